Background: an optimization exercise with open tools, aiming at small area, a short achievable clock period and few clock cycles. Do not read the settings as production practice. The RTL was checked by simulation tests, not by an equivalence proof against the original design. Order is by start time. A run may have started before the one above it ended, and the first run may already hold edits. Not every run is shown, and edits may drop behaviour that the tests do not exercise.

`flow/flow/run.sh`:
```
#!/bin/bash
# The standard layout (standard synthesis, floorplan, placement, CTS, routing), with
# two changes: the port buffers are buf_4 cells (buffer_ports otherwise picks
# clkdlybuf4s50_1, a slow delay cell, for most ports), and a timing repair with a
# setup margin runs after detailed placement (flow/post_dpl.tcl).
set -euo pipefail
F=$PWD/flow
bash standard.sh synth > synth.log 2>&1
bash standard.sh "BUFFER_PORTS_ARGS=-buffer_cell sky130_fd_sc_hd__buf_4" \
    "POST_DETAIL_PLACE_TCL=$F/post_dpl.tcl" finish > layout.log 2>&1
```
`flow/flow/post_dpl.tcl`:
```
# Runs at the end of ORFS's detailed placement (POST_DETAIL_PLACE_TCL): repair setup
# timing towards a period below the clock's, then legalize the placement again.
set_dont_use $::env(DONT_USE_CELLS)
estimate_parasitics -placement
repair_timing -setup -setup_margin 4.5 -repair_tns 20 -verbose
detailed_placement
optimize_mirroring
utl::info FLW 912 "Placement violations after post-placement repair [check_placement -verbose]."
estimate_parasitics -placement
```
`flow/standard.sh`:
```
#!/bin/bash
# synth_recipe.tcl (not shown) runs the flow's synth.tcl, then flattens the netlist and writes it again
# the make line also repeats each setting of config.mk as NAME=value (left out here)
make -C /OpenROAD-flow-scripts/flow DESIGN_CONFIG=/design/flow/config.mk WORK_HOME=/design/flow/orfs CLKGATE_MAP_FILE= SYNTH_SCRIPT=/design/flow/synth_recipe.tcl "${@:-finish}"
```
`flow/config.mk`:
```
export PLATFORM = sky130hd
export DESIGN_NAME = wscf
export DESIGN_NICKNAME = wscf
export VERILOG_FILES = /design/flow/design.v
export SDC_FILE = /design/flow/constraint.sdc
export NUM_CORES = 4
export LEC_CHECK = 0
export CAP_MARGIN = 20
export CORE_MARGIN = 2
export CORE_UTILIZATION = 25
export GPL_ROUTABILITY_DRIVEN = 1
export PLACE_DENSITY = 0.45
export SETUP_SLACK_MARGIN = 4.5
export SLEW_MARGIN = 20
export TNS_END_PERCENT = 10
```
`flow/constraint.sdc`:
```
create_clock -name core_clock -period 12.0 [get_ports {clk}]
set_input_delay 2.4000 -clock core_clock [delete_from_list [all_inputs] [get_ports {clk}]]
set_output_delay 2.4000 -clock core_clock [all_outputs]
set_load 0.01 [all_outputs]
```
`flow/design.v`:
```
module wscf (
    input  wire        clk,
    input  wire        rst,       
    input  wire        req,
    input  wire        we,
    input  wire [8:0]  addr,
    input  wire [31:0] wdata,
    output wire        ack,
    output reg  [31:0] rdata
);
    localparam [31:0] ID_VALUE = 32'h57534346;
    localparam [3:0] E_ILLEGAL = 4'd1, E_NOCAL = 4'd2, E_NOTFINE = 4'd3,
                     E_CALLOCK = 4'd4, E_HOST = 4'd5;
    localparam [1:0] S_IDLE = 2'd0, S_RUN = 2'd1, S_ACK = 2'd2;
    localparam [3:0] M_TPDEC = 4'h0, M_T32T10 = 4'h1, M_C10F10 = 4'h2, M_LUXDEC = 4'h3,
                     M_C100F10 = 4'h4, M_PAINHG = 4'h5, M_TPSAMPLE = 4'h6, M_LUXSAMPLE = 4'h7,
                     M_COMPT = 4'h8, M_COMPH = 4'h9, M_COMPP = 4'hA, M_ENV = 4'hB;
    localparam [5:0] U_TPD = 6'd0, U_TPS1 = 6'd1, U_TPS2 = 6'd2,
                     U_C100_1 = 6'd3, U_C100_2 = 6'd4, U_C100_3 = 6'd5,
                     U_C10_1 = 6'd6, U_C10_2 = 6'd7, U_C10_3 = 6'd8,
                     U_PA1 = 6'd9, U_PA2 = 6'd10, U_LX = 6'd11,
                     U_T1 = 6'd13, U_T2 = 6'd14, U_T3 = 6'd15, U_T4 = 6'd16,
                     U_T5 = 6'd17, U_T6 = 6'd18,
                     U_H1 = 6'd19, U_H2 = 6'd20, U_H3 = 6'd21, U_H4 = 6'd22,
                     U_H5 = 6'd23, U_H6 = 6'd24, U_H7 = 6'd25, U_H8 = 6'd26,
                     U_H9 = 6'd27, U_H10 = 6'd28, U_H11 = 6'd29,
                     U_P1 = 6'd30, U_P2 = 6'd31, U_P3 = 6'd32, U_P4 = 6'd33,
                     U_P5 = 6'd34, U_P6 = 6'd35, U_P7 = 6'd36, U_P8 = 6'd37,
                     U_P9 = 6'd38, U_DIVI = 6'd39, U_DIVL = 6'd40, U_P11 = 6'd41,
                     U_P12 = 6'd42, U_P13 = 6'd43, U_P14 = 6'd44, U_P15 = 6'd45,
                     U_C100F1 = 6'd46, U_C100F2 = 6'd47, U_C10F = 6'd48, U_PAF = 6'd49;
    localparam [63:0] M10   = 64'd3435973837;    
    localparam [63:0] M5    = 64'd3435973837;    
    localparam [63:0] M1693 = 64'd2597782937;    
    localparam [63:0] M100  = 64'd171798692;     
    localparam [63:0] M51   = 64'd41121;         
    localparam [63:0] M5x9  = 64'd30923764533;   
    localparam [63:0] M10x18 = 64'd61847529066;  
    localparam [63:0] KC    = 64'd11012296146945;  
    localparam [63:0] M1693x50 = 64'd129889146850;  
    localparam [63:0] K100  = 64'd8589934600;    
    function [63:0] sx32;
        input [31:0] v;
        sx32 = {{32{v[31]}}, v};
    endfunction
    function [63:0] sx16;
        input [15:0] v;
        sx16 = {{48{v[15]}}, v};
    endfunction
    reg [31:0] xr [0:15];
    reg [15:0] xv;                      
    reg [7:0]  raw [0:7];
    reg [15:0] cT1, cT2, cT3, cP1, cP2, cP3, cP4, cP5, cP6, cP7, cP8, cP9, cH2;
    reg [7:0]  cH1, cH3, cH6;
    reg [11:0] cH4, cH5;
    reg [31:0] tfine;
    reg [31:0] rd_t100, rd_rh10, rd_pa, rd_tpint, rd_tpext, rd_lux;
    reg        st_cal, st_tfv, st_envv, st_tpv, st_luxv, st_pzero, st_hclo, st_hchi;
    reg        st_err, st_eovf;
    reg [3:0]  st_ecode;
    reg [31:0] einfo;
    wire [31:0] status = {8'd0, st_ecode, 2'b00, st_eovf, st_err, 8'd0,
                          st_hchi, st_hclo, st_pzero, st_luxv, st_tpv, st_envv, st_tfv, st_cal};
    function [31:0] xget;
        input [3:0] i;
        integer j;
        begin
            xget = 32'd0;
            for (j = 0; j < 16; j = j + 1)
                if (i == j && xv[j]) xget = xr[j];
        end
    endfunction
    function [31:0] calv;
        input [4:0] k;
        begin
            case (k)
                5'd0:  calv = {16'd0, cT1};
                5'd1:  calv = {{16{cT2[15]}}, cT2};
                5'd2:  calv = {{16{cT3[15]}}, cT3};
                5'd3:  calv = {16'd0, cP1};
                5'd4:  calv = {{16{cP2[15]}}, cP2};
                5'd5:  calv = {{16{cP3[15]}}, cP3};
                5'd6:  calv = {{16{cP4[15]}}, cP4};
                5'd7:  calv = {{16{cP5[15]}}, cP5};
                5'd8:  calv = {{16{cP6[15]}}, cP6};
                5'd9:  calv = {{16{cP7[15]}}, cP7};
                5'd10: calv = {{16{cP8[15]}}, cP8};
                5'd11: calv = {{16{cP9[15]}}, cP9};
                5'd12: calv = {24'd0, cH1};
                5'd13: calv = {{16{cH2[15]}}, cH2};
                5'd14: calv = {24'd0, cH3};
                5'd15: calv = {20'd0, cH4};
                5'd16: calv = {20'd0, cH5};
                default: calv = {{24{cH6[7]}}, cH6};
            endcase
        end
    endfunction
    reg  [1:0] st;
    wire       idle   = (st == S_IDLE);
    wire       is_cmd = (addr == 9'h010);
    wire [6:0] widx   = addr[8:2];
    wire       a_mis  = (addr[1:0] != 2'b00);
    wire       a_x    = (widx[6:4] == 3'b001);
    wire       a_raw  = (widx[6:3] == 4'b0100);
    wire       a_cal  = (widx >= 7'd40 && widx < 7'd58);
    wire       a_rd   = (widx[6:3] == 4'b1000) && (widx[2:0] != 3'd7);
    wire       a_ctl  = (widx < 7'd5);
    wire       a_resv = !(a_ctl || a_x || a_raw || a_cal || a_rd);
    wire       a_ro   = (widx == 7'd0) || (widx == 7'd3) || a_rd;
    wire [4:0] a_cali = widx[4:0] - 5'd8;
    wire [7:0]  wop = wdata[31:24];
    wire [3:0]  wa  = wdata[23:20];
    wire [3:0]  wb  = wdata[19:16];
    wire [15:0] wc  = wdata[15:0];
    wire        w_long = (wop[7:3] == 5'b00100) || (wop[7:2] == 6'b001100);
    reg w_illegal;
    always @(*) begin
        case (wop)
            8'h00, 8'h06, 8'h07, 8'h33: w_illegal = (wdata[23:0] != 24'd0);
            8'h01, 8'h02:               w_illegal = (wb != 4'd0);
            8'h03: w_illegal = (wb != 4'd0) || (wc[15:4] != 12'd0) || (wc[3:0] > 4'd7);
            8'h04: w_illegal = (wa != 4'd0) || (wc[15:3] != 13'd0);
            8'h05: w_illegal = (wa != 4'd0) || (wc[15:5] != 11'd0) || (wc[4:0] > 5'd17);
            8'h12, 8'h27: w_illegal = (wa != 4'd0) || (wc != 16'd0);
            8'h26: w_illegal = (wa != 4'd0) || (wc[11:0] != 12'd0);
            8'h10, 8'h11, 8'h13, 8'h14, 8'h15,
            8'h20, 8'h21, 8'h22, 8'h23, 8'h24, 8'h25,
            8'h30, 8'h31, 8'h32: w_illegal = (wc != 16'd0);
            default: w_illegal = 1'b1;
        endcase
    end
    reg [3:0]  mode;
    reg [3:0]  fa, fb, fcx;
    reg [5:0]  upc;
    reg [49:0] uoh;                     
    reg        cfin;                    
    reg        cont;                    
    reg [63:0] acc, ma, mb;
    reg        mbc;
    reg [39:0] g0;
    reg [31:0] g1, g2;
    reg        sgn;
    reg [63:0] dq;                      
    reg [30:0] dr;                      
    reg [30:0] dd;                      
    reg        dneg, nneg;
    reg [3:0]  dcnt;
    wire env = (mode == M_ENV);
    wire [3:0]  xidx = idle ? wb : fcx;
    wire [31:0] xp   = xget(xidx);
    reg  [31:0] xbr;
    wire        xp_c100 = (xp <= 32'd238609294);
    wire        xp_c10  = (xp <= 32'd119304646);
    wire        xp_pa   = (xp <= 32'd42949672);
    wire [31:0] xb   = xbr;
    wire [63:0] T1z = {48'd0, cT1};
    wire [63:0] T2s = sx16(cT2);
    wire [63:0] T3s = sx16(cT3);
    wire [63:0] P1z = {48'd0, cP1};
    wire [63:0] P2s = sx16(cP2);
    wire [63:0] P3s = sx16(cP3);
    wire [63:0] P4s = sx16(cP4);
    wire [63:0] P5s = sx16(cP5);
    wire [63:0] P6s = sx16(cP6);
    wire [63:0] P7s = sx16(cP7);
    wire [63:0] P8s = sx16(cP8);
    wire [63:0] P9s = sx16(cP9);
    wire [63:0] H1z = {56'd0, cH1};
    wire [63:0] H2s = sx16(cH2);
    wire [63:0] H3z = {56'd0, cH3};
    wire [63:0] H4z = {52'd0, cH4};
    wire [12:0] nh5 = 13'd0 - {1'b0, cH5};
    wire [63:0] NH5 = {{51{nh5[12]}}, nh5};
    wire [63:0] H6s = {{56{cH6[7]}}, cH6};
    wire [63:0] xbs   = sx32(xb);
    wire [63:0] fld_b = {{50{xb[15]}}, xb[15:2]};
    wire [63:0] adct  = env ? {44'd0, raw[3], raw[4], raw[5][7:4]} : xbs;
    wire [63:0] adch  = env ? {48'd0, raw[6], raw[7]} : xbs;
    wire [63:0] adcp  = env ? {44'd0, raw[0], raw[1], raw[2][7:4]} : xbs;
    wire        p0ovf = !env && xb[31] && (xb[30:21] == 10'd0) && (!xb[20] || (xb[19:0] == 20'd0));
    wire [63:0] a32  = sx32(acc[31:0]);
    wire [63:0] g0s  = sx32(g0[31:0]);
    wire [63:0] g0l  = {{24{g0[39]}}, g0};
    wire [63:0] g1s  = sx32(g1[31:0]);
    wire [63:0] g2s  = sx32(g2[31:0]);
    wire [63:0] tfs  = sx32(tfine);
    wire [63:0] lxm  = M100 << xb[15:12];
    wire [63:0] adct_env = {44'd0, raw[3], raw[4], raw[5][7:4]};
    wire        h_lo = acc[31];
    wire        h_hi = !acc[31] && (acc[30:0] > 31'd419430400);
    wire [63:0] h_n  = h_lo ? 64'd0 : h_hi ? 64'd51200 : {45'd0, acc[31:13]};    
    wire        a3zero = (acc[63:33] == 31'd0);
    wire [30:0] a3     = acc[63:33];
    wire [30:0] a3abs  = acc[63] ? (31'd0 - a3) : a3;
    reg [63:0] op_a, op_v, op_c, op_e, op_k;
    reg        op_cin;
    reg        op_u16;                  
    wire s_a_0 = uoh[U_TPD];
    wire s_v_1 = uoh[U_TPD] | uoh[U_TPS1] | uoh[U_TPS2];
    wire s_k_2 = uoh[U_TPD] | uoh[U_TPS1] | uoh[U_TPS2];
    wire s_a_3 = uoh[U_TPS1];
    wire s_a_4 = uoh[U_TPS2];
    wire s_a_5 = uoh[U_C100_1] | uoh[U_C10_1] | uoh[U_PA1];
    wire s_v_6 = uoh[U_C100_1];
    wire s_a_7 = uoh[U_C100_2];
    wire s_v_8 = uoh[U_C100_2] | uoh[U_C10_2];
    wire s_a_9 = uoh[U_C100_3];
    wire s_v_10 = uoh[U_C100_3] | uoh[U_C10_3];
    wire s_k_11 = uoh[U_C100_3] | uoh[U_C10_1];
    wire s_v_12 = uoh[U_C10_1];
    wire s_a_13 = uoh[U_C10_2];
    wire s_a_14 = uoh[U_C10_3];
    wire s_k_15 = uoh[U_C10_3];
    wire s_v_16 = uoh[U_PA1];
    wire s_a_17 = uoh[U_PA2];
    wire s_v_18 = uoh[U_PA2];
    wire s_a_19 = uoh[U_LX];
    wire s_v_20 = uoh[U_LX];
    wire s_k_21 = uoh[U_LX];
    wire s_a_22 = uoh[U_C100F1];
    wire s_v_23 = uoh[U_C100F1] | uoh[U_C10F];
    wire s_a_24 = uoh[U_C100F2];
    wire s_v_25 = uoh[U_C100F2];
    wire s_k_26 = uoh[U_C100F2] | uoh[U_C10F];
    wire s_a_27 = uoh[U_C10F];
    wire s_a_28 = uoh[U_PAF];
    wire s_v_29 = uoh[U_PAF];
    wire s_a_30 = uoh[U_T1] | idle;
    wire s_v_31 = uoh[U_T1] | idle;
    wire s_c_32 = uoh[U_T1];
    wire s_a_33 = uoh[U_T2] | uoh[U_T6] | uoh[U_H2];
    wire s_v_34 = uoh[U_T2];
    wire s_a_35 = uoh[U_T3];
    wire s_v_36 = uoh[U_T3];
    wire s_a_37 = uoh[U_T4];
    wire s_v_38 = uoh[U_T4];
    wire s_a_39 = uoh[U_T5] | uoh[U_H7];
    wire s_v_40 = uoh[U_T5] | uoh[U_H1] | uoh[U_P1] | uoh[U_P15];
    wire s_c_41 = uoh[U_T5];
    wire s_v_42 = uoh[U_T6];
    wire s_k_43 = uoh[U_T6];
    wire s_a_44 = uoh[U_H1] | uoh[U_P1];
    wire s_k_45 = uoh[U_H1];
    wire s_v_46 = uoh[U_H2];
    wire s_c_47 = uoh[U_H2];
    wire s_e_48 = uoh[U_H2];
    wire s_k_49 = uoh[U_H2];
    wire s_a_50 = uoh[U_H3] | uoh[U_H4];
    wire s_v_51 = uoh[U_H3];
    wire s_v_52 = uoh[U_H4];
    wire s_a_53 = uoh[U_H5];
    wire s_v_54 = uoh[U_H5];
    wire s_c_55 = uoh[U_H5];
    wire s_a_56 = uoh[U_H6];
    wire s_v_57 = uoh[U_H6];
    wire s_c_58 = uoh[U_H6];
    wire s_k_59 = uoh[U_H6];
    wire s_v_60 = uoh[U_H7];
    wire s_a_61 = uoh[U_H8];
    wire s_v_62 = uoh[U_H8];
    wire s_a_63 = uoh[U_H9];
    wire s_v_64 = uoh[U_H9];
    wire s_a_65 = uoh[U_H10];
    wire s_v_66 = uoh[U_H10] | uoh[U_P8] | uoh[U_DIVI];
    wire s_c_67 = uoh[U_H10];
    wire s_a_68 = uoh[U_H11];
    wire s_v_69 = uoh[U_H11];
    wire s_e_70 = uoh[U_H11];
    wire s_k_71 = uoh[U_P1];
    wire s_a_72 = uoh[U_P2] | uoh[U_P3] | uoh[U_P7] | uoh[U_P9] | uoh[U_DIVI] | uoh[U_P13];
    wire s_v_73 = uoh[U_P2];
    wire s_v_74 = uoh[U_P3];
    wire s_a_75 = uoh[U_P4];
    wire s_v_76 = uoh[U_P4];
    wire s_c_77 = uoh[U_P4] | cont;
    wire s_e_78 = uoh[U_P4];
    wire s_a_79 = uoh[U_P5] | uoh[U_P11] | uoh[U_P14];
    wire s_v_80 = uoh[U_P5];
    wire s_a_81 = uoh[U_P6];
    wire s_v_82 = uoh[U_P6];
    wire s_c_83 = uoh[U_P6];
    wire s_v_84 = uoh[U_P7];
    wire s_c_85 = uoh[U_P7];
    wire s_e_86 = uoh[U_P7];
    wire s_a_87 = uoh[U_P8];
    wire s_c_88 = uoh[U_P8];
    wire s_k_89 = uoh[U_P8];
    wire s_v_90 = uoh[U_P9];
    wire s_v_91 = uoh[U_P11];
    wire s_a_92 = uoh[U_P12];
    wire s_v_93 = uoh[U_P12];
    wire s_v_94 = uoh[U_P13];
    wire s_v_95 = uoh[U_P14];
    wire s_c_96 = uoh[U_P14];
    wire s_a_97 = uoh[U_P15];
    wire s_c_98 = uoh[U_P15];
    wire s_e_99 = uoh[U_P15];
    wire s_c_100 = idle;
    wire s_a_101 = cont;
    wire s_v_102 = cont;
    always @(*) begin
        op_a = ({64{s_a_0}} & ((mode == M_TPDEC) ? fld_b : xbs))
            | ({64{s_a_3}} & (fld_b))
            | ({64{s_a_4}} & ({{50{g0[15]}}, g0[15:2]}))
            | ({64{s_a_5}} & (xbs))
            | ({64{s_a_7}} & (acc[31] ? (64'd0 - M5) : M5))
            | ({64{s_a_9}} & ({34'd0, acc[63:34]}))
            | ({64{s_a_13}} & (acc[31] ? (64'd0 - M10) : M10))
            | ({64{s_a_14}} & ({35'd0, acc[63:35]}))
            | ({64{s_a_17}} & (M1693))
            | ({64{s_a_19}} & (lxm))
            | ({64{s_a_22}} & (M5x9))
            | ({64{s_a_24}} & (M10))
            | ({64{s_a_27}} & (M10x18))
            | ({64{s_a_28}} & (M1693x50))
            | ({64{s_a_30}} & (T1z))
            | ({64{s_a_33}} & (a32))
            | ({64{s_a_35}} & ({g0s[63], g0s[63:1]}))
            | ({64{s_a_37}} & ({{12{a32[63]}}, a32[63:12]}))
            | ({64{s_a_39}} & ({{14{a32[63]}}, a32[63:14]}))
            | ({64{s_a_44}} & (tfs))
            | ({64{s_a_50}} & (g0s))
            | ({64{s_a_53}} & (g2s))
            | ({64{s_a_56}} & ({{10{a32[63]}}, a32[63:10]}))
            | ({64{s_a_61}} & ({{15{a32[63]}}, a32[63:15]}))
            | ({64{s_a_63}} & ({{7{a32[63]}}, a32[63:7]}))
            | ({64{s_a_65}} & ({{4{a32[63]}}, a32[63:4]}))
            | ({64{s_a_68}} & (M51))
            | ({64{s_a_72}} & (acc))
            | ({64{s_a_75}} & (g0l << 17))
            | ({64{s_a_79}} & (dq))
            | ({64{s_a_81}} & (g0l << 12))
            | ({64{s_a_87}} & (adcp << 31))
            | ({64{s_a_92}} & ({{13{dq[63]}}, dq[63:13]}))
            | ({64{s_a_97}} & ({{19{acc[63]}}, acc[63:19]}))
            | ({64{s_a_101}} & (ma));
        op_v = ({64{s_v_1}} & (64'd10))
            | ({64{s_v_6}} & (64'd9))
            | ({64{s_v_8}} & (a32))
            | ({64{s_v_10}} & (sgn ? {64{1'b1}} : 64'd1))
            | ({64{s_v_12}} & (64'd18))
            | ({64{s_v_16}} & (64'd100))
            | ({64{s_v_18}} & ({33'd0, acc[31:1]}))
            | ({64{s_v_20}} & ({52'd0, xb[11:0]}))
            | ({64{s_v_23}} & (xbs))
            | ({64{s_v_25}} & ({34'd0, acc[63:34]}))
            | ({64{s_v_29}} & ({32'd0, xb}))
            | ({64{s_v_31}} & ({{63{1'b1}}, 1'b0}))
            | ({64{s_v_34}} & (T2s))
            | ({64{s_v_36}} & ({g0s[63], g0s[63:1]}))
            | ({64{s_v_38}} & (T3s))
            | ({64{s_v_40}} & (64'd1))
            | ({64{s_v_42}} & (64'd5))
            | ({64{s_v_46}} & (NH5))
            | ({64{s_v_51}} & (H6s))
            | ({64{s_v_52}} & (H3z))
            | ({64{s_v_54}} & ({{11{a32[63]}}, a32[63:11]}))
            | ({64{s_v_57}} & (H2s))
            | ({64{s_v_60}} & (g1s))
            | ({64{s_v_62}} & ({{15{a32[63]}}, a32[63:15]}))
            | ({64{s_v_64}} & (H1z))
            | ({64{s_v_66}} & ({64{1'b1}}))
            | ({64{s_v_69}} & (h_n))
            | ({64{s_v_73}} & (acc))
            | ({64{s_v_74}} & (P6s))
            | ({64{s_v_76}} & (P5s))
            | ({64{s_v_80}} & (P3s))
            | ({64{s_v_82}} & (P2s))
            | ({64{s_v_84}} & (P1z))
            | ({64{s_v_90}} & (64'd3125))
            | ({64{s_v_91}} & ((nneg ^ dneg) ? {64{1'b1}} : 64'd1))
            | ({64{s_v_93}} & (P9s))
            | ({64{s_v_94}} & ({{13{dq[63]}}, dq[63:13]}))
            | ({64{s_v_95}} & (P8s))
            | ({64{s_v_102}} & (mb));
        op_c = ({64{s_c_32}} & ({{3{adct[63]}}, adct[63:3]}))
            | ({64{s_c_41}} & (g1s))
            | ({64{s_c_47}} & (adch << 14))
            | ({64{s_c_55}} & (g2s << 15))
            | ({64{s_c_58}} & (H2s << 21))
            | ({64{s_c_67}} & (g2s))
            | ({64{s_c_77}} & (acc))
            | ({64{s_c_83}} & ({{8{acc[63]}}, acc[63:8]}))
            | ({64{s_c_85}} & (P1z << 47))
            | ({64{s_c_88}} & (~dq))
            | ({64{s_c_96}} & (P7s << 31))
            | ({64{s_c_98}} & (dq))
            | ({64{s_c_100}} & ({3'd0, adct_env[63:3]}));
        op_e = ({64{s_e_48}} & (~(H4z << 20)))
            | ({64{s_e_70}} & (h_n[15] ? (M51 << 16) : 64'd0))
            | ({64{s_e_78}} & (P4s << 35))
            | ({64{s_e_86}} & (cP1[15] ? (acc << 16) : 64'd0))
            | ({64{s_e_99}} & (g0l));
        op_k = ({64{s_k_2}} & (64'd16))
            | ({64{s_k_11}} & (64'd5))
            | ({64{s_k_15}} & (64'd320))
            | ({64{s_k_21}} & (K100))
            | ({64{s_k_26}} & (KC))
            | ({64{s_k_43}} & (64'd128))
            | ({64{s_k_45}} & (-64'sd76800))
            | ({64{s_k_49}} & (64'd16385))
            | ({64{s_k_59}} & (64'd8192))
            | ({64{s_k_71}} & (-64'sd128000))
            | ({64{s_k_89}} & ({p0ovf, 63'd0} + (64'd1 << 51) + 64'd1));
        op_u16 = uoh[U_H11]|uoh[U_P7];
        op_cin = cont & mbc;
    end
    wire [16:0] bv = {op_v[15:0], op_cin};
    reg  [63:0] pp [0:7];
    reg  [63:0] pn;
    reg  [63:0] bsel;
    integer bj;
    always @(*) begin
        pn = 64'd0;
        for (bj = 0; bj < 8; bj = bj + 1) begin
            case (bv[2*bj +: 3])
                3'b001, 3'b010, 3'b101, 3'b110: bsel = op_a;
                3'b011, 3'b100:                 bsel = op_a << 1;
                default:                        bsel = 64'd0;
            endcase
            pn[2 * bj] = bv[2*bj + 2] && (bv[2*bj +: 2] != 2'b11);
            if (pn[2 * bj]) bsel = ~bsel;
            pp[bj] = bsel << (2 * bj);
        end
    end
    wire [63:0] mout = pp[0] + pp[1] + pp[2] + pp[3] + pp[4] + pp[5] + pp[6] + pp[7]
                     + pn + op_c + op_e + op_k;
    wire               more = !op_u16 && !((&op_v[63:15]) || !(|op_v[63:15]));
    reg  [31:0] d3;                     
    reg  [30:0] dv_r;
    reg  [63:0] dv_q;
    reg  [31:0] dv_s;
    reg  [32:0] dv_1, dv_2, dv_3;
    integer di;
    always @(*) begin
        dv_r = dr; dv_q = dq;
        for (di = 0; di < 2; di = di + 1) begin
            dv_s = {dv_r[29:0], dv_q[63:62]};
            dv_1 = {1'b0, dv_s} - {2'b00, dd};
            dv_2 = {1'b0, dv_s} - {1'b0, dd, 1'b0};
            dv_3 = {1'b0, dv_s} - {1'b0, d3};
            if (!dv_3[32]) begin
                dv_r = dv_3[30:0]; dv_q = {dv_q[61:0], 2'd3};
            end else if (!dv_2[32]) begin
                dv_r = dv_2[30:0]; dv_q = {dv_q[61:0], 2'd2};
            end else if (!dv_1[32]) begin
                dv_r = dv_1[30:0]; dv_q = {dv_q[61:0], 2'd1};
            end else begin
                dv_r = dv_s[30:0]; dv_q = {dv_q[61:0], 2'd0};
            end
        end
    end
    reg [2:0] dsk;
    always @(*) begin
        if (|dd[30:28])      dsk = 3'd7;
        else if (|dd[27:24]) dsk = 3'd6;
        else if (|dd[23:20]) dsk = 3'd5;
        else if (|dd[19:16]) dsk = 3'd4;
        else if (|dd[15:12]) dsk = 3'd3;
        else if (|dd[11:8])  dsk = 3'd2;
        else if (|dd[7:4])   dsk = 3'd1;
        else                 dsk = 3'd0;
    end
    wire [94:0] dpre = {31'd0, acc} << {dsk, 2'b00};
    wire run     = (st == S_RUN);
    wire mac_op  = run && !uoh[U_DIVL] && !(uoh[U_DIVI] && !(acc[63] && !nneg));
    wire last    = !more;
    reg  fin_u;
    always @(*) begin
        case (upc)
            U_TPD, U_TPS2, U_C10_3, U_PA2, U_LX, U_P15,
            U_C100F2, U_C10F, U_PAF: fin_u = 1'b1;
            U_T6:  fin_u = (mode == M_COMPT);
            U_H11: fin_u = (mode == M_COMPH);
            U_P8:  fin_u = a3zero;
            default: fin_u = 1'b0;
        endcase
    end
    wire xb_s16 = (&xb[31:15]) || !(|xb[31:15]);
    wire xb_u15 = !(|xb[31:15]);
    wire mb_one = (&mb[63:15]) || !(|mb[63:15]);
    wire fin = run && (uoh[U_TPD] || uoh[U_TPS2] || uoh[U_C10_3] || uoh[U_LX] || uoh[U_P15]
                       || (uoh[U_T6] && mode == M_COMPT) || (uoh[U_H11] && mode == M_COMPH)
                       || (uoh[U_P8] && a3zero) || (uoh[U_PA2] && !(|acc[31:16]))
                       || (uoh[U_C100F2] && !(|acc[63:49])) || (uoh[U_C10F] && xb_s16)
                       || (uoh[U_PAF] && xb_u15) || (cont && cfin && mb_one));
    assign ack = req && ((idle && !(we && is_cmd && w_long)) || (st == S_ACK) || fin);
    wire [31:0] r_tp   = {{5{mout[31]}}, mout[31:5]};
    wire [31:0] r_t100 = {{8{mout[31]}}, mout[31:8]};
    wire [31:0] r_rh   = mout[52:21];
    wire [31:0] r_cf   = {3'd0, mout[63:35]};
    wire [31:0] mres = ({32{upc == U_TPD}} & r_tp) | ({32{upc == U_C10_3}} & mout[31:0])
                     | ({32{upc == U_PA2 || upc == U_PAF}} & r_pa8)
                     | ({32{upc == U_C100F2 || upc == U_C10F}} & r_cf)
                     | ({32{upc == U_LX}} & r_lx) | ({32{upc == U_T6}} & r_t100)
                     | ({32{upc == U_H11}} & r_rh) | ({32{upc == U_P15}} & r_pa);
    wire [31:0] r_pa   = {8'd0, mout[39:16]};
    wire [31:0] r_pa8  = {10'd0, mout[63:42]};
    wire [31:0] r_lx   = {2'd0, mout[63:34]};
    integer ri;
    always @(*) begin
        rdata = 32'd0;
        for (ri = 0; ri < 16; ri = ri + 1)
            if (addr == 9'h040 + 4 * ri && xv[ri]) rdata = rdata | xr[ri];
        for (ri = 0; ri < 8; ri = ri + 1)
            if (addr == 9'h080 + 4 * ri) rdata = rdata | {24'd0, raw[ri]};
        for (ri = 0; ri < 18; ri = ri + 1)
            if (addr == 9'h0A0 + 4 * ri) rdata = rdata | calv(ri);
        if (addr == 9'h100) rdata = rdata | tfine;
        if (addr == 9'h104) rdata = rdata | rd_t100;
        if (addr == 9'h108) rdata = rdata | rd_rh10;
        if (addr == 9'h10C) rdata = rdata | rd_pa;
        if (addr == 9'h110) rdata = rdata | rd_tpint;
        if (addr == 9'h114) rdata = rdata | rd_tpext;
        if (addr == 9'h118) rdata = rdata | rd_lux;
        if (addr == 9'h000) rdata = rdata | ID_VALUE;
        if (addr == 9'h008) rdata = rdata | status;
        if (addr == 9'h00C) rdata = rdata | einfo;
    end
    wire [31:0] xbw = xp;
    reg [31:0] getr_v;
    always @(*) begin
        case (wc[2:0])
            3'd0: getr_v = tfine;
            3'd1: getr_v = rd_t100;
            3'd2: getr_v = rd_rh10;
            3'd3: getr_v = rd_pa;
            3'd4: getr_v = rd_tpint;
            3'd5: getr_v = rd_tpext;
            3'd6: getr_v = rd_lux;
            default: getr_v = status;
        endcase
    end
    reg        exc;
    reg [5:0]  un;
    reg [3:0]  exc_code;
    reg [31:0] exc_info;
    reg        do_reset;
    reg        xw_lo, xw_hi;
    reg [3:0]  xw_a;
    reg [31:0] xw_d;
    reg  [31:0] xw_dd;
    reg        cw;
    reg [4:0]  cw_k;
    reg [15:0] cw_d;
    integer i;
    always @(posedge clk) begin
        exc      = 1'b0;
        exc_code = 4'd0;
        exc_info = 32'd0;
        do_reset = rst;
        xw_lo    = 1'b0;
        xw_hi    = 1'b0;
        xw_a     = fa;
        xw_d     = 32'd0;
        cw       = 1'b0;
        cw_k     = 5'd0;
        cw_d     = 16'd0;
        if (!rst) begin
            case (st)
            S_IDLE: begin
              acc  <= mout;
              if (req) begin
                if (we && is_cmd) begin
                    xw_a = wa;
                    if (w_illegal) begin
                        exc = 1'b1; exc_code = E_ILLEGAL; exc_info = wdata;
                    end else if (w_long) begin
                        if ((wop[7:4] == 4'h3) && !st_cal) begin
                            exc = 1'b1; exc_code = E_NOCAL; exc_info = wdata;
                        end else if ((wop == 8'h31 || wop == 8'h32) && !st_tfv) begin
                            exc = 1'b1; exc_code = E_NOTFINE; exc_info = wdata;
                        end
                    end else begin
                        case (wop)
                        8'h01: begin xw_lo = 1'b1; xw_hi = 1'b1; xw_d = {16'd0, wc}; end
                        8'h02: begin xw_hi = 1'b1; xw_lo = !xv[wa]; xw_d = {wc, 16'd0}; end
                        8'h03: begin xw_lo = 1'b1; xw_hi = 1'b1; xw_d = getr_v; end
                        8'h04: raw[wc[2:0]] <= xbw[7:0];
                        8'h05:
                            if (st_cal) begin
                                exc = 1'b1; exc_code = E_CALLOCK; exc_info = wdata;
                            end else begin
                                cw = 1'b1; cw_k = wc[4:0]; cw_d = xbw[15:0];
                            end
                        8'h06: st_cal <= 1'b1;
                        8'h07: begin st_cal <= 1'b0; st_tfv <= 1'b0; end
                        8'h10: begin xw_lo = 1'b1; xw_hi = 1'b1; xw_d = {12'd0, xbw[23:4]}; end
                        8'h11: begin xw_lo = 1'b1; xw_hi = 1'b1; xw_d = {16'd0, xbw[15:0]}; end
                        8'h12:
                            if (st_cal) begin
                                exc = 1'b1; exc_code = E_CALLOCK; exc_info = wdata;
                            end else begin
                                cH4 <= {xbw[31:24], xbw[19:16]};
                                cH5 <= {xbw[7:0], xbw[15:12]};
                            end
                        8'h13: begin xw_lo = 1'b1; xw_hi = 1'b1; xw_d = {{18{xbw[15]}}, xbw[15:2]}; end
                        8'h14: begin xw_lo = 1'b1; xw_hi = 1'b1; xw_d = {28'd0, xbw[15:12]}; end
                        8'h15: begin xw_lo = 1'b1; xw_hi = 1'b1; xw_d = {20'd0, xbw[11:0]}; end
                        default: ;
                        endcase
                    end
                    if (w_long) begin
                        st   <= exc ? S_ACK : S_RUN;
                        mode <= {wop[4], wop[2:0]};
                        fa   <= wa;
                        fb   <= wb;
                        fcx  <= wc[15:12];
                        xbr  <= xp;
                        cont <= 1'b0;
                        nneg <= 1'b0;
                        case ({wop[4], wop[2:0]})
                            M_TPDEC, M_T32T10: un = U_TPD;
                            M_C10F10:          un = xp_c10 ? U_C10F : U_C10_1;
                            M_C100F10:         un = xp_c100 ? U_C100F1 : U_C100_1;
                            M_PAINHG:          un = xp_pa ? U_PAF : U_PA1;
                            M_TPSAMPLE:        un = U_TPS1;
                            M_LUXDEC, M_LUXSAMPLE: un = U_LX;
                            M_ENV:             un = U_T2;
                            M_COMPH:           un = U_H1;
                            M_COMPP:           un = U_P1;
                            default:           un = U_T1;
                        endcase
                        upc <= un;
                        uoh <= exc ? 50'd0 : (50'd1 << un);
                    end
                end else if (a_mis || a_resv || (we && a_ro)) begin
                    exc = 1'b1; exc_code = E_HOST; exc_info = {23'd0, addr};
                end else if (we) begin
                    if (a_x) begin
                        xw_lo = 1'b1; xw_hi = 1'b1; xw_a = widx[3:0]; xw_d = wdata;
                    end else if (a_raw)
                        raw[widx[2:0]] <= wdata[7:0];
                    else if (a_cal) begin
                        if (st_cal) begin
                            exc = 1'b1; exc_code = E_CALLOCK; exc_info = {23'd0, addr};
                        end else begin
                            cw = 1'b1; cw_k = a_cali; cw_d = wdata[15:0];
                        end
                    end else if (widx == 7'd1) begin
                        if (wdata[0]) do_reset = 1'b1;
                    end else if (widx == 7'd2) begin
                        if (wdata[16]) begin
                            st_err <= 1'b0; st_eovf <= 1'b0; st_ecode <= 4'd0; einfo <= 32'd0;
                        end
                    end
                end
            end
            end
            S_ACK: if (req) st <= S_IDLE;
            S_RUN: begin
                un = upc;
                if (mac_op) begin
                    acc <= mout;
                    ma  <= op_a << 16;
                    mb  <= {{16{op_v[63]}}, op_v[63:16]};
                    mbc <= op_v[15];
                    cont <= more;
                    if (more) cfin <= fin_u;
                end
                if (!cont) begin
                    case (upc)
                        U_C100_2, U_C10_2: sgn <= acc[31];
                        U_TPS1: g0 <= {8'd0, xp};
                        U_T2:  g0 <= {8'd0, acc[31:0]};
                        U_T3:  g1 <= a32[42:11];
                        U_T6:  begin tfine <= acc[31:0]; st_tfv <= 1'b1; end
                        U_H2:  g0 <= {8'd0, acc[31:0]};
                        U_H3:  g1 <= a32[46:15];
                        U_H4:  g2 <= a32[41:10];
                        U_H8:  g2 <= acc[31:0];
                        U_H11: begin st_hclo <= h_lo; st_hchi <= h_hi; end
                        U_P2:  g0 <= acc[39:0];
                        U_P3, U_P5: dq <= acc;              
                        U_P8:  begin dd <= a3abs; dneg <= acc[63]; end
                        U_P14: g0 <= {acc[63], acc[63:25]};
                        default: ;
                    endcase
                end
                if (last || upc == U_P8 || upc == U_DIVI || upc == U_DIVL) begin
                    un = upc + 6'd1;
                    case (upc)
                    U_TPD:  begin xw_lo = 1'b1; xw_hi = 1'b1; end
                    U_TPS1: rd_tpint <= r_tp;
                    U_TPS2: begin rd_tpext <= r_tp; st_tpv <= 1'b1; end
                    U_C100_3: un = U_C10_2;
                    U_C10_3: begin xw_lo = 1'b1; xw_hi = 1'b1; end
                    U_PA2:  begin xw_lo = 1'b1; xw_hi = 1'b1; end
                    U_C100F2, U_C10F: begin xw_lo = 1'b1; xw_hi = 1'b1; end
                    U_PAF:  begin xw_lo = 1'b1; xw_hi = 1'b1; end
                    U_LX:
                        if (mode == M_LUXSAMPLE) begin
                            rd_lux <= r_lx; st_luxv <= 1'b1;
                        end else begin
                            xw_lo = 1'b1; xw_hi = 1'b1; 
                        end
                    U_T6:
                        if (mode == M_COMPT) begin
                            xw_lo = 1'b1; xw_hi = 1'b1; 
                        end else
                            rd_t100 <= r_t100;
                    U_H11:
                        if (mode == M_COMPH) begin
                            xw_lo = 1'b1; xw_hi = 1'b1; 
                        end else
                            rd_rh10 <= r_rh;
                    U_P8:
                        if (a3zero) begin
                            st_pzero <= 1'b1;
                            if (mode == M_COMPP) begin
                                xw_lo = 1'b1; xw_hi = 1'b1; 
                            end else begin
                                rd_pa <= 32'd0; st_envv <= 1'b1;
                            end
                        end
                    U_DIVI:
                        if (acc[63] && !nneg) begin
                            nneg <= 1'b1;
                            un = U_DIVI;
                        end else begin
                            dr   <= dpre[94:64];
                            dq   <= dpre[63:0];
                            dcnt <= 4'd15 - {1'b0, dsk};
                        end
                    U_DIVL: begin
                        dr <= dv_r;
                        dq <= dv_q;
                        dcnt <= dcnt - 4'd1;
                        if (dcnt != 4'd0) un = U_DIVL;
                        else if (!(nneg ^ dneg)) un = U_P12;
                    end
                    U_P11: dq <= mout;                   
                    U_P15: begin
                        st_pzero <= 1'b0;
                        if (mode == M_COMPP) begin
                            xw_lo = 1'b1; xw_hi = 1'b1; 
                        end else begin
                            rd_pa <= r_pa; st_envv <= 1'b1;
                        end
                    end
                    default: ;
                    endcase
                end
                upc <= un;
                uoh <= (fin || (mac_op && more)) ? 50'd0 : (50'd1 << un);
                if (fin) st <= req ? S_IDLE : S_ACK;
            end
            default: st <= S_IDLE;
            endcase
            d3 <= {dd, 1'b0} + {1'b0, dd};
            xw_dd = run ? mres : xw_d;
            if (xw_lo) xr[xw_a][15:0]  <= xw_dd[15:0];
            if (xw_hi) xr[xw_a][31:16] <= xw_dd[31:16];
            if (xw_lo || xw_hi) xv[xw_a] <= 1'b1;
            if (cw) begin
                case (cw_k)
                    5'd0:  cT1 <= cw_d;
                    5'd1:  cT2 <= cw_d;
                    5'd2:  cT3 <= cw_d;
                    5'd3:  cP1 <= cw_d;
                    5'd4:  cP2 <= cw_d;
                    5'd5:  cP3 <= cw_d;
                    5'd6:  cP4 <= cw_d;
                    5'd7:  cP5 <= cw_d;
                    5'd8:  cP6 <= cw_d;
                    5'd9:  cP7 <= cw_d;
                    5'd10: cP8 <= cw_d;
                    5'd11: cP9 <= cw_d;
                    5'd12: cH1 <= cw_d[7:0];
                    5'd13: cH2 <= cw_d;
                    5'd14: cH3 <= cw_d[7:0];
                    5'd15: cH4 <= cw_d[11:0];
                    5'd16: cH5 <= cw_d[11:0];
                    default: cH6 <= cw_d[7:0];
                endcase
            end
            if (exc) begin
                if (!st_err) begin
                    st_err   <= 1'b1;
                    st_ecode <= exc_code;
                    einfo    <= exc_info;
                end else
                    st_eovf  <= 1'b1;
            end
        end
        if (do_reset) begin
            st       <= S_IDLE;
            cont     <= 1'b0;
            uoh      <= 50'd0;
            xv       <= 16'd0;
            for (i = 0; i < 8; i = i + 1) raw[i] <= 8'd0;
            cT1 <= 16'd0; cT2 <= 16'd0; cT3 <= 16'd0; cP1 <= 16'd0; cP2 <= 16'd0;
            cP3 <= 16'd0; cP4 <= 16'd0; cP5 <= 16'd0; cP6 <= 16'd0; cP7 <= 16'd0;
            cP8 <= 16'd0; cP9 <= 16'd0; cH1 <= 8'd0; cH2 <= 16'd0; cH3 <= 8'd0;
            cH4 <= 12'd0; cH5 <= 12'd0; cH6 <= 8'd0;
            tfine    <= 32'd0;
            rd_t100  <= 32'd0; rd_rh10 <= 32'd0; rd_pa <= 32'd0;
            rd_tpint <= 32'd0; rd_tpext <= 32'd0; rd_lux <= 32'd0;
            st_cal   <= 1'b0; st_tfv  <= 1'b0; st_envv  <= 1'b0; st_tpv  <= 1'b0;
            st_luxv  <= 1'b0; st_pzero <= 1'b0; st_hclo <= 1'b0; st_hchi <= 1'b0;
            st_err   <= 1'b0; st_eovf <= 1'b0; st_ecode <= 4'd0;
            einfo    <= 32'd0;
        end
    end
endmodule
```
==> results of run 1 <==
==> worst register-to-register path: cells and delay by family (launching register included) <==
| kind | cells | cell delay (ns) |
|---|---|---|
| AOI/OAI and AO/OA | 9 | 3.53 |
| xor gates and xnor gates | 2 | 0.54 |
| adders and majority gates | 6 | 3.32 |
| buffers and inverters | 8 | 1.46 |
| DFF | 1 | 0.49 |
| and+or+nand+nor | 3 | 1.08 |
==> registers in the layout, indices dropped and copies added (netlist names), 40 cells and up <==
register and count:
xr 512, acc 64, dq 64, raw 64, uoh 49, ma 48
mb 48, g0 40
==> cells by family after synthesis <==
logic type,after synthesis
AO/OA/AOI/OAI,4574
XOR/XNOR,730
adder cells (fa/ha/maj),912
buffers and inverters,1939
flip-flops,1611
multiplexers,667
AND/OR/NAND/NOR,4093
==> path summary, 6_finish.rpt <==
kind	startpoint	end	slack, ns	cells after the start
setup / recovery	uoh[24]	xr[7][27]	1.29	28
hold / removal	rd_t100[5]	rd_t100[5]	0.48	2
setup reg to reg	uoh[24]	xr[7][27]	1.29	28
hold reg to reg	rd_t100[5]	rd_t100[5]	0.48	2
==> placed cells by master, fill, tap and decap left out, types with 269 or more instances in the layout <==
| master | n |
|---|---|
| a22oi_1 | 844 |
| inv_1 | 616 |
| xor2_1 | 269 |
| nand3_1 | 384 |
| dfxtp_1 | 594 |
| mux2i_1 | 564 |
| nand2_1 | 1719 |
| edfxtp_1 | 981 |
| buf_4 | 1458 |
| o21ai_0 | 511 |
| fa_1 | 506 |
| a21oi_1 | 991 |
| xnor2_1 | 402 |
| nor2_1 | 764 |
| a221oi_1 | 327 |
| ha_1 | 373 |
==> cell usage after synthesis, types with 85 or more instances <==
library cell | n | area, um2
xnor2_1 | 442 | 3870
nor3_1 | 223 | 1120
o21ai_0 | 534 | 2670
nor2b_1 | 85 | 532
nand2b_1 | 96 | 601
ha_1 | 396 | 4950
buf_1 | 186 | 698
nand3_1 | 394 | 1970
fa_1 | 515 | 10300
nand4_1 | 234 | 1460
a21oi_1 | 1035 | 5180
nor2_1 | 841 | 3160
dfxtp_1 | 630 | 12600
a221oi_1 | 370 | 3240
a21o_1 | 138 | 1040
o22ai_1 | 117 | 732
and3_1 | 98 | 613
mux2i_1 | 567 | 5680
xor2_1 | 282 | 2470
a22o_1 | 206 | 1800
a211oi_1 | 183 | 1370
a22oi_1 | 890 | 6680
clkbuf_1 | 1085 | 4070
a222oi_1 | 256 | 2560
inv_1 | 625 | 2350
a31oi_1 | 93 | 582
edfxtp_1 | 981 | 29500
nand2_1 | 1728 | 6490
==> area by class of cell <==
| class | instances | area, um2 |
|---|---|---|
| antenna | 172 | 430 |
| clock buffer | 268 | 5770 |
| clock inverter | 118 | 1180 |
| fill | 54400 | 357000 |
| inverter | 630 | 2370 |
| multi-input combinational | 11000 | 84000 |
| sequential | 1611 | 42100 |
| tap | 6916 | 8650 |
| timing repair buffer | 1686 | 15100 |
==> repair_timing <==
action	in CTS	in global routing
hold endpoints to repair	0	0
resized for setup	56	21
pin swaps	26	27
setup endpoints to repair	986	1266
setup buffers	31	5
cloned	5	3
==> per-stage QoR <==
stage	hold WS (ns)	setup WS (ns)	std cells	TNS, ns
3_3_place_gp	0.457	-0.202	21600	-3.22
3_5_place_dp	0.463	0.288	21600	0
4_1_cts	0.472	1.69	22200	0
6_report	0.475	1.29	22400	0
5_1_grt	0.497	1.31	22200	0
2_1_floorplan	0.444	2.38	14500	0
==> layer usage <==
layer,part of all wire [%],up-vias
met4,10,88
met5,0.12,-
li1,-,55900
met2,38,13900
met1,37,76400
met3,14,3686
==> key figures, run 1 <==
Job
  – Max-cap violations: 0

Placement
  – Last weighted congestion value of the routability-driven placer: 1.14
  – Placed standard-cell area: 0.148 mm2
  – DP HPWL: 896000 um
  – Buffers added on ports: 77

Critical path
  – Startpoint kind of the worst setup timing path: flip-flop
  – Number of buffer and inverter stages on the critical path: 8
  – Max stage delay cell, worst path: fa_1
  – Largest fanout of any net on the critical path: 15
  – CP top delay family: compound AO/OA/AOI/OAI gates
  – Setup CP Type: flip-flop to flip-flop
  – Most frequent cell on the critical path: fa_1
  – Endpoint type of the worst setup path: flip-flop
  – Worst Path Required: 12.71 ns
  – Critical Path Max Stage Delay: 0.72 ns
  – Arrival time worst endpoint: 11.42 ns

Timing
  – Min cycle time layout: 10.71 ns
  – Achievable Freq: 0.0933 GHz
  – Max-slew headroom: 6.61%
  – Endpoints failing setup: 0
  – Period utilisation layout: 89.3%
  – Worst Max-Slew Pin Slew: 1.40 ns
  – Setup skew after layout: 0.112 ns
  – Unrepaired setup endpoints after global routing: true
  – Final hold viol count: 0
  – Count of final max-slew check failures: 0

Die
  – Initial core utilization: 25.1%
  – Total Die Area: 0.523 mm2
  – Die Wd: 723 um
  – Number of placement rows: 264
  – Core Region: 0.516 mm2
  – Die height: 723 um
  – Top-Level Pins: 78

Detailed routing
  – Total via count after detailed routing: 150000
  – Wirelength per Cell: 51.9 um
  – DR iter-0 viols: 28900
  – Drt total wl: 1160000 um
  – Number of remaining DRC errors: 0
  – Number of iterations in the first detailed-routing pass: 12
  – Mean number of vias per cell: 6.70
  – Count of antenna-violating nets left after detailed routing: 0

Clock tree
  – Register clock-pin slew on the reported worst setup and hold paths: 0.07 ns
  – Cts bufs inserted: 208
  – Clock Sink Count: 1611
  – TritonCTS clock tree: built
  – H-tree Lvls: 4
  – Worst skew pair latency: 1.04 ns
  – Maximum clock path buffer count: 4
  – Clk Tree Root Cell: clkbuf_16
  – Hold-fix buffers at CTS: 0

Logic synthesis
  – Count of synthesis-stage warnings from yosys: 2
  – Fraction of registers with async set/reset: 0%
  – Synthesis-stage register bit count: 1611
  – Share of the synthesized netlist area taken by xor and xnor gates: 5.00%
  – Portion of the post-synthesis area used by sequential elements: 32.5%
  – Synthesized area per cell: 8.91 um2
  – Adder-cell share of the synthesized area: 11.8%
  – Count of mapped cells out of synthesis: 14500
  – Post-Synthesis Cell Area: 0.129 mm2
  – Distinct cells, synth: 115
  – Fraction of the mapped netlist area in simple logic gates: 14.5%
  – Synth Flop Type: edfxtp_1
  – Compound-cell area share of the yosys netlist: 25.1%
  – Main combinational cell family by area after synthesis: compound AO/OA/AOI/OAI gates
  – Number of flops mapped to enable cells by yosys: 981
  – Mux contribution to synthesized area: 5.40%

Global route
  – Met2 capacity usage during global routing: 56.9%
  – Largest net degree at the start of global routing: 133
  – Gr ovfl total: 0
  – Number of global-route vias before repair: 135000
  – Routing usage on met1: 51.3%
  – Wire length of the first global-routing pass: 1470000 um
  – Overall routing resource usage: 42.7%
  – Most crowded layer after global routing: met2
  – Number of antenna violations at the first check in global routing: 223
  – Met3 GRT Util: 19.9%

Run status
  – Run status: finished clean

Layout
  – Final #Nets: 16100
  – Share of final-layout standard cells stronger than drive strength 1: 18.3%
  – Area added between synthesis and finish: 23.4%
  – Share of the core filled with cells in the final layout: 30.9%
  – Cell area after layout: 0.160 mm2

Hold path
  – Type of the tightest min-delay check: flip-flop to flip-flop
Testbench counts, summed over its fixed seeds: cycles 12,883.
Power of run 1 is not shown: the default activity estimate is doubtful for this run.
==> run 2: changes to the inputs <==
--- a/flow/design.v
+++ b/flow/design.v
@@ -28,13 +28,14 @@
                      U_P5 = 6'd34, U_P6 = 6'd35, U_P7 = 6'd36, U_P8 = 6'd37,
                      U_P9 = 6'd38, U_DIVI = 6'd39, U_DIVL = 6'd40, U_P11 = 6'd41,
                      U_P12 = 6'd42, U_P13 = 6'd43, U_P14 = 6'd44, U_P15 = 6'd45,
-                     U_C100F1 = 6'd46, U_C100F2 = 6'd47, U_C10F = 6'd48, U_PAF = 6'd49;
+                     U_C100F1 = 6'd46, U_PAF1 = 6'd47, U_C10F = 6'd48, U_PAF = 6'd49;
     localparam [63:0] M10   = 64'd3435973837;    
     localparam [63:0] M5    = 64'd3435973837;    
     localparam [63:0] M1693 = 64'd2597782937;    
     localparam [63:0] M100  = 64'd171798692;     
     localparam [63:0] M51   = 64'd41121;         
-    localparam [63:0] M5x9  = 64'd30923764533;   
+    localparam [63:0] M50x9 = 64'd24739011630;   
+    localparam [63:0] KC50  = 64'd44049184587790;  
     localparam [63:0] M10x18 = 64'd61847529066;  
     localparam [63:0] KC    = 64'd11012296146945;  
     localparam [63:0] M1693x50 = 64'd129889146850;  
@@ -140,11 +141,14 @@
     reg [39:0] g0;
     reg [31:0] g1, g2;
     reg        sgn;
+    reg        vneg;                    
     reg [63:0] dq;                      
     reg [30:0] dr;                      
     reg [30:0] dd;                      
     reg        dneg, nneg;
     reg [3:0]  dcnt;
+    reg        dbusy;                   
+    reg        pz;                      
     wire env = (mode == M_ENV);
     wire [3:0]  xidx = idle ? wb : fcx;
     wire [31:0] xp   = xget(xidx);
@@ -152,6 +156,7 @@
     wire        xp_c100 = (xp <= 32'd238609294);
     wire        xp_c10  = (xp <= 32'd119304646);
     wire        xp_pa   = (xp <= 32'd42949672);
+    wire        xp_pa1  = (xp[31:17] == 15'd0);
     wire [31:0] xb   = xbr;
     wire [63:0] T1z = {48'd0, cT1};
     wire [63:0] T2s = sx16(cT2);
@@ -195,111 +200,188 @@
     reg [63:0] op_a, op_v, op_c, op_e, op_k;
     reg        op_cin;
     reg        op_u16;                  
-    wire s_a_0 = uoh[U_TPD];
-    wire s_v_1 = uoh[U_TPD] | uoh[U_TPS1] | uoh[U_TPS2];
+    reg s_a_0_r;
+    reg s_v_1_r;
+    reg s_a_3_r;
+    reg s_a_4_r;
+    reg s_a_5_r;
+    reg s_v_6_r;
+    reg s_a_7_r;
+    reg s_v_8_r;
+    reg s_a_9_r;
+    reg s_v_10_r;
+    reg s_v_12_r;
+    reg s_a_13_r;
+    reg s_a_14_r;
+    reg s_v_16_r;
+    reg s_a_17_r;
+    reg s_v_18_r;
+    reg s_a_19_r;
+    reg s_v_20_r;
+    reg s_a_22_r;
+    reg s_v_23_r;
+    reg s_a_24_r;
+    reg s_v_25_r;
+    reg s_a_27_r;
+    reg s_a_28_r;
+    reg s_v_29_r;
+    reg s_a_30_r;
+    reg s_v_31_r;
+    reg s_a_33_r;
+    reg s_a_p2_r;
+    reg s_v_34_r;
+    reg s_a_35_r;
+    reg s_v_36_r;
+    reg s_a_37_r;
+    reg s_v_38_r;
+    reg s_a_39_r;
+    reg s_v_40_r;
+    reg s_v_42_r;
+    reg s_a_44_r;
+    reg s_v_46_r;
+    reg s_a_50_r;
+    reg s_v_51_r;
+    reg s_v_52_r;
+    reg s_a_53_r;
+    reg s_v_54_r;
+    reg s_a_56_r;
+    reg s_v_57_r;
+    reg s_v_60_r;
+    reg s_a_61_r;
+    reg s_v_62_r;
+    reg s_a_63_r;
+    reg s_v_64_r;
+    reg s_a_65_r;
+    reg s_v_66_r;
+    reg s_a_68_r;
+    reg s_v_69_r;
+    reg s_a_72_r;
+    reg s_v_73_r;
+    reg s_v_74_r;
+    reg s_a_75_r;
+    reg s_v_76_r;
+    reg s_a_79_r;
+    reg s_v_80_r;
+    reg s_a_81_r;
+    reg s_v_82_r;
+    reg s_v_84_r;
+    reg s_a_87_r;
+    reg s_v_90_r;
+    reg s_v_91_r;
+    reg s_a_92_r;
+    reg s_v_93_r;
+    reg s_v_94_r;
+    reg s_v_95_r;
+    reg s_a_97_r;
+    wire s_a_0 = s_a_0_r;
+    wire s_v_1 = s_v_1_r;
     wire s_k_2 = uoh[U_TPD] | uoh[U_TPS1] | uoh[U_TPS2];
-    wire s_a_3 = uoh[U_TPS1];
-    wire s_a_4 = uoh[U_TPS2];
-    wire s_a_5 = uoh[U_C100_1] | uoh[U_C10_1] | uoh[U_PA1];
-    wire s_v_6 = uoh[U_C100_1];
-    wire s_a_7 = uoh[U_C100_2];
-    wire s_v_8 = uoh[U_C100_2] | uoh[U_C10_2];
-    wire s_a_9 = uoh[U_C100_3];
-    wire s_v_10 = uoh[U_C100_3] | uoh[U_C10_3];
+    wire s_a_3 = s_a_3_r;
+    wire s_a_4 = s_a_4_r;
+    wire s_a_5 = s_a_5_r;
+    wire s_v_6 = s_v_6_r;
+    wire s_a_7 = s_a_7_r;
+    wire s_v_8 = s_v_8_r;
+    wire s_a_9 = s_a_9_r;
+    wire s_v_10 = s_v_10_r;
     wire s_k_11 = uoh[U_C100_3] | uoh[U_C10_1];
-    wire s_v_12 = uoh[U_C10_1];
-    wire s_a_13 = uoh[U_C10_2];
-    wire s_a_14 = uoh[U_C10_3];
+    wire s_v_12 = s_v_12_r;
+    wire s_a_13 = s_a_13_r;
+    wire s_a_14 = s_a_14_r;
     wire s_k_15 = uoh[U_C10_3];
-    wire s_v_16 = uoh[U_PA1];
-    wire s_a_17 = uoh[U_PA2];
-    wire s_v_18 = uoh[U_PA2];
-    wire s_a_19 = uoh[U_LX];
-    wire s_v_20 = uoh[U_LX];
+    wire s_v_16 = s_v_16_r;
+    wire s_a_17 = s_a_17_r;
+    wire s_v_18 = s_v_18_r;
+    wire s_a_19 = s_a_19_r;
+    wire s_v_20 = s_v_20_r;
     wire s_k_21 = uoh[U_LX];
-    wire s_a_22 = uoh[U_C100F1];
-    wire s_v_23 = uoh[U_C100F1] | uoh[U_C10F];
-    wire s_a_24 = uoh[U_C100F2];
-    wire s_v_25 = uoh[U_C100F2];
-    wire s_k_26 = uoh[U_C100F2] | uoh[U_C10F];
-    wire s_a_27 = uoh[U_C10F];
-    wire s_a_28 = uoh[U_PAF];
-    wire s_v_29 = uoh[U_PAF];
-    wire s_a_30 = uoh[U_T1] | idle;
-    wire s_v_31 = uoh[U_T1] | idle;
+    wire s_a_22 = s_a_22_r;
+    wire s_v_23 = s_v_23_r;
+    wire s_a_24 = s_a_24_r;
+    wire s_v_25 = s_v_25_r;
+    wire s_k_26 = uoh[U_C10F];
+    wire s_k_c50 = uoh[U_C100F1];
+    reg  s_v_pa1_r;
+    wire s_e_pa1 = uoh[U_PAF1];
+    wire s_a_27 = s_a_27_r;
+    wire s_a_28 = s_a_28_r;
+    wire s_v_29 = s_v_29_r;
+    wire s_a_30 = s_a_30_r | idle;
+    wire s_v_31 = s_v_31_r | idle;
     wire s_c_32 = uoh[U_T1];
-    wire s_a_33 = uoh[U_T2] | uoh[U_T6] | uoh[U_H2];
-    wire s_v_34 = uoh[U_T2];
-    wire s_a_35 = uoh[U_T3];
-    wire s_v_36 = uoh[U_T3];
-    wire s_a_37 = uoh[U_T4];
-    wire s_v_38 = uoh[U_T4];
-    wire s_a_39 = uoh[U_T5] | uoh[U_H7];
-    wire s_v_40 = uoh[U_T5] | uoh[U_H1] | uoh[U_P1] | uoh[U_P15];
+    wire s_a_33 = s_a_33_r;
+    wire s_v_34 = s_v_34_r;
+    wire s_a_35 = s_a_35_r;
+    wire s_v_36 = s_v_36_r;
+    wire s_a_37 = s_a_37_r;
+    wire s_v_38 = s_v_38_r;
+    wire s_a_39 = s_a_39_r;
+    wire s_v_40 = s_v_40_r;
     wire s_c_41 = uoh[U_T5];
-    wire s_v_42 = uoh[U_T6];
+    wire s_v_42 = s_v_42_r;
     wire s_k_43 = uoh[U_T6];
-    wire s_a_44 = uoh[U_H1] | uoh[U_P1];
+    wire s_a_44 = s_a_44_r;
     wire s_k_45 = uoh[U_H1];
-    wire s_v_46 = uoh[U_H2];
+    wire s_v_46 = s_v_46_r;
     wire s_c_47 = uoh[U_H2];
     wire s_e_48 = uoh[U_H2];
     wire s_k_49 = uoh[U_H2];
-    wire s_a_50 = uoh[U_H3] | uoh[U_H4];
-    wire s_v_51 = uoh[U_H3];
-    wire s_v_52 = uoh[U_H4];
-    wire s_a_53 = uoh[U_H5];
-    wire s_v_54 = uoh[U_H5];
+    wire s_a_50 = s_a_50_r;
+    wire s_v_51 = s_v_51_r;
+    wire s_v_52 = s_v_52_r;
+    wire s_a_53 = s_a_53_r;
+    wire s_v_54 = s_v_54_r;
     wire s_c_55 = uoh[U_H5];
-    wire s_a_56 = uoh[U_H6];
-    wire s_v_57 = uoh[U_H6];
+    wire s_a_56 = s_a_56_r;
+    wire s_v_57 = s_v_57_r;
     wire s_c_58 = uoh[U_H6];
     wire s_k_59 = uoh[U_H6];
-    wire s_v_60 = uoh[U_H7];
-    wire s_a_61 = uoh[U_H8];
-    wire s_v_62 = uoh[U_H8];
-    wire s_a_63 = uoh[U_H9];
-    wire s_v_64 = uoh[U_H9];
-    wire s_a_65 = uoh[U_H10];
-    wire s_v_66 = uoh[U_H10] | uoh[U_P8] | uoh[U_DIVI];
+    wire s_v_60 = s_v_60_r;
+    wire s_a_61 = s_a_61_r;
+    wire s_v_62 = s_v_62_r;
+    wire s_a_63 = s_a_63_r;
+    wire s_v_64 = s_v_64_r;
+    wire s_a_65 = s_a_65_r;
+    wire s_v_66 = s_v_66_r;
     wire s_c_67 = uoh[U_H10];
-    wire s_a_68 = uoh[U_H11];
-    wire s_v_69 = uoh[U_H11];
+    wire s_a_68 = s_a_68_r;
+    wire s_v_69 = s_v_69_r;
     wire s_e_70 = uoh[U_H11];
     wire s_k_71 = uoh[U_P1];
-    wire s_a_72 = uoh[U_P2] | uoh[U_P3] | uoh[U_P7] | uoh[U_P9] | uoh[U_DIVI] | uoh[U_P13];
-    wire s_v_73 = uoh[U_P2];
-    wire s_v_74 = uoh[U_P3];
-    wire s_a_75 = uoh[U_P4];
-    wire s_v_76 = uoh[U_P4];
+    wire s_a_72 = s_a_72_r;
+    wire s_v_73 = s_v_73_r;
+    wire s_v_74 = s_v_74_r;
+    wire s_a_75 = s_a_75_r;
+    wire s_v_76 = s_v_76_r;
     wire s_c_77 = uoh[U_P4] | cont;
     wire s_e_78 = uoh[U_P4];
-    wire s_a_79 = uoh[U_P5] | uoh[U_P11] | uoh[U_P14];
-    wire s_v_80 = uoh[U_P5];
-    wire s_a_81 = uoh[U_P6];
-    wire s_v_82 = uoh[U_P6];
+    wire s_a_79 = s_a_79_r;
+    wire s_v_80 = s_v_80_r;
+    wire s_a_81 = s_a_81_r;
+    wire s_v_82 = s_v_82_r;
     wire s_c_83 = uoh[U_P6];
-    wire s_v_84 = uoh[U_P7];
+    wire s_v_84 = s_v_84_r;
     wire s_c_85 = uoh[U_P7];
     wire s_e_86 = uoh[U_P7];
-    wire s_a_87 = uoh[U_P8];
+    wire s_a_87 = s_a_87_r;
     wire s_c_88 = uoh[U_P8];
     wire s_k_89 = uoh[U_P8];
-    wire s_v_90 = uoh[U_P9];
-    wire s_v_91 = uoh[U_P11];
-    wire s_a_92 = uoh[U_P12];
-    wire s_v_93 = uoh[U_P12];
-    wire s_v_94 = uoh[U_P13];
-    wire s_v_95 = uoh[U_P14];
+    wire s_v_90 = s_v_90_r;
+    wire s_v_91 = s_v_91_r;
+    wire s_a_92 = s_a_92_r;
+    wire s_v_93 = s_v_93_r;
+    wire s_v_94 = s_v_94_r;
+    wire s_v_95 = s_v_95_r;
     wire s_c_96 = uoh[U_P14];
-    wire s_a_97 = uoh[U_P15];
+    wire s_a_97 = s_a_97_r;
     wire s_c_98 = uoh[U_P15];
     wire s_e_99 = uoh[U_P15];
     wire s_c_100 = idle;
     wire s_a_101 = cont;
     wire s_v_102 = cont;
     always @(*) begin
-        op_a = ({64{s_a_0}} & ((mode == M_TPDEC) ? fld_b : xbs))
+        op_a = ({64{s_a_p2_r}} & g0l)
+            | ({64{s_a_0}} & ((mode == M_TPDEC) ? fld_b : xbs))
             | ({64{s_a_3}} & (fld_b))
             | ({64{s_a_4}} & ({{50{g0[15]}}, g0[15:2]}))
             | ({64{s_a_5}} & (xbs))
@@ -309,7 +391,7 @@
             | ({64{s_a_14}} & ({35'd0, acc[63:35]}))
             | ({64{s_a_17}} & (M1693))
             | ({64{s_a_19}} & (lxm))
-            | ({64{s_a_22}} & (M5x9))
+            | ({64{s_a_22}} & (M50x9))
             | ({64{s_a_24}} & (M10))
             | ({64{s_a_27}} & (M10x18))
             | ({64{s_a_28}} & (M1693x50))
@@ -319,7 +401,7 @@
             | ({64{s_a_37}} & ({{12{a32[63]}}, a32[63:12]}))
             | ({64{s_a_39}} & ({{14{a32[63]}}, a32[63:14]}))
             | ({64{s_a_44}} & (tfs))
-            | ({64{s_a_50}} & (g0s))
+            | ({64{s_a_50}} & (g1s))
             | ({64{s_a_53}} & (g2s))
             | ({64{s_a_56}} & ({{10{a32[63]}}, a32[63:10]}))
             | ({64{s_a_61}} & ({{15{a32[63]}}, a32[63:15]}))
@@ -337,7 +419,7 @@
         op_v = ({64{s_v_1}} & (64'd10))
             | ({64{s_v_6}} & (64'd9))
             | ({64{s_v_8}} & (a32))
-            | ({64{s_v_10}} & (sgn ? {64{1'b1}} : 64'd1))
+            | ({64{s_v_10}} & {{63{vneg}}, 1'b1})
             | ({64{s_v_12}} & (64'd18))
             | ({64{s_v_16}} & (64'd100))
             | ({64{s_v_18}} & ({33'd0, acc[31:1]}))
@@ -345,6 +427,7 @@
             | ({64{s_v_23}} & (xbs))
             | ({64{s_v_25}} & ({34'd0, acc[63:34]}))
             | ({64{s_v_29}} & ({32'd0, xb}))
+            | ({64{s_v_pa1_r}} & ({48'd0, xb[15:0]}))
             | ({64{s_v_31}} & ({{63{1'b1}}, 1'b0}))
             | ({64{s_v_34}} & (T2s))
             | ({64{s_v_36}} & ({g0s[63], g0s[63:1]}))
@@ -356,19 +439,19 @@
             | ({64{s_v_52}} & (H3z))
             | ({64{s_v_54}} & ({{11{a32[63]}}, a32[63:11]}))
             | ({64{s_v_57}} & (H2s))
-            | ({64{s_v_60}} & (g1s))
+            | ({64{s_v_60}} & (g0s))
             | ({64{s_v_62}} & ({{15{a32[63]}}, a32[63:15]}))
             | ({64{s_v_64}} & (H1z))
             | ({64{s_v_66}} & ({64{1'b1}}))
             | ({64{s_v_69}} & (h_n))
-            | ({64{s_v_73}} & (acc))
+            | ({64{s_v_73}} & (g0l))
             | ({64{s_v_74}} & (P6s))
             | ({64{s_v_76}} & (P5s))
             | ({64{s_v_80}} & (P3s))
             | ({64{s_v_82}} & (P2s))
             | ({64{s_v_84}} & (P1z))
             | ({64{s_v_90}} & (64'd3125))
-            | ({64{s_v_91}} & ((nneg ^ dneg) ? {64{1'b1}} : 64'd1))
+            | ({64{s_v_91}} & {{63{vneg}}, 1'b1})
             | ({64{s_v_93}} & (P9s))
             | ({64{s_v_94}} & ({{13{dq[63]}}, dq[63:13]}))
             | ({64{s_v_95}} & (P8s))
@@ -390,19 +473,21 @@
             | ({64{s_e_70}} & (h_n[15] ? (M51 << 16) : 64'd0))
             | ({64{s_e_78}} & (P4s << 35))
             | ({64{s_e_86}} & (cP1[15] ? (acc << 16) : 64'd0))
-            | ({64{s_e_99}} & (g0l));
+            | ({64{s_e_99}} & (g0l))
+            | ({64{s_e_pa1}} & ((xb[16] && xb[15]) ? M1693x50 << 17 : (xb[16] || xb[15]) ? M1693x50 << 16 : 64'd0));
         op_k = ({64{s_k_2}} & (64'd16))
             | ({64{s_k_11}} & (64'd5))
             | ({64{s_k_15}} & (64'd320))
             | ({64{s_k_21}} & (K100))
             | ({64{s_k_26}} & (KC))
+            | ({64{s_k_c50}} & (KC50))
             | ({64{s_k_43}} & (64'd128))
             | ({64{s_k_45}} & (-64'sd76800))
             | ({64{s_k_49}} & (64'd16385))
             | ({64{s_k_59}} & (64'd8192))
             | ({64{s_k_71}} & (-64'sd128000))
             | ({64{s_k_89}} & ({p0ovf, 63'd0} + (64'd1 << 51) + 64'd1));
-        op_u16 = uoh[U_H11]|uoh[U_P7];
+        op_u16 = uoh[U_H11] | uoh[U_P7] | uoh[U_PAF1];
         op_cin = cont & mbc;
     end
     wire [16:0] bv = {op_v[15:0], op_cin};
@@ -423,8 +508,23 @@
             pp[bj] = bsel << (2 * bj);
         end
     end
-    wire [63:0] mout = pp[0] + pp[1] + pp[2] + pp[3] + pp[4] + pp[5] + pp[6] + pp[7]
-                     + pn + op_c + op_e + op_k;
+    function [127:0] csa;                
+        input [63:0] x, y, z;
+        csa = {((x & y) | (z & (x ^ y))) << 1, x ^ y ^ z};
+    endfunction
+    wire [127:0] l1a = csa(pp[0], pp[1], pp[2]);
+    wire [127:0] l1b = csa(pp[3], pp[4], pp[5]);
+    wire [127:0] l1c = csa(pp[6], pp[7], pn);
+    wire [127:0] l1d = csa(op_c, op_e, op_k);
+    wire [127:0] l2a = csa(l1a[63:0], l1a[127:64], l1b[63:0]);
+    wire [127:0] l2b = csa(l1b[127:64], l1c[63:0], l1c[127:64]);
+    wire [127:0] l3a = csa(l2a[63:0], l2a[127:64], l2b[63:0]);
+    wire [127:0] l3b = csa(l2b[127:64], l1d[63:0], l1d[127:64]);
+    wire [127:0] l4a = csa(l3a[63:0], l3a[127:64], l3b[63:0]);
+    wire [127:0] l5a = csa(l4a[63:0], l4a[127:64], l3b[127:64]);
+    wire [63:0]  fs = l5a[63:0], fc = l5a[127:64];
+    wire [63:0] mout;
+    wscf_add64 u_add (.a(fs), .b(fc), .y(mout));
     wire               more = !op_u16 && !((&op_v[63:15]) || !(|op_v[63:15]));
     reg  [31:0] d3;                     
     reg  [30:0] dv_r;
@@ -463,16 +563,19 @@
     end
     wire [94:0] dpre = {31'd0, acc} << {dsk, 2'b00};
     wire run     = (st == S_RUN);
-    wire mac_op  = run && !uoh[U_DIVL] && !(uoh[U_DIVI] && !(acc[63] && !nneg));
+    wire mac_op  = run && !uoh[U_DIVL] && !uoh[U_P1] && !uoh[U_H1] && !(uoh[U_DIVI] && !(acc[63] && !nneg));
+    wire [31:0] tf_src = (upc == U_T6) ? acc[31:0] : tfine;
+    wire [39:0] tf_a1  = {{8{tf_src[31]}}, tf_src} - 40'd128000;
+    wire [31:0] tf_x   = tf_src - 32'd76800;
     wire last    = !more;
     reg  fin_u;
     always @(*) begin
         case (upc)
             U_TPD, U_TPS2, U_C10_3, U_PA2, U_LX, U_P15,
-            U_C100F2, U_C10F, U_PAF: fin_u = 1'b1;
+            U_C100F1, U_PAF1, U_C10F, U_PAF: fin_u = 1'b1;
             U_T6:  fin_u = (mode == M_COMPT);
-            U_H11: fin_u = (mode == M_COMPH);
-            U_P8:  fin_u = a3zero;
+            U_H11: fin_u = (mode == M_COMPH) || (mode == M_ENV && pz);
+            U_P8:  fin_u = a3zero && (mode == M_COMPP);
             default: fin_u = 1'b0;
         endcase
     end
@@ -480,9 +583,10 @@
     wire xb_u15 = !(|xb[31:15]);
     wire mb_one = (&mb[63:15]) || !(|mb[63:15]);
     wire fin = run && (uoh[U_TPD] || uoh[U_TPS2] || uoh[U_C10_3] || uoh[U_LX] || uoh[U_P15]
-                       || (uoh[U_T6] && mode == M_COMPT) || (uoh[U_H11] && mode == M_COMPH)
-                       || (uoh[U_P8] && a3zero) || (uoh[U_PA2] && !(|acc[31:16]))
-                       || (uoh[U_C100F2] && !(|acc[63:49])) || (uoh[U_C10F] && xb_s16)
+                       || (uoh[U_T6] && mode == M_COMPT)
+                       || (uoh[U_H11] && (mode == M_COMPH || (mode == M_ENV && pz)))
+                       || (uoh[U_P8] && a3zero && mode == M_COMPP) || (uoh[U_PA2] && !(|acc[31:16]))
+                       || uoh[U_PAF1] || (uoh[U_C100F1] && xb_s16) || (uoh[U_C10F] && xb_s16)
                        || (uoh[U_PAF] && xb_u15) || (cont && cfin && mb_one));
     assign ack = req && ((idle && !(we && is_cmd && w_long)) || (st == S_ACK) || fin);
     wire [31:0] r_tp   = {{5{mout[31]}}, mout[31:5]};
@@ -490,8 +594,9 @@
     wire [31:0] r_rh   = mout[52:21];
     wire [31:0] r_cf   = {3'd0, mout[63:35]};
     wire [31:0] mres = ({32{upc == U_TPD}} & r_tp) | ({32{upc == U_C10_3}} & mout[31:0])
-                     | ({32{upc == U_PA2 || upc == U_PAF}} & r_pa8)
-                     | ({32{upc == U_C100F2 || upc == U_C10F}} & r_cf)
+                     | ({32{upc == U_PA2 || upc == U_PAF || upc == U_PAF1}} & r_pa8)
+                     | ({32{upc == U_C100F1}} & {5'd0, mout[63:37]})
+                     | ({32{upc == U_C10F}} & r_cf)
                      | ({32{upc == U_LX}} & r_lx) | ({32{upc == U_T6}} & r_t100)
                      | ({32{upc == U_H11}} & r_rh) | ({32{upc == U_P15}} & r_pa);
     wire [31:0] r_pa   = {8'd0, mout[39:16]};
@@ -533,6 +638,7 @@
     end
     reg        exc;
     reg [5:0]  un;
+    reg [49:0] uohn;
     reg [3:0]  exc_code;
     reg [31:0] exc_info;
     reg        do_reset;
@@ -545,6 +651,7 @@
     reg [15:0] cw_d;
     integer i;
     always @(posedge clk) begin
+        uohn     = uoh;
         exc      = 1'b0;
         exc_code = 4'd0;
         exc_info = 32'd0;
@@ -613,7 +720,7 @@
                             M_TPDEC, M_T32T10: un = U_TPD;
                             M_C10F10:          un = xp_c10 ? U_C10F : U_C10_1;
                             M_C100F10:         un = xp_c100 ? U_C100F1 : U_C100_1;
-                            M_PAINHG:          un = xp_pa ? U_PAF : U_PA1;
+                            M_PAINHG:          un = xp_pa1 ? U_PAF1 : xp_pa ? U_PAF : U_PA1;
                             M_TPSAMPLE:        un = U_TPS1;
                             M_LUXDEC, M_LUXSAMPLE: un = U_LX;
                             M_ENV:             un = U_T2;
@@ -622,7 +729,7 @@
                             default:           un = U_T1;
                         endcase
                         upc <= un;
-                        uoh <= exc ? 50'd0 : (50'd1 << un);
+                        uohn = exc ? 50'd0 : (50'd1 << un);
                     end
                 end else if (a_mis || a_resv || (we && a_ro)) begin
                     exc = 1'b1; exc_code = E_HOST; exc_info = {23'd0, addr};
@@ -664,13 +771,13 @@
                         U_TPS1: g0 <= {8'd0, xp};
                         U_T2:  g0 <= {8'd0, acc[31:0]};
                         U_T3:  g1 <= a32[42:11];
-                        U_T6:  begin tfine <= acc[31:0]; st_tfv <= 1'b1; end
-                        U_H2:  g0 <= {8'd0, acc[31:0]};
-                        U_H3:  g1 <= a32[46:15];
+                        U_T6:  begin tfine <= acc[31:0]; st_tfv <= 1'b1; g0 <= tf_a1; g1 <= tf_x; end
+                        U_P1:  g0 <= tf_a1;
+                        U_H1:  g1 <= tf_x;
+                        U_H3:  g0 <= {8'd0, a32[46:15]};
                         U_H4:  g2 <= a32[41:10];
                         U_H8:  g2 <= acc[31:0];
                         U_H11: begin st_hclo <= h_lo; st_hchi <= h_hi; end
-                        U_P2:  g0 <= acc[39:0];
                         U_P3, U_P5: dq <= acc;              
                         U_P8:  begin dd <= a3abs; dneg <= acc[63]; end
                         U_P14: g0 <= {acc[63], acc[63:25]};
@@ -684,10 +791,10 @@
                     U_TPS1: rd_tpint <= r_tp;
                     U_TPS2: begin rd_tpext <= r_tp; st_tpv <= 1'b1; end
                     U_C100_3: un = U_C10_2;
+                    U_C100_2, U_C10_2: vneg <= cont ? sgn : acc[31];
                     U_C10_3: begin xw_lo = 1'b1; xw_hi = 1'b1; end
                     U_PA2:  begin xw_lo = 1'b1; xw_hi = 1'b1; end
-                    U_C100F2, U_C10F: begin xw_lo = 1'b1; xw_hi = 1'b1; end
-                    U_PAF:  begin xw_lo = 1'b1; xw_hi = 1'b1; end
+                    U_C100F1, U_C10F, U_PAF, U_PAF1: begin xw_lo = 1'b1; xw_hi = 1'b1; end
                     U_LX:
                         if (mode == M_LUXSAMPLE) begin
                             rd_lux <= r_lx; st_luxv <= 1'b1;
@@ -697,38 +804,52 @@
                     U_T6:
                         if (mode == M_COMPT) begin
                             xw_lo = 1'b1; xw_hi = 1'b1; 
-                        end else
+                        end else begin
                             rd_t100 <= r_t100;
+                            un = U_P2;                   
+                        end
                     U_H11:
                         if (mode == M_COMPH) begin
                             xw_lo = 1'b1; xw_hi = 1'b1; 
-                        end else
+                        end else begin
                             rd_rh10 <= r_rh;
-                    U_P8:
+                            if (pz)
+                                st_envv <= 1'b1;
+                            else if (!dbusy || dcnt == 4'd0) begin
+                                vneg <= nneg ^ dneg;
+                                un = (nneg ^ dneg) ? U_P11 : U_P12;
+                            end else
+                                un = U_DIVL;
+                        end
+                    U_P8: begin
+                        pz <= a3zero;
                         if (a3zero) begin
                             st_pzero <= 1'b1;
                             if (mode == M_COMPP) begin
                                 xw_lo = 1'b1; xw_hi = 1'b1; 
                             end else begin
-                                rd_pa <= 32'd0; st_envv <= 1'b1;
+                                rd_pa <= 32'd0;
+                                un = U_H2;
                             end
                         end
+                    end
                     U_DIVI:
                         if (acc[63] && !nneg) begin
                             nneg <= 1'b1;
                             un = U_DIVI;
                         end else begin
-                            dr   <= dpre[94:64];
-                            dq   <= dpre[63:0];
-                            dcnt <= 4'd15 - {1'b0, dsk};
+                            dr    <= dpre[94:64];
+                            dq    <= dpre[63:0];
+                            dcnt  <= 4'd15 - {1'b0, dsk};
+                            dbusy <= 1'b1;
+                            un    = (mode == M_ENV) ? U_H2 : U_DIVL;
                         end
-                    U_DIVL: begin
-                        dr <= dv_r;
-                        dq <= dv_q;
-                        dcnt <= dcnt - 4'd1;
-                        if (dcnt != 4'd0) un = U_DIVL;
-                        else if (!(nneg ^ dneg)) un = U_P12;
-                    end
+                    U_DIVL:                              
+                        if (!dbusy || dcnt == 4'd0) begin
+                            vneg <= nneg ^ dneg;
+                            un = (nneg ^ dneg) ? U_P11 : U_P12;
+                        end else
+                            un = U_DIVL;
                     U_P11: dq <= mout;                   
                     U_P15: begin
                         st_pzero <= 1'b0;
@@ -742,12 +863,18 @@
                     endcase
                 end
                 upc <= un;
-                uoh <= (fin || (mac_op && more)) ? 50'd0 : (50'd1 << un);
+                uohn = (fin || (mac_op && more)) ? 50'd0 : (50'd1 << un);
                 if (fin) st <= req ? S_IDLE : S_ACK;
             end
             default: st <= S_IDLE;
             endcase
             d3 <= {dd, 1'b0} + {1'b0, dd};
+            if (dbusy) begin
+                dr   <= dv_r;
+                dq   <= dv_q;
+                dcnt <= dcnt - 4'd1;
+                if (dcnt == 4'd0) dbusy <= 1'b0;
+            end
             xw_dd = run ? mres : xw_d;
             if (xw_lo) xr[xw_a][15:0]  <= xw_dd[15:0];
             if (xw_hi) xr[xw_a][31:16] <= xw_dd[31:16];
@@ -786,7 +913,8 @@
         if (do_reset) begin
             st       <= S_IDLE;
             cont     <= 1'b0;
-            uoh      <= 50'd0;
+            dbusy    <= 1'b0;
+            uohn      = 50'd0;
             xv       <= 16'd0;
             for (i = 0; i < 8; i = i + 1) raw[i] <= 8'd0;
             cT1 <= 16'd0; cT2 <= 16'd0; cT3 <= 16'd0; cP1 <= 16'd0; cP2 <= 16'd0;
@@ -801,5 +929,98 @@
             st_err   <= 1'b0; st_eovf <= 1'b0; st_ecode <= 4'd0;
             einfo    <= 32'd0;
         end
+        uoh <= uohn;
+        s_a_0_r <= uohn[U_TPD];
+        s_v_1_r <= uohn[U_TPD] | uohn[U_TPS1] | uohn[U_TPS2];
+        s_a_3_r <= uohn[U_TPS1];
+        s_a_4_r <= uohn[U_TPS2];
+        s_a_5_r <= uohn[U_C100_1] | uohn[U_C10_1] | uohn[U_PA1];
+        s_v_6_r <= uohn[U_C100_1];
+        s_a_7_r <= uohn[U_C100_2];
+        s_v_8_r <= uohn[U_C100_2] | uohn[U_C10_2];
+        s_a_9_r <= uohn[U_C100_3];
+        s_v_10_r <= uohn[U_C100_3] | uohn[U_C10_3];
+        s_v_12_r <= uohn[U_C10_1];
+        s_a_13_r <= uohn[U_C10_2];
+        s_a_14_r <= uohn[U_C10_3];
+        s_v_16_r <= uohn[U_PA1];
+        s_a_17_r <= uohn[U_PA2];
+        s_v_18_r <= uohn[U_PA2];
+        s_a_19_r <= uohn[U_LX];
+        s_v_20_r <= uohn[U_LX];
+        s_a_22_r <= uohn[U_C100F1];
+        s_v_23_r <= uohn[U_C100F1] | uohn[U_C10F];
+        s_a_24_r <= 1'b0;
+        s_v_25_r <= 1'b0;
+        s_v_pa1_r <= uohn[U_PAF1];
+        s_a_27_r <= uohn[U_C10F];
+        s_a_28_r <= uohn[U_PAF] | uohn[U_PAF1];
+        s_v_29_r <= uohn[U_PAF];
+        s_a_30_r <= uohn[U_T1];
+        s_v_31_r <= uohn[U_T1];
+        s_a_33_r <= uohn[U_T2] | uohn[U_T6];
+        s_v_34_r <= uohn[U_T2];
+        s_a_35_r <= uohn[U_T3];
+        s_v_36_r <= uohn[U_T3];
+        s_a_37_r <= uohn[U_T4];
+        s_v_38_r <= uohn[U_T4];
+        s_a_39_r <= uohn[U_T5] | uohn[U_H7];
+        s_v_40_r <= uohn[U_T5] | uohn[U_H1] | uohn[U_P1] | uohn[U_P15];
+        s_v_42_r <= uohn[U_T6];
+        s_a_44_r <= uohn[U_H1] | uohn[U_P1];
+        s_v_46_r <= uohn[U_H2];
+        s_a_50_r <= uohn[U_H2] | uohn[U_H3] | uohn[U_H4];
+        s_v_51_r <= uohn[U_H3];
+        s_v_52_r <= uohn[U_H4];
+        s_a_53_r <= uohn[U_H5];
+        s_v_54_r <= uohn[U_H5];
+        s_a_56_r <= uohn[U_H6];
+        s_v_57_r <= uohn[U_H6];
+        s_v_60_r <= uohn[U_H7];
+        s_a_61_r <= uohn[U_H8];
+        s_v_62_r <= uohn[U_H8];
+        s_a_63_r <= uohn[U_H9];
+        s_v_64_r <= uohn[U_H9];
+        s_a_65_r <= uohn[U_H10];
+        s_v_66_r <= uohn[U_H10] | uohn[U_P8] | uohn[U_DIVI];
+        s_a_68_r <= uohn[U_H11];
+        s_v_69_r <= uohn[U_H11];
+        s_a_72_r <= uohn[U_P3] | uohn[U_P7] | uohn[U_P9] | uohn[U_DIVI] | uohn[U_P13];
+        s_v_73_r <= uohn[U_P2];
+        s_a_p2_r <= uohn[U_P2];
+        s_v_74_r <= uohn[U_P3];
+        s_a_75_r <= uohn[U_P4];
+        s_v_76_r <= uohn[U_P4];
+        s_a_79_r <= uohn[U_P5] | uohn[U_P11] | uohn[U_P14];
+        s_v_80_r <= uohn[U_P5];
+        s_a_81_r <= uohn[U_P6];
+        s_v_82_r <= uohn[U_P6];
+        s_v_84_r <= uohn[U_P7];
+        s_a_87_r <= uohn[U_P8];
+        s_v_90_r <= uohn[U_P9];
+        s_v_91_r <= uohn[U_P11];
+        s_a_92_r <= uohn[U_P12];
+        s_v_93_r <= uohn[U_P12];
+        s_v_94_r <= uohn[U_P13];
+        s_v_95_r <= uohn[U_P14];
+        s_a_97_r <= uohn[U_P15];
+    end
+endmodule
+module wscf_add64 (
+    input  wire [63:0] a,
+    input  wire [63:0] b,
+    output wire [63:0] y
+);
+    reg [63:0] g, p;
+    integer i, d;
+    always @(*) begin
+        g = a & b;
+        p = a ^ b;
+        for (d = 1; d < 64; d = d * 2)
+            for (i = 63; i >= d; i = i - 1) begin
+                g[i] = g[i] | (p[i] & g[i - d]);
+                p[i] = p[i] & p[i - d];
+            end
     end
+    assign y = (a ^ b) ^ {g[62:0], 1'b0};
 endmodule
--- a/flow/config.mk
+++ b/flow/config.mk
@@ -7,9 +7,10 @@
 export LEC_CHECK = 0
 export CAP_MARGIN = 20
 export CORE_MARGIN = 2
-export CORE_UTILIZATION = 25
+export CORE_UTILIZATION = 20
 export GPL_ROUTABILITY_DRIVEN = 1
-export PLACE_DENSITY = 0.45
+export PLACE_DENSITY = 0.35
 export SETUP_SLACK_MARGIN = 4.5
 export SLEW_MARGIN = 20
+export SYNTH_HIERARCHICAL = 1
 export TNS_END_PERCENT = 10
==> key figures, run 2 <==
Run status
  – Run status: finished clean

Logic synthesis
  – Area fraction of the dominant cell type after synthesis: 22.4% (-0.32 points)
  – Cells taking the most area after synthesis: edfxtp_1 (22%), dfxtp_1 (9.8%), fa_1 (7.9%)
  – Count of synthesis-stage warnings from yosys: 9 (+7)
  – Number of flops mapped to enable cells by yosys: 980 (-0.10%)
  – Portion of the post-synthesis area used by sequential elements: 32.3% (-0.22 points)
  – Post-synthesis cell type with the largest combined area: edfxtp_1
  – Leading cell type by number of instances after synthesis: nand2_1
  – Synth Flop Type: edfxtp_1
  – Synthesis-stage register bit count: 1625 (+0.87%)
  – Distinct cells, synth: 123 (+7.0%)
  – Most instantiated cells after synthesis: nand2_1 (1696), a22oi_1 (1141), clkbuf_1 (1103)
  – Fraction of registers with async set/reset: 0% (unchanged)
  – Synthesized area per cell: 8.82 um2 (-1.0%)
  – Post-Synthesis Cell Area: 0.131 mm2 (+1.3%)
  – Count of mapped cells out of synthesis: 14900 (+2.4%)

Timing
  – Worst Max-Slew Pin Slew: 1.35 ns (-0.0496 ns)
  – Achievable Freq: 0.0968 GHz (+3.7%)
  – Unrepaired setup endpoints after global routing: true
  – Setup TNS: 0 ns (unchanged)
  – Period utilisation layout: 86.1% (-3.2 points)
  – Count of final max-slew check failures: 0 (unchanged)
  – Final hold viol count: 0 (unchanged)
  – Endpoints failing setup: 0 (unchanged)
  – Max-slew headroom: 10.0% (+3.4 points)
  – Setup skew after layout: 0.192 ns (+0.0795 ns)
  – Min cycle time layout: 10.33 ns (-0.382 ns)

Clock tree
  – Maximum clock path buffer count: 4 (unchanged)
  – Cts bufs inserted: 212 (+1.9%)
  – Clk Tree Root Cell: clkbuf_16
  – Clock Sink Count: 1625 (+0.87%)
  – H-tree Lvls: 4 (unchanged)
  – Hold-fix buffers at CTS: 0 (unchanged)
  – Worst skew pair latency: 1.13 ns (+0.09 ns)
  – TritonCTS clock tree: built
  – Register clock-pin slew on the reported worst setup and hold paths: 0.07 ns (about the same)

Layout
  – Most common cell after layout, fill and taps aside: nand2_1
  – Area added between synthesis and finish: 26.3%
  – Register Area: 0.0424 mm2 (+0.71%)
  – Count of filler cells inserted in the layout: 70400 (+30%)
  – Footprint of the multi-input gates: 0.0873 mm2 (+3.9%)
  – Register with the most flip-flops: xr
  – Highest-count cells in the layout ignoring fill and taps: nand2_1 (1649), buf_4 (1311), a22oi_1 (1052)
  – Number of flip-flops under the largest register name: 512 (unchanged)
  – Share of final-layout standard cells stronger than drive strength 1: 19.6% (+1.3 points)
  – Final #Nets: 16300 (+1.7%)

Global route
  – Gr ovfl total: 0 (unchanged)
  – Largest net degree at the start of global routing: 150 (+13%)
  – Overall routing resource usage: 35.1% (-7.6 points)
  – Number of antenna violations at the first check in global routing: 257 (+15%)
  – Number of global-route vias before repair: 137000 (+1.2%)
  – Wire length of the first global-routing pass: 1530000 um (+4.0%)

Placement
  – Buffers added on ports: 77 (unchanged)
  – DP HPWL: 925000 um (+3.3%)
  – Last weighted congestion value of the routability-driven placer: 1.09 (-4.0%)

Hold path
  – Start point of the worst hold path: uoh[40]
  – Type of the tightest min-delay check: flip-flop to flip-flop

Detailed routing
  – Drt total wl: 1220000 um (+4.6%)
  – Count of antenna-violating nets left after detailed routing: 0 (unchanged)
  – Number of iterations in the first detailed-routing pass: 14 (+2)
  – Number of remaining DRC errors: 0 (unchanged)
  – Wirelength per Cell: 49.8 um (-4.1%)
  – DR iter-0 viols: 27700 (-4.2%)
  – Mean number of vias per cell: 6.22 (-7.1%)
  – Total via count after detailed routing: 152000 (+1.3%)

Job
  – Max-cap violations: 0 (unchanged)

Critical path
  – Startpoint kind of the worst setup timing path: flip-flop
  – Number of buffer and inverter stages on the critical path: 5 (-3)
  – CP top delay family: compound AO/OA/AOI/OAI gates
  – Most frequent cell on the critical path: fa_1
  – R2R Setup Slk: 1.67 ns (+0.38 ns)
  – Critical Path Max Stage Delay: 0.81 ns (+0.09 ns)
  – Critical path depth in cells: 28 (unchanged)
  – Reg-to-reg critical path startpoint: s_a_44_r
  – Reg-to-Reg End: xr[2][27]
  – Number of cells on the worst reg-to-reg path: 28 (unchanged)
  – Endpoint type of the worst setup path: flip-flop
  – Critical path endpoint: xr[2][27]
  – Setup CP Type: flip-flop to flip-flop
  – Max stage delay cell, worst path: or3_2
  – Arrival time worst endpoint: 11.14 ns (-0.28 ns)
  – Critical path launch point: s_a_44_r
  – Worst Path Required: 12.81 ns (+0.10 ns)
  – Largest fanout of any net on the critical path: 18 (+3)

Die
  – Number of placement rows: 297 (+13%)
  – Die height: 814 um (+12%)
  – Initial core utilization: 20.1% (-5.0 points)
  – Top-Level Pins: 78 (unchanged)
  – Die Wd: 814 um (+12%)
  – Total Die Area: 0.662 mm2 (+26%)
  – Core Region: 0.654 mm2 (+27%)
==> run 2: cell type report <==
class                   instances  area share [%]
inverters                     572            1.31
diodes                        202           0.305
multi-input cells           11400            52.7
repair buffers               1607            9.23
clock inverters                95           0.629
flip-flops and latches       1625            25.6
clock buffers                 294            3.60
well taps                    8671            6.55
==> run 2: per-module statistics from Yosys (local to each module, per instance) <==
module,flip-flops and latches,area (um2),cells,times used
wscf_add64,0,3670,550,1
wscf,1625,127000,14300,1
==> run 2: repair_timing <==
item | CTS | global route
gates resized for setup | 90 | 121
setup buffers | 25 | 44
pin swaps | 49 | 76
endpoints found under the setup margin | 1025 | 1396
gates cloned | 8 | 8
==> run 2: per-stage QoR <==
step                setup slack [ns]  util (%)  hold slack, ns  std cells  cell area [um2]
floorplan                       3.32         -           0.424      14900           132000
global placement               0.388      22.9           0.436      23400           149000
detailed placement             0.562      22.9           0.446      23400           150000
CTS                             2.11      25.1           0.455      24200           164000
global route                    1.76      25.3           0.476      24300           165000
finish                          1.67      25.3           0.459      24400           166000
==> run 2: cells by family after synthesis <==
group | count (synthesis) | share of synthesized area [%]
XOR/XNOR | 778 | 5.20
AND/OR/NAND/NOR | 4203 | 14.8
other | 1 | 0.00286
buffers and inverters | 1901 | 5.54
multiplexers | 427 | 3.52
adder cells (fa/ha/maj) | 927 | 11.8
flip-flops | 1625 | 32.3
AO/OA/AOI/OAI | 5006 | 26.9
==> run 2: worst min-delay path by stage <==
stage / endpoint / slack (ns) / depth (start not counted)
finish: uoh[40] / 0.46 / 2
global route: uoh[40] / 0.48 / 2
CTS: uoh[40] / 0.46 / 2
detailed placement: uoh[40] / 0.45 / 2
global placement: uoh[40] / 0.44 / 2
floorplan: dneg / 0.42 / 0
==> run 2: per-layer routing <==
| layer | global-route usage, % | routed length (um) | up-vias |
|---|---|---|---|
| li1 | - | - | 57300 |
| met1 | 43.4 | 472000 | 78400 |
| met2 | 48.1 | 477000 | 12800 |
| met3 | 14.9 | 155000 | 3402 |
| met4 | 26.3 | 110000 | 90 |
| met5 | 0.319 | 1290 | - |
==> run 2: worst register-to-register path: cells and delay by family (launching register included) <==
kind / cells / cell delay, ns
AO/OA/AOI/OAI: 12 / 3.80
XOR/XNOR: 2 / 0.33
flip-flops: 1 / 0.64
AND/OR/NAND/NOR: 3 / 1.25
adder cells (fa/ha/maj): 6 / 2.77
buffers and inverters: 5 / 1.34
Testbench counts for the RTL of run 2, summed over its fixed seeds: cycles 11,243.
Power of run 2 is not shown: the default activity estimate is doubtful for this run.
==> run 3: changes to the inputs <==
--- a/flow/design.v
+++ b/flow/design.v
@@ -62,6 +62,9 @@
     reg [31:0] einfo;
     wire [31:0] status = {8'd0, st_ecode, 2'b00, st_eovf, st_err, 8'd0,
                           st_hchi, st_hclo, st_pzero, st_luxv, st_tpv, st_envv, st_tfv, st_cal};
+    reg        pw;
+    reg [3:0]  pwa;
+    reg [31:0] pwd;
     function [31:0] xget;
         input [3:0] i;
         integer j;
@@ -69,6 +72,7 @@
             xget = 32'd0;
             for (j = 0; j < 16; j = j + 1)
                 if (i == j && xv[j]) xget = xr[j];
+            if (pw && i == pwa) xget = pwd;
         end
     endfunction
     function [31:0] calv;
@@ -141,7 +145,8 @@
     reg [39:0] g0;
     reg [31:0] g1, g2;
     reg        sgn;
-    reg        vneg;                    
+    reg        vneg;
+    reg        p11f;                    
     reg [63:0] dq;                      
     reg [30:0] dr;                      
     reg [30:0] dd;                      
@@ -269,6 +274,7 @@
     reg s_v_90_r;
     reg s_v_91_r;
     reg s_a_92_r;
+    reg s_a_p12b_r;
     reg s_v_93_r;
     reg s_v_94_r;
     reg s_v_95_r;
@@ -380,7 +386,8 @@
     wire s_a_101 = cont;
     wire s_v_102 = cont;
     always @(*) begin
-        op_a = ({64{s_a_p2_r}} & g0l)
+        op_a = ({64{s_a_p12b_r}} & {{13{acc[63]}}, acc[63:13]})
+            | ({64{s_a_p2_r}} & g0l)
             | ({64{s_a_0}} & ((mode == M_TPDEC) ? fld_b : xbs))
             | ({64{s_a_3}} & (fld_b))
             | ({64{s_a_4}} & ({{50{g0[15]}}, g0[15:2]}))
@@ -621,6 +628,7 @@
         if (addr == 9'h000) rdata = rdata | ID_VALUE;
         if (addr == 9'h008) rdata = rdata | status;
         if (addr == 9'h00C) rdata = rdata | einfo;
+        if (pw && addr == {3'b001, pwa, 2'b00}) rdata = pwd;
     end
     wire [31:0] xbw = xp;
     reg [31:0] getr_v;
@@ -645,7 +653,6 @@
     reg        xw_lo, xw_hi;
     reg [3:0]  xw_a;
     reg [31:0] xw_d;
-    reg  [31:0] xw_dd;
     reg        cw;
     reg [4:0]  cw_k;
     reg [15:0] cw_d;
@@ -681,7 +688,7 @@
                     end else begin
                         case (wop)
                         8'h01: begin xw_lo = 1'b1; xw_hi = 1'b1; xw_d = {16'd0, wc}; end
-                        8'h02: begin xw_hi = 1'b1; xw_lo = !xv[wa]; xw_d = {wc, 16'd0}; end
+                        8'h02: begin xw_hi = 1'b1; xw_lo = !(xv[wa] || (pw && pwa == wa)); xw_d = {wc, 16'd0}; end
                         8'h03: begin xw_lo = 1'b1; xw_hi = 1'b1; xw_d = getr_v; end
                         8'h04: raw[wc[2:0]] <= xbw[7:0];
                         8'h05:
@@ -716,6 +723,7 @@
                         xbr  <= xp;
                         cont <= 1'b0;
                         nneg <= 1'b0;
+                        p11f <= 1'b0;
                         case ({wop[4], wop[2:0]})
                             M_TPDEC, M_T32T10: un = U_TPD;
                             M_C10F10:          un = xp_c10 ? U_C10F : U_C10_1;
@@ -781,6 +789,7 @@
                         U_P3, U_P5: dq <= acc;              
                         U_P8:  begin dd <= a3abs; dneg <= acc[63]; end
                         U_P14: g0 <= {acc[63], acc[63:25]};
+                        U_P12: if (p11f) dq <= acc;
                         default: ;
                     endcase
                 end
@@ -850,7 +859,7 @@
                             un = (nneg ^ dneg) ? U_P11 : U_P12;
                         end else
                             un = U_DIVL;
-                    U_P11: dq <= mout;                   
+                    U_P11: p11f <= 1'b1;                 
                     U_P15: begin
                         st_pzero <= 1'b0;
                         if (mode == M_COMPP) begin
@@ -875,10 +884,22 @@
                 dcnt <= dcnt - 4'd1;
                 if (dcnt == 4'd0) dbusy <= 1'b0;
             end
-            xw_dd = run ? mres : xw_d;
-            if (xw_lo) xr[xw_a][15:0]  <= xw_dd[15:0];
-            if (xw_hi) xr[xw_a][31:16] <= xw_dd[31:16];
-            if (xw_lo || xw_hi) xv[xw_a] <= 1'b1;
+            if (pw) begin
+                xr[pwa] <= pwd;
+                xv[pwa] <= 1'b1;
+            end
+            pw <= 1'b0;
+            if (run) begin
+                if (xw_lo || xw_hi) begin
+                    pw  <= 1'b1;
+                    pwa <= xw_a;
+                    pwd <= mres;
+                end
+            end else begin
+                if (xw_lo) xr[xw_a][15:0]  <= xw_d[15:0];
+                if (xw_hi) xr[xw_a][31:16] <= xw_d[31:16];
+                if (xw_lo || xw_hi) xv[xw_a] <= 1'b1;
+            end
             if (cw) begin
                 case (cw_k)
                     5'd0:  cT1 <= cw_d;
@@ -914,6 +935,7 @@
             st       <= S_IDLE;
             cont     <= 1'b0;
             dbusy    <= 1'b0;
+            pw       <= 1'b0;
             uohn      = 50'd0;
             xv       <= 16'd0;
             for (i = 0; i < 8; i = i + 1) raw[i] <= 8'd0;
@@ -999,7 +1021,8 @@
         s_a_87_r <= uohn[U_P8];
         s_v_90_r <= uohn[U_P9];
         s_v_91_r <= uohn[U_P11];
-        s_a_92_r <= uohn[U_P12];
+        s_a_92_r <= uohn[U_P12] && !(run && upc == U_P11);
+        s_a_p12b_r <= uohn[U_P12] && run && upc == U_P11;
         s_v_93_r <= uohn[U_P12];
         s_v_94_r <= uohn[U_P13];
         s_v_95_r <= uohn[U_P14];
==> key figures, run 3 <==
Run status
  – Run status: finished clean

Critical path
  – Startpoint kind of the worst setup timing path: flip-flop
  – Worst Path Required: 12.72 ns (-0.09 ns)
  – Arrival time worst endpoint: 10.73 ns (-0.41 ns)
  – Critical Path Max Stage Delay: 0.60 ns (-0.21 ns)
  – Endpoint type of the worst setup path: flip-flop
  – CP top delay family: adder cells
  – Max stage delay cell, worst path: nand4_1
  – Largest fanout of any net on the critical path: 5 (-13)
  – Setup CP Type: flip-flop to flip-flop
  – Number of buffer and inverter stages on the critical path: 10 (+5)

Detailed routing
  – Met2 wire length: 492000 um (+3.0%)
  – Total routed wire length on the met1 layer: 464000 um (-1.7%)
  – Total via count after detailed routing: 157000 (+3.0%)
  – Top routing layer in use: met5
  – Mean number of vias per cell: 6.06 (-2.7%)
  – Wirelength per Cell: 47.3 um (-4.9%)
  – DR iter-0 viols: 26900 (-3.0%)
  – Count of antenna-violating nets left after detailed routing: 0 (unchanged)
  – Number of remaining DRC errors: 0 (unchanged)
  – Drt total wl: 1220000 um (+0.67%)
  – Length of routed met3 wiring: 148000 um (-5.0%)
  – Number of iterations in the first detailed-routing pass: 14 (unchanged)

Placement
  – Last weighted congestion value of the routability-driven placer: 1.12 (+2.5%)
  – Buffers added on ports: 77 (unchanged)
  – DP HPWL: 948000 um (+2.4%)

Layout
  – Footprint of the multi-input gates: 0.0955 mm2 (+9.4%)
  – Share of final-layout standard cells stronger than drive strength 1: 24.4% (+4.8 points)
  – Final #Nets: 17300 (+6.0%)
  – Highest-count cells in the layout ignoring fill and taps: nand2_1 (1853), buf_4 (1345), edfxtp_1 (1017)
  – Number of flip-flops under the largest register name: 512 (unchanged)
  – Most common cell after layout, fill and taps aside: nand2_1
  – Count of filler cells inserted in the layout: 74400 (+5.6%)
  – Register Area: 0.0436 mm2 (+2.7%)
  – Register with the most flip-flops: xr
  – Area added between synthesis and finish: 28.4%

Global route
  – Number of global-route vias before repair: 145000 (+6.0%)
  – Gr ovfl total: 0 (unchanged)
  – Number of antenna violations at the first check in global routing: 211 (-18%)
  – Overall routing resource usage: 33.4% (-1.7 points)
  – Wire length of the first global-routing pass: 1560000 um (+1.9%)
  – Largest net degree at the start of global routing: 110 (-27%)

Clock tree
  – Cts bufs inserted: 225 (+6.1%)
  – Clk Tree Root Cell: clkbuf_16
  – Register clock-pin slew on the reported worst setup and hold paths: 0.07 ns (about the same)
  – H-tree Lvls: 4 (unchanged)
  – TritonCTS clock tree: built
  – Clock Sink Count: 1665 (+2.5%)
  – Worst skew pair latency: 1.09 ns (-0.04 ns)
  – Maximum clock path buffer count: 4 (unchanged)

Timing
  – Count of final max-slew check failures: 0 (unchanged)
  – Period utilisation layout: 83.5% (-2.6 points)
  – Endpoints failing setup: 0 (unchanged)
  – Hold slack: 0.455 ns (-0.00375 ns)
  – Worst Max-Slew Pin Slew: 1.37 ns (+0.0223 ns)
  – Min cycle time layout: 10.01 ns (-0.317 ns)
  – Setup TNS: 0 ns (unchanged)
  – Unrepaired setup endpoints after global routing: true
  – Final hold viol count: 0 (unchanged)
  – Setup skew after layout: 0.146 ns (-0.0455 ns)
  – Max-slew headroom: 7.98% (-2.0 points)
  – Achievable Freq: 0.0999 GHz (+3.2%)

Die
  – Die height: 836 um (+2.8%)
  – Die Wd: 836 um (+2.8%)
  – Number of placement rows: 305 (+2.7%)
  – Initial core utilization: 20.1% (about the same)
  – Top-Level Pins: 78 (unchanged)
  – Total Die Area: 0.699 mm2 (+5.6%)
  – Core Region: 0.690 mm2 (+5.6%)

Logic synthesis
  – Cells taking the most area after synthesis: edfxtp_1 (22%), dfxtp_1 (9.4%), fa_1 (7.4%)
  – Post-synthesis cell type with the largest combined area: edfxtp_1
  – Count of synthesis-stage warnings from yosys: 9 (unchanged)
  – Fraction of registers with async set/reset: 0% (unchanged)
  – Post-Synthesis Cell Area: 0.138 mm2 (+5.6%)
  – Leading cell type by number of instances after synthesis: nand2_1
  – Count of mapped cells out of synthesis: 15800 (+6.0%)
  – Synthesized area per cell: 8.79 um2 (-0.32%)
  – Most instantiated cells after synthesis: nand2_1 (1983), clkbuf_1 (1206), a22oi_1 (1085)
  – Area fraction of the dominant cell type after synthesis: 22.1% (-0.39 points)
  – Number of flops mapped to enable cells by yosys: 1017 (+3.8%)
  – Portion of the post-synthesis area used by sequential elements: 31.4% (-0.87 points)
  – Synth Flop Type: edfxtp_1
  – Synthesis-stage register bit count: 1665 (+2.5%)
  – Distinct cells, synth: 114 (-7.3%)

Hold path
  – Type of the tightest min-delay check: flip-flop to flip-flop

Job
  – Max-cap violations: 0 (unchanged)
[run 3: cell count changes after synthesis, moves of 42 or more]
cell / change
mux2_2: +395
nand2_1: +287
clkbuf_1: +103
a22oi_1: -56
a31oi_1: -55
o21ai_0: +52
nor3_1: +42
[run 3: per-module statistics from Yosys (local to each module, per instance)]
module / flip-flops and latches / copies in the design / area [um2] / cells
wscf: 1665 / 1 / 135000 / 15200
wscf_add64: 0 / 1 / 3670 / 550
[run 3: cells by family (layout without fill, tap and decap cells)]
group | Yosys count | count (layout) | share of synthesized area, %
mux | 851 | 855 | 6.88
other cells | 1 | 119 | 0.00271
simple gates | 4580 | 4586 | 15.0
fa+ha+maj | 933 | 933 | 11.2
xor+xnor | 777 | 777 | 4.91
flops | 1665 | 1665 | 31.4
buf+inv | 2045 | 2809 | 5.66
compound gates | 4903 | 4904 | 24.9
[run 3: worst register-to-register path, delay by kind of cell, from the launching register on]
kind | cells | cell delay, ns
xor gates and xnor gates | 2 | 0.39
buffers and inverters | 10 | 1.21
and+or+nand+nor | 9 | 2.22
AOI/OAI and AO/OA | 9 | 2.75
DFF | 1 | 0.38
adders and majority gates | 6 | 2.76
[run 3: final cells by class]
type | instances | area share [%]
multi-input combinational | 12100 | 53.7
clock buffer | 301 | 3.53
antenna | 116 | 0.163
timing repair buffer | 1811 | 9.63
inverter | 587 | 1.28
tap | 9210 | 6.48
sequential | 1665 | 24.5
clock inverter | 110 | 0.646
[run 3: final timing paths]
check	endpoint	slack, ns	depth (start not counted)	start
worst min register to register	uoh[40]	0.46	2	uoh[40]
worst max-delay path	pwd[25]	1.99	36	acc[20]
worst min-delay path	uoh[40]	0.46	2	uoh[40]
worst max register to register	pwd[25]	1.99	36	acc[20]
[run 3: stage by stage]
stage	util [%]	cell area [um2]	worst slack (ns)	std cells
4_1_cts	25.6	176000	2.38	25700
2_1_floorplan	-	139000	3.40	15800
6_report	25.8	178000	1.99	25900
3_3_place_gp	22.5	155000	0.730	24600
5_1_grt	25.7	178000	2.02	25800
3_5_place_dp	22.5	155000	0.825	24600
[run 3: what timing repair did]
item,CTS,global route
endpoints found under the setup margin,722,1195
pin swaps,119,162
resized for setup,74,142
gates cloned,0,0
hold buffers,0,0
setup buffers,32,40
[run 3: metal layers]
layer / global-route usage [%] / vias up
met3: 13.0 / 3341
met1: 40.3 / 80600
met5: 0.0610 / -
met2: 47.4 / 12300
met4: 26.0 / 90
li1: - / 60300
Testbench counts for the RTL of run 3, summed over its fixed seeds: cycles 11,243.
Power of run 3 is not shown: the default activity estimate is doubtful for this run.

## afterwards: timing with drivers on the ports
No port has a modelled driver above. Below, the same layouts with a new extraction and two added sets of constraints.
Step 1 (the two cells are an assumption about what drives the block):
set clk [get_ports {clk}]
set_driving_cell -lib_cell sky130_fd_sc_hd__clkbuf_16 $clk
set_driving_cell -lib_cell sky130_fd_sc_hd__buf_2 [delete_from_list [all_inputs] $clk]
Step 2, shift: input delay + t, output delay - t, t = (earliest + latest rising clock arrival at the registers) / 2. This alone moves slack from input paths to output paths.
Three values: ideal, step 1, step 2; two values: the first two.
run	shift t [ns]	setup slack, ns	latest minus earliest clock arrival (ns)	worst data-port slew with drivers (ns)	cell pins on the clock port's net
run 1	1.099	1.286 / 1.286 / 1.286	0.115 / 0.115	0.08	1
run 2	1.165	1.669 / 1.669 / 1.669	0.192 / 0.192	0.19	1
run 3	1.155	1.986 / 1.986 / 1.986	0.146 / 0.146	0.20	1
After both steps every run listed still meets setup and hold.
